This design comes from an exercise in tuning for small area and a short achievable clock period on the open sky130 flow, not from production work.
At most, simulation tests tie the RTL to the original design; equivalence was not proved.
Runs are listed by start time; runs that overlapped did not see each other's results, and the first one shown may already differ from the original design.
Not every run is shown, and edits may drop behaviour that the tests do not exercise.
Function not checked in run 3: the RTL went through the layout flow alone.
Power and IR drop assume default switching activity.

`design/flow/run.sh`:
```
#!/bin/bash
# synth_recipe.tcl (not shown) runs the flow's synth.tcl, then flattens the netlist and writes it again
# the make line also repeats each setting of config.mk as NAME=value (left out here)
make -C /OpenROAD-flow-scripts/flow DESIGN_CONFIG=/design/flow/config.mk WORK_HOME=/design/flow/orfs CLKGATE_MAP_FILE= SYNTH_SCRIPT=/design/flow/synth_recipe.tcl finish
```
`design/flow/config.mk`:
```
export PLATFORM = sky130hd
export DESIGN_NAME = plic
export DESIGN_NICKNAME = plic
export VERILOG_FILES = /design/flow/design.v
export SDC_FILE = /design/flow/constraint.sdc
export NUM_CORES = 4
export LEC_CHECK = 0
export CAP_MARGIN = 30
export CORE_MARGIN = 2
export CORE_UTILIZATION = 35
export SLEW_MARGIN = 30
```
`design/flow/constraint.sdc`:
```
create_clock -name core_clock -period 95.0 [get_ports {clk}]
set_input_delay 19.0000 -clock core_clock [delete_from_list [all_inputs] [get_ports {clk}]]
set_output_delay 19.0000 -clock core_clock [all_outputs]
set_load 0.01 [all_outputs]
```
`design/flow/design.v`:
```
module plic (
    input             clk,
    input             rst,           
    input             req_valid,
    input             req_write,
    input      [21:0] req_addr,      
    input      [31:0] req_wdata,
    output reg        rsp_valid,
    output reg [31:0] rsp_rdata,
    input      [63:0] irq,
    output     [1:0]  eip
);
    localparam NSRC = 64;
    reg [2:0] prio  [1:NSRC-1];
    reg [NSRC-1:1] ie0, ie1;
    reg [2:0] thr   [0:1];
    reg [NSRC-1:1] ip;
    reg [NSRC-1:1] claimed;    
    reg [NSRC-1:1] owner_ctx;  
    wire aligned   = (req_addr[1:0] == 2'b00);
    wire is_prio   = aligned && (req_addr[21:8] == 14'd0);
    wire [5:0] prio_sel = req_addr[7:2];
    wire is_ie     = aligned && (req_addr[21:8] == 14'h20) && (req_addr[6:3] == 4'd0);
    wire ie_ctx    = req_addr[7];
    wire ie_word   = req_addr[2];
    wire is_ctxreg = (req_addr[21:13] == 9'h100) && (req_addr[11:3] == 9'd0) && aligned;
    wire ctx_sel   = req_addr[12];
    wire is_thr    = is_ctxreg && (req_addr[2] == 1'b0);
    wire is_claim  = is_ctxreg && (req_addr[2] == 1'b1);
    wire do_read  = req_valid && !req_write;
    wire do_write = req_valid &&  req_write;
    reg [2:0] best_prio0, best_prio1;
    reg [5:0] best_id0,   best_id1;
    reg [NSRC-1:1] elig0, elig1;
    integer s;
    always @* begin
        best_prio0 = 3'd0; best_id0 = 6'd0;
        best_prio1 = 3'd0; best_id1 = 6'd0;
        for (s = 1; s < NSRC; s = s + 1) begin
            elig0[s] = ip[s] && ie0[s] && (prio[s] > thr[0]) && !claimed[s];
            elig1[s] = ip[s] && ie1[s] && (prio[s] > thr[1]) && !claimed[s];
            if (elig0[s] && prio[s] > best_prio0) begin
                best_prio0 = prio[s];
                best_id0   = s[5:0];
            end
            if (elig1[s] && prio[s] > best_prio1) begin
                best_prio1 = prio[s];
                best_id1   = s[5:0];
            end
        end
    end
    assign eip = {|elig1, |elig0};
    wire [5:0] claim_id = ctx_sel ? best_id1 : best_id0;
    wire       claim_go = do_read && is_claim && (claim_id != 6'd0);
    wire [31:0] cpl_id  = req_wdata;
    wire        cpl_go  = do_write && is_claim && (cpl_id != 32'd0) && (cpl_id < NSRC)
                          && claimed[cpl_id[5:0]] && (owner_ctx[cpl_id[5:0]] == ctx_sel);
    reg [31:0] rdata;
    always @* begin
        rdata = 32'd0;
        if (is_prio) begin
            if (prio_sel != 6'd0) rdata = {29'd0, prio[prio_sel]};
        end else if (is_ie) begin
            if (!ie_ctx) rdata = ie_word ? ie0[63:32] : {ie0[31:1], 1'b0};
            else         rdata = ie_word ? ie1[63:32] : {ie1[31:1], 1'b0};
        end else if (is_thr) begin
            rdata = {29'd0, thr[ctx_sel]};
        end else if (is_claim) begin
            rdata = {26'd0, claim_id};
        end
    end
    always @(posedge clk) begin
        if (rst) begin
            rsp_valid <= 1'b0;
            rsp_rdata <= 32'd0;
        end else begin
            rsp_valid <= do_read;
            if (do_read) rsp_rdata <= rdata;
        end
    end
    always @(posedge clk) begin
        if (rst) begin
            for (s = 1; s < NSRC; s = s + 1) prio[s] <= 3'd0;
            ie0 <= 0;
            ie1 <= 0;
            thr[0] <= 3'd0;
            thr[1] <= 3'd0;
        end else if (do_write) begin
            if (is_prio && prio_sel != 6'd0) prio[prio_sel] <= req_wdata[2:0];
            if (is_ie) begin
                if (!ie_ctx) begin
                    if (ie_word) ie0[63:32] <= req_wdata;
                    else         ie0[31:1]  <= req_wdata[31:1];
                end else begin
                    if (ie_word) ie1[63:32] <= req_wdata;
                    else         ie1[31:1]  <= req_wdata[31:1];
                end
            end
            if (is_thr) thr[ctx_sel] <= req_wdata[2:0];
        end
    end
    always @(posedge clk) begin
        if (rst) begin
            ip        <= 0;
            claimed   <= 0;
            owner_ctx <= 0;
        end else begin
            for (s = 1; s < NSRC; s = s + 1) begin
                if (claim_go && claim_id == s[5:0]) begin
                    ip[s]        <= 1'b0;
                    claimed[s]   <= 1'b1;
                    owner_ctx[s] <= ctx_sel;
                end else begin
                    if (irq[s] && !ip[s] && !claimed[s])
                        ip[s] <= 1'b1;
                    if (cpl_go && cpl_id[5:0] == s[5:0])
                        claimed[s] <= 1'b0;
                end
            end
        end
    end
endmodule
```
==> qor.yml, run 1 <==
setup_path:
  slowest_stage: "nor3_1"
  cpMostUsedCell: "nor2_1"
  arrival_ns: 90.06
  slowest_delay_ns: 0.77
  end_kind: "register"
  start_kind: "register"
  crit_type: "reg2reg"
  worstPathMaxFanout: 18
  required_ns: 95.55
synth:
  ys_ff_latch: 546
  avgSynthCellArea_um2: 7.916
  netlist_area_um2: 50420
  synth_top_area_cell: "dfxtp_1"
  synth-edff-count: 198
  syn_inst: 6369
  synth-main-ff-cell: "dfxtp_1"
  yosysWarnings: 1
  synth_cell_types: 126
  yosys.area.top_type_share_pct: 13.82
  async_flop_share_pct: 0
  synth_area_leaders: "dfxtp_1 (14%), ha_1 (13%), edfxtp_1 (12%)"
  yosysSeqAreaShare_pct: 25.61
cells_and_area:
  nets: 7073
  multi_input_area_um2: 35990
  final_cell_mix: "nand2_1 (948), a21oi_1 (564), ha_1 (521), nor2_1 (493), dfxtp_1 (348)"
  final_util_pct: 39.79
  finalInstanceArea_um2: 57020
  areaGrowthSynthToFinish_pct: 13.09
  drive_above_1_share_pct: 9.341
  layout.cells.most_common: "nand2_1"
  ff_latch_area_um2: 12910
  fillers: 14530
floorplan:
  rows: 139
  io_pins: 157
  start_util_pct: 35.18
  die_y_um: 383.5
  die-area_um2: 147100
  design.core.area_um2: 143300
  die_w_um: 383.5
pwr:
  power.density_nw_per_um2: 10.46
  p_leak_uw: 0.02276
  pwr-share-clk_pct: 39.5
  p_sw_uw: 181.7
  pwr-share-comb_pct: 16.4
  p_int_uw: 414.7
  power_frac_seq_pct: 44.1
  switching_share_pct: 30.46
  ir_drop_uv: 15.41
clock_network:
  htree_levels: 2
  cts_buffers: 59
  cts.sinks: 546
  cts.clk_slew.worst_paths_ns: 0.07
  cts_tree: "done"
  clkLatencyLatePin_ns: 0.68
  clock_path_buffers: 3
  cts-root-buf: "clkbuf_16"
timing:
  maxSlewViolCount: 0
  setup_violations: 0
  fin_crit_sh_pct: 94.22
  relSlewSlack_pct: 25.58
  fmax_mhz: 11.17
  worst_slack_ns: 5.489
  fin_crit_ns: 89.51
  clock_skew_ns: 0.03839
  hold_viol_final: 0
  tightest_slew_ns: 1.114
route:
  initialDrtViolationCount: 7264
  first_pass_iters: 9
  wl_mm: 229.8
  routed_via_density: 6.360
  drc_errors: 0
  drtAntennaViolNets: 0
  via_count: 53310
  wire_per_inst_um: 27.41
min_path:
  min_path_type: "reg2reg"
global_route:
  grt_pass1_wl_mm: 327.0
  grt_max_degree: 99
  antenna_found_initial: 10
  grtUsageTotal_pct: 29.74
  first_global_vias: 48070
  grt.overflow.total: 0
placement:
  pre_cts_ws_ns: 0.4291
  hpwl_mm: 178.0
  place_area_um2: 54250
  place_congestion: 1.084
  io_buffer_count: 155
outcome:
  outcome: "timing/DRC/antenna clean"
run:
  drv_cap: 0
==> final cells by class <==
| class | instances | share of cell area (%) |
|---|---|---|
| multi-input cells | 5225 | 63.13 |
| flip-flops and latches | 546 | 22.65 |
| repair buffers | 287 | 4.569 |
| well taps | 1903 | 4.176 |
| clock buffers | 90 | 3.092 |
| inverters | 311 | 2.087 |
| clock inverters | 18 | 0.2897 |
| diodes | 3 | 0.01317 |
==> synth_stat cells (24+ instances only) <==
cell	n
nand2_1	949
a21oi_1	571
ha_1	521
nor2_1	496
o21ai_0	351
dfxtp_1	348
inv_1	310
clkbuf_1	233
edfxtp_1	198
nand3_1	184
nor2b_1	165
a21o_1	154
and2_1	126
a311oi_1	113
a22oi_1	98
nor3_1	89
maj3_1	85
mux2i_1	82
a31oi_1	77
and3_1	71
mux4_2	67
nand4_1	66
o21a_1	66
nor4_1	62
o211a_1	52
o211ai_1	49
or2_2	47
o31ai_1	43
mux2_2	37
a211oi_1	36
a21boi_0	35
buf_1	32
nand4b_1	25
nor3b_1	24
==> logic make-up after synthesis <==
group / count (synthesis) / share of synthesized area (%)
buffers and inverters: 601 / 4.598
DFF: 546 / 25.61
xor gates and xnor gates: 5 / 0.08687
muxes: 186 / 5.447
other: 1 / 0.007438
and+or+nand+nor: 2439 / 23.03
AOI/OAI and AO/OA: 1985 / 26.60
adders and majority gates: 606 / 14.62
==> flip-flops by register name, summed over array words and instances, names as in the netlist <==
register	flops
rsp_rdata	32
prio	192
rsp_valid	1
owner_ctx	63
claimed	63
ip	63
ie0	63
ie1	63
thr	6
==> metal layers <==
layer | global-route usage (%) | up-vias | wire (um)
met2 | 44.09 | 3201 | 95890
met1 | 39.26 | 25570 | 91360
met4 | 17.00 | 16 | 15690
met3 | 7.218 | 642 | 26740
met5 | 0 | - | 117
li1 | - | 23890 | -
==> through the flow <==
step / instances / setup TNS [ns] / hold WS, ns / total power [uW]
floorplan: 6371 / 0 / 0.4315 / 319.2
global route: 8380 / -9.319 / 0.4735 / 613.2
global placement: 8246 / 0 / 0.4421 / 355.4
CTS: 8354 / 0 / 0.4578 / 590.1
detailed placement: 8246 / 0 / 0.4481 / 359.5
finish: 8383 / 0 / 0.4520 / 596.4
==> power groups by stage <==
stage               Combinational (uW)  Clock [uW]  Sequential (uW)
finish                            97.6         236              263
detailed placement                92.4           0              267
CTS                               92.8         235              262
global placement                  88.4           0              267
floorplan                         60.6           0              259
global route                       105         245              263
==> final timing paths <==
kind,slack [ns],startpoint,depth (start not counted),endpoint
setup / recovery,5.49,thr[0][2],418,ip[21]
hold / removal,0.45,rsp_rdata[12],2,rsp_rdata[12]
setup reg to reg,5.49,thr[0][2],418,ip[21]
hold reg to reg,0.45,rsp_rdata[12],2,rsp_rdata[12]
==> repair_timing <==
item | 4_1_cts | 5_1_grt
hold buffers | 0 | 0
setup buffers | 0 | 25
gates resized for setup | 0 | 122
endpoints found under the setup margin | 0 | 195
==> worst max-delay path, delay by kind of cell (launching register included) <==
kind	cells	cell delay, ns
adders and majority gates	116	35.45
and+or+nand+nor	144	20.36
DFF	1	0.40
AOI/OAI and AO/OA	134	26.11
buffers and inverters	7	1.02
muxes	17	6.00
==> run 2, diff against run 1 <==
==> design/flow/design.v (replaced) <==
module plic (
    input             clk,
    input             rst,           
    input             req_valid,
    input             req_write,
    input      [21:0] req_addr,      
    input      [31:0] req_wdata,
    output reg        rsp_valid,
    output reg [31:0] rsp_rdata,
    input      [63:0] irq,
    output     [1:0]  eip
);
    reg [2:0]  prio [1:63];
    reg [63:1] ie0, ie1;
    reg [2:0]  thr0, thr1;
    reg [63:1] sa;    
    reg [63:1] sb;    
    wire aligned   = (req_addr[1:0] == 2'b00);
    wire is_prio   = aligned && (req_addr[21:8] == 14'd0);
    wire is_ie     = aligned && (req_addr[21:8] == 14'h20) && (req_addr[6:3] == 4'd0);
    wire ie_ctx    = req_addr[7];
    wire ie_word   = req_addr[2];
    wire is_ctxreg = aligned && (req_addr[21:13] == 9'h100) && (req_addr[11:3] == 9'd0);
    wire ctx_sel   = req_addr[12];
    wire is_thr    = is_ctxreg && !req_addr[2];
    wire is_claim  = is_ctxreg &&  req_addr[2];
    wire do_read  = req_valid && !req_write;
    wire do_write = req_valid &&  req_write;
    wire [63:1] pend = ~sa & sb;
    wire [63:1] p2, p1, p0;
    genvar g;
    generate
        for (g = 1; g < 64; g = g + 1) begin : pbits
            assign p2[g] = prio[g][2];
            assign p1[g] = prio[g][1];
            assign p0[g] = prio[g][0];
        end
    endgenerate
    wire [5:0] id0, id1;
    wire       el0, el1;
    plic_arb arb0 (.cand(pend & ie0), .p2(p2), .p1(p1), .p0(p0), .thr(thr0), .elig(el0), .id(id0));
    plic_arb arb1 (.cand(pend & ie1), .p2(p2), .p1(p1), .p0(p0), .thr(thr1), .elig(el1), .id(id1));
    assign eip = {el1, el0};
    wire [5:0] claim_id = ctx_sel ? id1 : id0;
    wire [5:0] idx = !is_ctxreg ? req_addr[7:2] : (req_write ? req_wdata[5:0] : claim_id);
    wire [63:1] dec;
    generate
        for (g = 1; g < 64; g = g + 1) begin : decs
            assign dec[g] = (idx == g);
        end
    endgenerate
    wire cl   = do_read  && is_claim;
    wire cp   = do_write && is_claim && (req_wdata[31:6] == 26'd0);
    wire cp0  = cp && !ctx_sel;
    wire cp1  = cp &&  ctx_sel;
    wire pw   = do_write && is_prio;
    reg [2:0] prio_rd;
    integer s;
    always @* begin
        prio_rd = 3'd0;
        for (s = 1; s < 64; s = s + 1)
            prio_rd = prio_rd | ({3{dec[s]}} & prio[s]);
    end
    wire [63:0] ie0x = {ie0, 1'b0};
    wire [63:0] ie1x = {ie1, 1'b0};
    wire [31:0] ie_rd = ie_ctx ? (ie_word ? ie1x[63:32] : ie1x[31:0])
                               : (ie_word ? ie0x[63:32] : ie0x[31:0]);
    wire [2:0]  thr_rd = ctx_sel ? thr1 : thr0;
    wire [31:0] rdata = ({32{is_prio}}  & {29'd0, prio_rd})
                      | ({32{is_ie}}    & ie_rd)
                      | ({32{is_thr}}   & {29'd0, thr_rd})
                      | ({32{is_claim}} & {26'd0, claim_id});
    always @(posedge clk) begin
        rsp_valid <= !rst && do_read;
        rsp_rdata <= rdata;
    end
    wire [31:0] wd = rst ? 32'd0 : req_wdata;
    always @(posedge clk) begin
        if (rst || (do_write && is_ie && !ie_ctx && !ie_word)) ie0[31:1]  <= wd[31:1];
        if (rst || (do_write && is_ie && !ie_ctx &&  ie_word)) ie0[63:32] <= wd;
        if (rst || (do_write && is_ie &&  ie_ctx && !ie_word)) ie1[31:1]  <= wd[31:1];
        if (rst || (do_write && is_ie &&  ie_ctx &&  ie_word)) ie1[63:32] <= wd;
        if (rst || (do_write && is_thr && !ctx_sel)) thr0 <= wd[2:0];
        if (rst || (do_write && is_thr &&  ctx_sel)) thr1 <= wd[2:0];
    end
    generate
        for (g = 1; g < 64; g = g + 1) begin : pregs
            always @(posedge clk)
                if (rst || (pw && dec[g])) prio[g] <= wd[2:0];
        end
    endgenerate
    generate
        for (g = 1; g < 64; g = g + 1) begin : srcs
            wire take = cl && dec[g];
            wire done = dec[g] && (sb[g] ? cp1 : cp0);
            always @(posedge clk) begin
                if (rst) begin
                    sa[g] <= 1'b0;
                    sb[g] <= 1'b0;
                end else if (take) begin
                    sa[g] <= 1'b1;
                    sb[g] <= ctx_sel;
                end else if (sa[g]) begin
                    if (done) begin
                        sa[g] <= 1'b0;
                        sb[g] <= 1'b0;
                    end
                end else begin
                    sb[g] <= sb[g] | irq[g];
                end
            end
        end
    endgenerate
endmodule
module plic_arb (
    input  [63:1] cand,
    input  [63:1] p2, p1, p0,
    input  [2:0]  thr,
    output        elig,
    output [5:0]  id
);
    wire        b2 = |(cand & p2);
    wire [63:1] m2 = cand & (p2 | {63{~b2}});
    wire        b1 = |(m2 & p1);
    wire [63:1] m1 = m2 & (p1 | {63{~b1}});
    wire        b0 = |(m1 & p0);
    wire [63:1] m0 = m1 & (p0 | {63{~b0}});
    assign elig = ({b2, b1, b0} > thr);
    wire [63:0] v0 = {m0, 1'b0};
    wire [31:0] v1; wire [31:0] i1;
    wire [15:0] v2; wire [31:0] i2;
    wire [7:0]  v3; wire [23:0] i3;
    wire [3:0]  v4; wire [15:0] i4;
    wire [1:0]  v5; wire [9:0]  i5;
    genvar n;
    generate
        for (n = 0; n < 32; n = n + 1) begin : l1
            assign v1[n] = v0[2*n] | v0[2*n+1];
            assign i1[n] = ~v0[2*n];
        end
        for (n = 0; n < 16; n = n + 1) begin : l2
            assign v2[n] = v1[2*n] | v1[2*n+1];
            assign i2[2*n+1:2*n] = v1[2*n] ? {1'b0, i1[2*n]} : {1'b1, i1[2*n+1]};
        end
        for (n = 0; n < 8; n = n + 1) begin : l3
            assign v3[n] = v2[2*n] | v2[2*n+1];
            assign i3[3*n+2:3*n] = v2[2*n] ? {1'b0, i2[4*n+1:4*n]} : {1'b1, i2[4*n+3:4*n+2]};
        end
        for (n = 0; n < 4; n = n + 1) begin : l4
            assign v4[n] = v3[2*n] | v3[2*n+1];
            assign i4[4*n+3:4*n] = v3[2*n] ? {1'b0, i3[6*n+2:6*n]} : {1'b1, i3[6*n+5:6*n+3]};
        end
        for (n = 0; n < 2; n = n + 1) begin : l5
            assign v5[n] = v4[2*n] | v4[2*n+1];
            assign i5[5*n+4:5*n] = v4[2*n] ? {1'b0, i4[8*n+3:8*n]} : {1'b1, i4[8*n+7:8*n+4]};
        end
    endgenerate
    wire [5:0] idx = v5[0] ? {1'b0, i5[4:0]} : {1'b1, i5[9:5]};
    assign id = elig ? idx : 6'd0;
endmodule
==> run 2 against run 1 <==
  * Still clean on timing, DRC and antenna
  * Hold slack gained 0.045 ns
  * Clock skew shrank 0.013 ns
  * Final area shrank 33%
  * First-iteration DRC count grew 2.1%
  * Critical path type is now reg2out
  * Critical endpoint is now eip[1]
  * Largest cell class unchanged
==> qor.yml, run 2 <==
timing:
  hold_viol_final: 0
  fmax_mhz: 34.48
  fin_crit_ns: 29.00
  fin_crit_sh_pct: 30.53
  clock_skew_ns: 0.02554
  setup_violations: 0
  setup_tns_ns: 0
  maxSlewViolCount: 0
  worst_slack_ns: 66.00
  whs_ns: 0.4968
  rsz0062_at_grt: "no"
  relSlewSlack_pct: 16.94
  tightest_slew_ns: 1.215
synth:
  ys_ff_latch: 480
  synth-main-ff-cell: "edfxtp_1"
  synthTopCellsByCount: "edfxtp_1 (321), a21oi_1 (262), nand2_1 (216), nor2_1 (215), o21ai_0 (167)"
  yosysSeqAreaShare_pct: 39.07
  synthMuxAreaShare_pct: 2.596
  synth_comb_area_leader: "compound AO/OA/AOI/OAI gates"
  netlist_area_um2: 32820
  avgSynthCellArea_um2: 9.238
  synth_top_area_cell: "edfxtp_1"
  synth_area_leaders: "edfxtp_1 (29%), dfxtp_1 (9.7%), a21oi_1 (4.0%)"
  yosys.area_share.simple_pct: 18.59
  synth_cell_types: 116
  synthAdderAreaFrac_pct: 0.2287
  synth_compound_area_share_pct: 32.22
  synth-xor-area-share_pct: 1.681
  syn_inst: 3553
  synth_most_common_cell: "edfxtp_1"
  synth-edff-count: 321
  yosysWarnings: 2
  yosys.area.top_type_share_pct: 29.37
  async_flop_share_pct: 0
floorplan:
  start_util_pct: 35.22
  die_w_um: 310.2
  rows: 112
  io_pins: 157
  design.core.area_um2: 93190
  die-area_um2: 96250
  die_y_um: 310.2
setup_path:
  arrival_ns: 10.00
  crit_type: "reg2out"
  r2r-start: "prio[33][2]"
  end_kind: "output pin"
  worstPathMaxFanout: 50
  required_ns: 76.00
  critPathLaunch: "prio[33][2]"
  start_kind: "register"
cells_and_area:
  largest_reg_flops: 189
  final_cell_mix: "edfxtp_1 (321), a21oi_1 (262), nand2_1 (216), nor2_1 (209), o21ai_0 (165)"
  layout.cells.most_common: "edfxtp_1"
  areaGrowthSynthToFinish_pct: 15.55
  drive_above_1_share_pct: 10.47
  fillers: 9271
  top_register: "prio"
  nets: 3797
  final_util_pct: 40.70
  finalInstanceArea_um2: 37930
route:
  initialDrtViolationCount: 7418
  routed_via_density: 7.510
  first_pass_iters: 9
  drc_errors: 0
  via_count: 37460
  wire_per_inst_um: 52.02
  drtAntennaViolNets: 0
  wl_mm: 259.5
placement:
  hpwl_mm: 204.8
  io_buffer_count: 155
  pre_cts_ws_ns: 67.32
  place_area_um2: 35940
  place_congestion: 1.202
pwr:
  ir_drop_uv: 15.57
  power.density_nw_per_um2: 18.11
  p_leak_uw: 0.01337
global_route:
  grt_max_degree: 101
  antenna_found_initial: 28
  grt.overflow.total: 0
  grtUsageTotal_pct: 52.77
  grt_pass1_wl_mm: 330.6
  first_global_vias: 33130
clock_network:
  cts_resized: 0
  htree_levels: 2
  cts_buffers: 55
  cts_tree: "done"
  cts.sinks: 480
  cts_hold_buffers: 0
  clkLatencyLatePin_ns: 0.68
  clock_path_buffers: 3
  cts.clk_slew.worst_paths_ns: 0.06
  cts_setup_buffers: 0
  cts-root-buf: "clkbuf_16"
min_path:
  min_path_type: "reg2reg"
  min-delay-start: "sa[50]"
run:
  drv_cap: 0
outcome:
  outcome: "timing/DRC/antenna clean"
==> run 2: final timing paths <==
check	endpoint	slack, ns	cells past startpoint
worst max-delay path	eip[1]	66.00	24
worst min-delay path	sa[50]	0.50	2
worst max register to register	rsp_rdata[1]	80.55	30
worst min register to register	sa[50]	0.50	2
==> run 2: cell type report <==
type | count | area (um2) | share of cell area, %
Antenna cell | 19 | 47.55 | 0.1254
Sequential cell | 480 | 12820 | 33.81
Timing Repair Buffer | 303 | 2688 | 7.086
Tap cell | 1254 | 1569 | 4.137
Multi-Input combinational cell | 2674 | 18350 | 48.38
Inverter | 155 | 583.1 | 1.537
Clock inverter | 37 | 429.2 | 1.132
Clock buffer | 66 | 1439 | 3.794
==> run 2: cells by family after synthesis <==
family,count (synthesis)
muxes,46
buffers and inverters,399
and+or+nand+nor,1103
xor gates and xnor gates,63
AOI/OAI and AO/OA,1456
DFF,480
adders and majority gates,6
==> run 2: worst max-delay path: stages (launching register included) <==
cell             delay (ns)
edfxtp_1               0.65
nand4b_1               0.64
nand4_1                0.40
nand3b_1               0.41
or4_4                  0.84
nor2_8                 0.14
buf_4                  0.57
buf_4                  0.57
o21ai_0                0.52
o2111ai_1              0.69
nor4_1                 0.10
and4_2                 0.31
buf_4                  0.33
buf_4                  0.35
a211oi_4               0.31
nand4_4                0.46
inv_2                  0.17
buf_4                  0.36
ha_1                   0.21
inv_1                  0.04
a21o_1                 0.16
a21oi_1                0.17
a31oi_2                0.05
buf_4                  0.20
clkdlybuf4s50_1        0.50
==> run 2: report_power, final <==
group          internal [uW]  switching (uW)  total (uW)
clock                    130            98.0         228
sequential               238            32.1         270
combinational           48.5             140         189
==> run 2: stage by stage <==
| stage | power (uW) | cells |
|---|---|---|
| floorplan | 337.5 | 3553 |
| global placement | 445.8 | 4860 |
| detailed placement | 444.3 | 4863 |
| CTS | 667.0 | 4966 |
| global route | 687.0 | 4974 |
| finish | 687.1 | 4988 |
==> run 2: metal layers <==
metal	vias up	GRT usage, %	wire (um)
met2	3511	70.76	100100
met5	-	0	110
met3	914	25.81	39280
met4	12	43.17	26870
met1	18580	63.07	93090
li1	14440	-	-
==> run 3, diff against run 2 <==
--- a/design/flow/design.v
+++ b/design/flow/design.v
@@ -7,5 +7,5 @@
     input      [31:0] req_wdata,
     output reg        rsp_valid,
-    output reg [31:0] rsp_rdata,
+    output reg [31:0] rsp_rdata,   
     input      [63:0] irq,
     output     [1:0]  eip
@@ -43,16 +43,30 @@
     assign eip = {el1, el0};
     wire [5:0] claim_id = ctx_sel ? id1 : id0;
+    wire cl  = do_read  && is_claim;
+    wire cp  = do_write && is_claim && (req_wdata[31:6] == 26'd0);
+    wire pr  = do_read  && is_prio;
+    wire pw  = do_write && is_prio;
     wire [5:0] idx = !is_ctxreg ? req_addr[7:2] : (req_write ? req_wdata[5:0] : claim_id);
-    wire [63:1] dec;
+    wire       qop = cl || cp || pr;
+    wire [7:0] qh, ql, wh, wl;
+    generate
+        for (g = 0; g < 8; g = g + 1) begin : pre
+            assign qh[g] = rst || (qop && idx[5:3] == g);
+            assign ql[g] = rst || (idx[2:0] == g);
+            assign wh[g] = rst || (pw && req_addr[7:5] == g);
+            assign wl[g] = rst || (req_addr[4:2] == g);
+        end
+    endgenerate
+    wire [63:1] dq, dw;
     generate
         for (g = 1; g < 64; g = g + 1) begin : decs
-            assign dec[g] = (idx == g);
+            assign dq[g] = qh[g/8] && ql[g%8];
+            assign dw[g] = wh[g/8] && wl[g%8];
         end
     endgenerate
-    wire cl   = do_read  && is_claim;
-    wire cp   = do_write && is_claim && (req_wdata[31:6] == 26'd0);
-    wire cp0  = cp && !ctx_sel;
-    wire cp1  = cp &&  ctx_sel;
-    wire pw   = do_write && is_prio;
+    wire t_all = !rst && cl;                     
+    wire t0    = rst || (cl && !ctx_sel);         
+    wire c0    = rst || (cp && !ctx_sel);         
+    wire c1    = rst || (cp &&  ctx_sel);         
     reg [2:0] prio_rd;
     integer s;
@@ -60,18 +74,26 @@
         prio_rd = 3'd0;
         for (s = 1; s < 64; s = s + 1)
-            prio_rd = prio_rd | ({3{dec[s]}} & prio[s]);
+            prio_rd = prio_rd | ({3{dq[s]}} & prio[s]);
     end
-    wire [63:0] ie0x = {ie0, 1'b0};
-    wire [63:0] ie1x = {ie1, 1'b0};
-    wire [31:0] ie_rd = ie_ctx ? (ie_word ? ie1x[63:32] : ie1x[31:0])
-                               : (ie_word ? ie0x[63:32] : ie0x[31:0]);
-    wire [2:0]  thr_rd = ctx_sel ? thr1 : thr0;
-    wire [31:0] rdata = ({32{is_prio}}  & {29'd0, prio_rd})
-                      | ({32{is_ie}}    & ie_rd)
-                      | ({32{is_thr}}   & {29'd0, thr_rd})
-                      | ({32{is_claim}} & {26'd0, claim_id});
+    wire [2:0] thr_rd = ctx_sel ? thr1 : thr0;
+    wire [5:0] rd_lo  = ({6{is_prio}}  & {3'd0, prio_rd})
+                      | ({6{is_thr}}   & {3'd0, thr_rd})
+                      | ({6{is_claim}} & claim_id);
+    reg [5:0] r_lo;
+    reg [3:0] r_ie;    
     always @(posedge clk) begin
         rsp_valid <= !rst && do_read;
-        rsp_rdata <= rdata;
+        r_lo      <= rd_lo;
+        r_ie[0]   <= is_ie && !ie_ctx && !ie_word;
+        r_ie[1]   <= is_ie && !ie_ctx &&  ie_word;
+        r_ie[2]   <= is_ie &&  ie_ctx && !ie_word;
+        r_ie[3]   <= is_ie &&  ie_ctx &&  ie_word;
+    end
+    always @* begin
+        rsp_rdata = ({32{r_ie[0]}} & {ie0[31:1], 1'b0})
+                  | ({32{r_ie[1]}} & ie0[63:32])
+                  | ({32{r_ie[2]}} & {ie1[31:1], 1'b0})
+                  | ({32{r_ie[3]}} & ie1[63:32])
+                  | {26'd0, r_lo};
     end
     wire [31:0] wd = rst ? 32'd0 : req_wdata;
@@ -87,26 +109,13 @@
         for (g = 1; g < 64; g = g + 1) begin : pregs
             always @(posedge clk)
-                if (rst || (pw && dec[g])) prio[g] <= wd[2:0];
+                if (dw[g]) prio[g] <= wd[2:0];
         end
     endgenerate
     generate
         for (g = 1; g < 64; g = g + 1) begin : srcs
-            wire take = cl && dec[g];
-            wire done = dec[g] && (sb[g] ? cp1 : cp0);
             always @(posedge clk) begin
-                if (rst) begin
-                    sa[g] <= 1'b0;
-                    sb[g] <= 1'b0;
-                end else if (take) begin
-                    sa[g] <= 1'b1;
-                    sb[g] <= ctx_sel;
-                end else if (sa[g]) begin
-                    if (done) begin
-                        sa[g] <= 1'b0;
-                        sb[g] <= 1'b0;
-                    end
-                end else begin
-                    sb[g] <= sb[g] | irq[g];
-                end
+                sa[g] <= (sa[g] && !(dq[g] && (sb[g] ? c1 : c0))) || (dq[g] && t_all);
+                sb[g] <= sa[g] ? (sb[g] && !(dq[g] && c1))
+                               : ((sb[g] || irq[g]) && !(dq[g] && t0));
             end
         end
==> design/flow/flow/run.sh (new file) <==
#!/bin/bash
# Layout flow: the standard flow (standard.sh), with two changes:
#  * synthesis maps the logic with an area-oriented ABC script (flow/abc_area.script)
#    in place of ORFS's delay-oriented one; everything else in synthesis (register
#    mapping, flattening, renaming) is the standard flow's own script, unchanged;
#  * repair_timing aims at a setup margin (flow/margin.txt) so that the I/O paths
#    that set the achieved period are sized up.
# Each tool's output goes to a log file of its own here (and ORFS's logs under orfs/logs).
set -euo pipefail
W=$PWD
F=$W/flow
# The standard flow's synthesis, with the ABC script replaced
sed "s#^\( *\)log_cmd abc {\*}\$abc_args#\1set abc_args [lreplace \$abc_args 1 1 $F/abc_area.script]\n\1log_cmd abc {*}\$abc_args#" \
    "$FLOW_HOME/scripts/synth.tcl" > "$W/area_synth_core.tcl"
grep -q "abc_area.script" "$W/area_synth_core.tcl"
sed "s#source \$::env(SCRIPTS_DIR)/synth.tcl#source $W/area_synth_core.tcl#" synth_recipe.tcl > "$W/area_synth.tcl"
grep -q "area_synth_core.tcl" "$W/area_synth.tcl"
MARGIN=$(cat "$F/margin.txt" 2>/dev/null || echo "")
sed "s#SYNTH_SCRIPT=[^ ]*#SYNTH_SCRIPT=$W/area_synth.tcl#" standard.sh > "$W/area_standard.sh"
if [[ -n "$MARGIN" ]]; then
  sed -i "s#CLKGATE_MAP_FILE= #CLKGATE_MAP_FILE= SETUP_SLACK_MARGIN=$MARGIN #" "$W/area_standard.sh"
fi
bash "$W/area_standard.sh" > "$W/flow_make.log" 2>&1
==> design/flow/flow/abc_area.script (new file) <==
strash
dch -f
amap
topo
==> design/flow/flow/margin.txt (new file) <==
73
==> design/flow/standard.sh (new file) <==
#!/bin/bash
# synth_recipe.tcl (not shown) runs the flow's synth.tcl, then flattens the netlist and writes it again
# the make line also repeats each setting of config.mk as NAME=value (left out here)
make -C /OpenROAD-flow-scripts/flow DESIGN_CONFIG=/design/flow/config.mk WORK_HOME=/design/flow/orfs CLKGATE_MAP_FILE= SYNTH_SCRIPT=/design/flow/synth_recipe.tcl "${@:-finish}"
removed: design/flow/run.sh
==> run 3 against run 2 <==
  * Critical path depth grew 46
  * Combinational power shrank 38%
  * Largest power group unchanged
  * Global-route usage shrank 19 points
  * Sequential power shrank 9.3%
  * Hold slack lost 0.048 ns
  * Die area shrank 24%
==> qor.yml, run 3 <==
floorplan:
  start_util_pct: 35.43
  die_y_um: 270.7
  io_pins: 157
  design.core.area_um2: 70270
  die-area_um2: 73290
  rows: 97
  die_w_um: 270.7
setup_path:
  slowest_delay_ns: 0.31
  crit_type: "in2reg"
  end_kind: "register"
  required_ns: 95.49
  start_kind: "input pin"
  cpMostUsedCell: "o21ai_1"
  slowest_stage: "a32oi_4"
  worstPathMaxFanout: 8
  arrival_ns: 28.58
placement:
  placed_cells: 3953
  io_buffer_count: 155
  hpwl_mm: 89.94
  place_congestion: 1.086
route:
  via_count: 27080
  wire_per_inst_um: 30.83
  wl_mm: 128.4
  drc_errors: 0
  drtAntennaViolNets: 0
  routed_via_density: 6.501
  first_pass_iters: 9
  initialDrtViolationCount: 4357
run:
  drv_cap: 0
timing:
  setup_violations: 0
  rsz0062_at_grt: "yes"
  fin_crit_ns: 28.09
  relSlewSlack_pct: 25.16
  tightest_slew_ns: 1.119
  maxSlewViolCount: 0
  fmax_mhz: 35.61
  hold_viol_final: 0
  clock_skew_ns: 0.02207
  setup_tns_ns: 0
  fin_crit_sh_pct: 29.56
clock_network:
  cts_buffers: 51
  clkLatencyLatePin_ns: 0.62
  cts_hold_buffers: 0
  cts.clk_slew.worst_paths_ns: 0.07
  htree_levels: 2
  cts-root-buf: "clkbuf_16"
  cts.sinks: 458
  cts_tree: "done"
  clock_path_buffers: 3
outcome:
  outcome: "timing/DRC/antenna clean"
synth:
  synth-main-ff-cell: "edfxtp_1"
  yosysWarnings: 2
  synth_area_leaders: "edfxtp_1 (39%), dfxtp_1 (11%), o21ai_0 (8.6%)"
  synthTopCellsByCount: "clkinv_1 (438), o21ai_0 (428), nor2_1 (378), edfxtp_1 (321), a21oi_1 (209)"
  netlist_area_um2: 24900
  synth_top_area_cell: "edfxtp_1"
  avgSynthCellArea_um2: 8.851
  yosys.area.top_type_share_pct: 38.72
  syn_inst: 2813
  synth-edff-count: 321
  synth_most_common_cell: "clkinv_1"
  async_flop_share_pct: 0
  yosysSeqAreaShare_pct: 49.73
  synth_cell_types: 50
  ys_ff_latch: 458
global_route:
  first_global_vias: 24300
  grtUsageTotal_pct: 33.42
  grt_pass1_wl_mm: 176.3
  antenna_found_initial: 5
  grt.overflow.total: 0
  grt_max_degree: 70
min_path:
  min_path_type: "reg2reg"
cells_and_area:
  nets: 3304
  top_register: "prio"
  drive_above_1_share_pct: 19.42
  layout.cells.most_common: "clkinv_1"
  final_cell_mix: "clkinv_1 (398), nor2_1 (336), edfxtp_1 (321), o21ai_0 (279), a21oi_1 (175)"
  final_cell_count_no_fill: 4165
  areaGrowthSynthToFinish_pct: 33.64
  largest_reg_flops: 189
pwr:
  p_total_uw: 563.4
  p_leak_uw: 0.01096
  ir_drop_uv: 17.00
  power.density_nw_per_um2: 16.93
-- run 3: logic make-up after synthesis --
| family | share of synthesized area [%] |
|---|---|
| AO/OA/AOI/OAI | 29.88 |
| AND/OR/NAND/NOR | 13.43 |
| flip-flops | 49.73 |
| buffers and inverters | 6.664 |
| adder cells (fa/ha/maj) | 0.3015 |
-- run 3: final timing paths --
| check | start | end | slack, ns | cells past startpoint |
|---|---|---|---|---|
| worst max-delay path | req_addr[6] | r_lo[2] | 66.91 | 70 |
| worst min-delay path | sa[6] | sb[6] | 0.45 | 1 |
| worst max register to register | ie0[61] | r_lo[2] | 76.89 | 103 |
| worst min register to register | sa[6] | sb[6] | 0.45 | 1 |
-- run 3: per-layer routing --
layer	global-route usage, %	wire length, um
met1	46.14	50470
met3	8.290	16850
met5	0	11
met4	17.62	8978
met2	48.07	52110
-- run 3: power by group --
| part | internal (uW) | switching, uW | leakage (uW) |
|---|---|---|---|
| clock network | 113 | 87.7 | 0.000808 |
| logic | 38.5 | 78.7 | 0.00608 |
| registers | 229 | 16.1 | 0.00406 |
| total | 381 | 183 | 0.0110 |
-- run 3: layout make-up --
type	instances	area, um2
Multi-Input combinational cell	1915	12930
Sequential cell	458	12400
Antenna cell	6	15.01
Fill cell	6694	37000
Clock inverter	34	296.5
Tap cell	940	1176
Timing Repair Buffer	306	3139
Timing Repair inverter	6	115.1
Inverter	438	1846
Clock buffer	62	1358
-- run 3: repair_timing --
item	CTS	global route
setup endpoints to repair	222	172
gates cloned	14	3
setup buffers	70	23
resized for setup	505	202
pin swaps	109	65
-- run 3: worst max-delay path, delay by kind of cell --
kind | cells | cell delay (ns)
buf+inv | 5 | 0.67
compound gates | 53 | 7.24
simple gates | 12 | 1.67
-- run 3: per-stage QoR --
stage / utilization (%) / setup slack [ns] / hold WS [ns] / cell area, um2
floorplan: - / 68.09 / 0.4306 / 25200
global placement: 40.39 / 63.35 / 0.4454 / 28380
detailed placement: 40.44 / 63.32 / 0.4554 / 28420
CTS: 46.08 / 67.22 / 0.4446 / 32380
global route: 47.34 / 66.60 / 0.4607 / 33260
finish: 47.35 / 66.91 / 0.4484 / 33270
==> run 4, diff against run 3 <==
--- a/design/flow/design.v
+++ b/design/flow/design.v
@@ -41,26 +41,39 @@
     plic_arb arb0 (.cand(pend & ie0), .p2(p2), .p1(p1), .p0(p0), .thr(thr0), .elig(el0), .id(id0));
     plic_arb arb1 (.cand(pend & ie1), .p2(p2), .p1(p1), .p0(p0), .thr(thr1), .elig(el1), .id(id1));
-    assign eip = {el1, el0};
+    function maj(input a, input b, input c);
+        maj = (a & b) | (a & c) | (b & c);
+    endfunction
+    wire [63:1] gt0, gt1;
+    generate
+        for (g = 1; g < 64; g = g + 1) begin : gts
+            assign gt0[g] = maj(prio[g][2], ~thr0[2], maj(prio[g][1], ~thr0[1], prio[g][0] & ~thr0[0]));
+            assign gt1[g] = maj(prio[g][2], ~thr1[2], maj(prio[g][1], ~thr1[1], prio[g][0] & ~thr1[0]));
+        end
+    endgenerate
+    assign eip = {|(pend & ie1 & gt1), |(pend & ie0 & gt0)};
     wire [5:0] claim_id = ctx_sel ? id1 : id0;
-    wire cl  = do_read  && is_claim;
+    wire cl  = do_read  && is_claim;    
     wire cp  = do_write && is_claim && (req_wdata[31:6] == 26'd0);
     wire pr  = do_read  && is_prio;
     wire pw  = do_write && is_prio;
-    wire [5:0] idx = !is_ctxreg ? req_addr[7:2] : (req_write ? req_wdata[5:0] : claim_id);
-    wire       qop = cl || cp || pr;
-    wire [7:0] qh, ql, wh, wl;
+    wire [7:0] rh, rl, wh, ch, cl8, ph, pl;
     generate
         for (g = 0; g < 8; g = g + 1) begin : pre
-            assign qh[g] = rst || (qop && idx[5:3] == g);
-            assign ql[g] = rst || (idx[2:0] == g);
-            assign wh[g] = rst || (pw && req_addr[7:5] == g);
-            assign wl[g] = rst || (req_addr[4:2] == g);
+            assign rh[g]  = (req_addr[7:5] == g);
+            assign rl[g]  = (req_addr[4:2] == g);
+            assign wh[g]  = rst || (pw && req_addr[7:5] == g);
+            assign ch[g]  = rst || (claim_id[5:3] == g);
+            assign cl8[g] = rst || (claim_id[2:0] == g);
+            assign ph[g]  = rst || (req_wdata[5:3] == g);
+            assign pl[g]  = rst || (req_wdata[2:0] == g);
         end
     endgenerate
-    wire [63:1] dq, dw;
+    wire [63:1] dr, dw, dc, dp;
     generate
         for (g = 1; g < 64; g = g + 1) begin : decs
-            assign dq[g] = qh[g/8] && ql[g%8];
-            assign dw[g] = wh[g/8] && wl[g%8];
+            assign dr[g] = rh[g/8] && rl[g%8];
+            assign dw[g] = wh[g/8] && (rst || rl[g%8]);
+            assign dc[g] = ch[g/8] && cl8[g%8];
+            assign dp[g] = ph[g/8] && pl[g%8];
         end
     endgenerate
@@ -69,11 +82,5 @@
     wire c0    = rst || (cp && !ctx_sel);         
     wire c1    = rst || (cp &&  ctx_sel);         
-    reg [2:0] prio_rd;
-    integer s;
-    always @* begin
-        prio_rd = 3'd0;
-        for (s = 1; s < 64; s = s + 1)
-            prio_rd = prio_rd | ({3{dq[s]}} & prio[s]);
-    end
+    wire [2:0] prio_rd = {|(dr & p2), |(dr & p1), |(dr & p0)};
     wire [2:0] thr_rd = ctx_sel ? thr1 : thr0;
     wire [5:0] rd_lo  = ({6{is_prio}}  & {3'd0, prio_rd})
@@ -115,7 +122,7 @@
         for (g = 1; g < 64; g = g + 1) begin : srcs
             always @(posedge clk) begin
-                sa[g] <= (sa[g] && !(dq[g] && (sb[g] ? c1 : c0))) || (dq[g] && t_all);
-                sb[g] <= sa[g] ? (sb[g] && !(dq[g] && c1))
-                               : ((sb[g] || irq[g]) && !(dq[g] && t0));
+                sa[g] <= (sa[g] && !(dp[g] && (sb[g] ? c1 : c0))) || (dc[g] && t_all);
+                sb[g] <= sa[g] ? (sb[g] && !(dp[g] && c1))
+                               : ((sb[g] || irq[g]) && !(dc[g] && t0));
             end
         end
==> design/flow/flow/run.sh (replaced) <==
#!/bin/bash
# Layout flow: the standard flow (standard.sh) with these changes:
#  * synthesis maps the logic with an area-oriented ABC script (flow/abc_area.script)
#    in place of ORFS's delay-oriented one; everything else in synthesis (register
#    mapping, flattening, renaming) is the standard flow's own script, unchanged;
#  * extra make variables from flow/make_args.txt (one NAME=value per line): a setup
#    margin for repair_timing, so that the I/O paths that set the achieved period
#    get sized up, and the smallest buffer cell for the port buffers.
# make's output goes to flow_make.log here; ORFS's per-step logs are under orfs/logs.
set -euo pipefail
W=$PWD
F=$W/flow
sed "s#^\( *\)log_cmd abc {\*}\$abc_args#\1set abc_args [lreplace \$abc_args 1 1 $F/abc_area.script]\n\1log_cmd abc {*}\$abc_args#" \
    "$FLOW_HOME/scripts/synth.tcl" > "$W/area_synth_core.tcl"
grep -q "abc_area.script" "$W/area_synth_core.tcl"
sed "s#source \$::env(SCRIPTS_DIR)/synth.tcl#source $W/area_synth_core.tcl#" synth_recipe.tcl > "$W/area_synth.tcl"
grep -q "area_synth_core.tcl" "$W/area_synth.tcl"
EXTRA=""
while IFS= read -r line; do
  [[ -z "$line" ]] && continue
  EXTRA+=" '$line'"
done < "$F/make_args.txt"
sed -e "s#SYNTH_SCRIPT=[^ ]*#SYNTH_SCRIPT=$W/area_synth.tcl#" \
    -e "s#\"\${@:-finish}\"#$EXTRA \"\${@:-finish}\"#" standard.sh > "$W/area_standard.sh"
grep -q "area_synth.tcl" "$W/area_standard.sh"
bash "$W/area_standard.sh" > "$W/flow_make.log" 2>&1
==> design/flow/flow/make_args.txt (new file) <==
SETUP_SLACK_MARGIN=73
BUFFER_PORTS_ARGS=-buffer_cell sky130_fd_sc_hd__buf_1
--- a/design/flow/config.mk
+++ b/design/flow/config.mk
@@ -8,4 +8,5 @@
 export CAP_MARGIN = 30
 export CORE_MARGIN = 2
-export CORE_UTILIZATION = 35
+export CORE_UTILIZATION = 65
+export CTS_BUF_LIST = sky130_fd_sc_hd__clkbuf_4 sky130_fd_sc_hd__clkbuf_8
 export SLEW_MARGIN = 30
removed: design/flow/flow/margin.txt
==> run 4 against run 3 <==
  * The run now fails in global routing
  * Synthesized area increased by 16%
  * Synthesized cell count is 23% higher
==> qor.yml, run 4 <==
outcome:
  outcome: "stopped before the end"
  failed_stage: "global routing"
  error: "[ERROR GRT-0116] Global routing finished with congestion. Check the congestion regions in the DRC Viewer."
synth:
  yosysSeqAreaShare_pct: 43.04
  synth_top_area_cell: "edfxtp_1"
  ys_ff_latch: 458
  synth_compound_area_share_pct: 30.45
  synth_most_common_cell: "nor2_1"
  async_flop_share_pct: 0
  synth-xor-area-share_pct: 0
  avgSynthCellArea_um2: 8.300
  synthAdderAreaFrac_pct: 0.2609
  synth_cell_types: 50
  syn_inst: 3466
  yosysWarnings: 2
  synth_comb_area_leader: "compound AO/OA/AOI/OAI gates"
  synthMuxAreaShare_pct: 0
  yosys.area_share.simple_pct: 20.96
  synth-edff-count: 321
  synthTopCellsByCount: "nor2_1 (484), clkinv_1 (405), edfxtp_1 (321), o22ai_1 (321), o21ai_0 (258)"
  netlist_area_um2: 28770
  synth-main-ff-cell: "edfxtp_1"
  synth_area_leaders: "edfxtp_1 (34%), dfxtp_1 (9.5%), o22ai_1 (7.0%)"
  yosys.area.top_type_share_pct: 33.51
clock_network:
  cts.sinks: 458
  clock_path_buffers: 3
  cts_hold_buffers: 0
  cts_buffers: 77
  cts-root-buf: "clkbuf_8"
  htree_levels: 3
global_route:
  grtUsageTotal_pct: 79.79
  grt.overflow.total: 339
  first_global_vias: 37900
  grt_pass1_wl_mm: 267.7
  grt_max_degree: 97
placement:
  hpwl_mm: 110.2
  place_area_um2: 30870
  io_buffer_count: 155
  place_congestion: 1.547
  pre_cts_ws_ns: 71.66
floorplan:
  rows: 77
  io_pins: 157
  die_y_um: 214.4
  die_w_um: 214.4
  start_util_pct: 65.48
run 4: cell count changes after synthesis, moves of 88 or more:
cell and delta:
o221ai_1 +162, o22ai_1 +139, o21ai_0 -170, nand2_1 +172, or2_0 +88, nor2_1 +106
run 4: cells by family after synthesis:
kind of cell,Yosys count
buffers and inverters,405
DFF,458
adders and majority gates,6
and+or+nand+nor,1267
AOI/OAI and AO/OA,1330
run 4: through the flow:
step / utilization (%) / hold WS (ns) / total power (uW) / cells
2_1_floorplan: - / 0.4524 / 338.7 / 3466
3_3_place_gp: 70.10 / 0.4593 / 406.0 / 4273
3_5_place_dp: 70.28 / 0.4731 / 411.5 / 4273
4_1_cts: 76.58 / 0.4844 / 603.8 / 4465
run 4: how the worst max path moves through the flow:
stage,endpoint,slack (ns)
3_5_place_dp,eip[0],71.66
2_1_floorplan,eip[0],71.98
3_3_place_gp,eip[0],71.56
4_1_cts,eip[0],71.81
run 4: power by group through the flow:
stage	clock network, uW	logic, uW	registers, uW
2_1_floorplan	0	91.1	248
3_3_place_gp	0	152	254
3_5_place_dp	0	157	254
4_1_cts	184	169	251
run 4: timing repair:
action                                  CTS
resized for setup                        95
endpoints found under the setup margin   98
setup buffers                            33
pin swaps                                12
cloned                                   19
run 4: routing by layer:
metal	overflow	track usage (%)
met5	3	43.23
met1	32	82.23
met2	180	91.63
met3	20	69.16
met4	104	73.87
==> run 5, diff against run 4 <==
--- a/design/flow/flow/run.sh
+++ b/design/flow/flow/run.sh
@@ -11,5 +11,8 @@
 W=$PWD
 F=$W/flow
-sed "s#^\( *\)log_cmd abc {\*}\$abc_args#\1set abc_args [lreplace \$abc_args 1 1 $F/abc_area.script]\n\1log_cmd abc {*}\$abc_args#" \
+# cells kept out of ABC's mapping (flow/abc_dont_use.txt): the slow non-inverting gates
+DU=""
+while IFS= read -r c; do [[ -n "$c" ]] && DU+=" -dont_use $c"; done < "$F/abc_dont_use.txt"
+sed "s#^\( *\)log_cmd abc {\*}\$abc_args#\1set abc_args [lreplace \$abc_args 1 1 $F/abc_area.script]\n\1lappend abc_args $DU\n\1log_cmd abc {*}\$abc_args#" \
     "$FLOW_HOME/scripts/synth.tcl" > "$W/area_synth_core.tcl"
 grep -q "abc_area.script" "$W/area_synth_core.tcl"
==> design/flow/flow/abc_dont_use.txt (new file) <==
sky130_fd_sc_hd__or4*
sky130_fd_sc_hd__and4*
sky130_fd_sc_hd__or3*
sky130_fd_sc_hd__and3*
sky130_fd_sc_hd__or2*
sky130_fd_sc_hd__and2*
sky130_fd_sc_hd__a*o_*
sky130_fd_sc_hd__o*a_*
--- a/design/flow/config.mk
+++ b/design/flow/config.mk
@@ -8,5 +8,7 @@
 export CAP_MARGIN = 30
 export CORE_MARGIN = 2
-export CORE_UTILIZATION = 65
-export CTS_BUF_LIST = sky130_fd_sc_hd__clkbuf_4 sky130_fd_sc_hd__clkbuf_8
+export CORE_UTILIZATION = 50
+export CTS_BUF_LIST = sky130_fd_sc_hd__clkbuf_8 sky130_fd_sc_hd__clkbuf_16
+export CTS_CLUSTER_DIAMETER = 100
+export CTS_CLUSTER_SIZE = 30
 export SLEW_MARGIN = 30
==> run 5 against run 4 <==
  * Now clean on timing, DRC and antenna
  * Synthesized cell count down 3.6%
  * Synthesized area down 1.3%
==> qor.yml, run 5 <==
placement:
  io_buffer_count: 155
  hpwl_mm: 123.6
  place_congestion: 1.171
cells_and_area:
  largest_reg_flops: 189
  areaGrowthSynthToFinish_pct: 18.85
  final_cell_mix: "clkinv_1 (485), nor2_1 (423), o22ai_1 (384), edfxtp_1 (321), o21ai_0 (194)"
  layout.cells.most_common: "clkinv_1"
  nets: 3788
  final_util_pct: 59.98
  top_register: "prio"
  drive_above_1_share_pct: 8.644
floorplan:
  io_pins: 157
  die-area_um2: 58720
  die_w_um: 242.3
  start_util_pct: 50.46
  design.core.area_um2: 56280
  die_y_um: 242.3
  rows: 87
run:
  drv_cap: 0
route:
  drtAntennaViolNets: 0
  wl_mm: 181.6
  highest_layer: "met5"
  drc_errors: 0
  via_count: 36380
  wire_per_inst_um: 40.91
  routed_via_density: 8.196
  met1_length_mm: 57.05
  first_pass_iters: 13
  dr_wl_met2_mm: 67.27
  initialDrtViolationCount: 8434
  met3_length_mm: 35.21
setup_path:
  r2r_slack_ns: 78.67
  r2r-start: "sa[12]"
  slowest_stage: "a2111oi_4"
  worstPathMaxFanout: 5
  r2r-end: "sb[36]"
  crit_chain: "buf_6 > buf_16 > buf_12 > a211oi_1 > a21oi_1 > nor2_2 > a2111oi_4 > o2111ai_4 > nor4_4 > clkinv_1 > buf_2"
  cp_top_family: "compound AO/OA/AOI/OAI gates"
  arrival_ns: 3.81
  reg2regPathDepth: 44
  worst-path-buf-inv: 5
  slowest_delay_ns: 0.73
  cp.depth: 11
  crit_end: "eip[1]"
  start_kind: "register"
  critPathLaunch: "thr1[1]"
  crit_type: "reg2out"
  end_kind: "output pin"
  required_ns: 76.00
clock_network:
  clkLatencyLatePin_ns: 0.69
  cts_hold_buffers: 0
  cts_buffers: 25
  cts_tree: "done"
  clock_path_buffers: 3
  cts-root-buf: "clkbuf_16"
  cts.clk_slew.worst_paths_ns: 0.12
  cts.sinks: 458
  htree_levels: 1
synth:
  synth_most_common_cell: "clkinv_1"
  synth_top_area_cell: "edfxtp_1"
  yosysWarnings: 2
  synth_cell_types: 34
  netlist_area_um2: 28400
  synth-main-ff-cell: "edfxtp_1"
  synth-edff-count: 321
  synthTopCellsByCount: "clkinv_1 (494), nor2_1 (451), o22ai_1 (388), edfxtp_1 (321), o21ai_0 (204)"
  async_flop_share_pct: 0
  syn_inst: 3342
  yosysSeqAreaShare_pct: 43.60
  yosys.area.top_type_share_pct: 33.94
  synth_area_leaders: "edfxtp_1 (34%), dfxtp_1 (9.7%), o22ai_1 (8.5%)"
  ys_ff_latch: 458
  avgSynthCellArea_um2: 8.498
timing:
  maxSlewViolCount: 0
  fmax_mhz: 43.84
  hold_viol_final: 0
  setup_violations: 0
  fin_crit_ns: 22.81
  rsz0062_at_grt: "yes"
  relSlewSlack_pct: 19.43
  setup_tns_ns: 0
  tightest_slew_ns: 1.197
  clock_skew_ns: 0.05035
  fin_crit_sh_pct: 24.01
pwr:
  p_sw_uw: 276.0
  pwr-share-clk_pct: 22.2
  power_frac_seq_pct: 39.9
  pwr-share-comb_pct: 37.9
  p_int_uw: 347.4
  ir_drop_uv: 19.48
  p_leak_uw: 0.01038
  switching_share_pct: 44.28
  power.density_nw_per_um2: 18.47
global_route:
  grt_max_degree: 70
  grt.overflow.total: 0
  grt_pass1_wl_mm: 245.0
  first_global_vias: 32910
  grtUsageTotal_pct: 58.77
  antenna_found_initial: 11
outcome:
  outcome: "timing/DRC/antenna clean"
min_path:
  min_path_type: "reg2reg"
==> run 5: through the flow <==
step / total power, uW / std cells / hold slack [ns] / area, um2 / setup slack [ns]
floorplan: 346.7 / 3342 / 0.4306 / 28440 / 71.58
global placement: 435.9 / 4344 / 0.4361 / 30930 / 70.93
detailed placement: 444.1 / 4346 / 0.4414 / 31160 / 71.12
CTS: 591.7 / 4432 / 0.4648 / 33530 / 72.53
global route: 622.8 / 4436 / 0.4886 / 33750 / 72.27
finish: 623.5 / 4439 / 0.4625 / 33750 / 72.19
==> run 5: cells by family (layout without fill, tap and decap cells) <==
family	after synthesis	after routing	share of synthesized area (%)
flops	458	458	43.60
simple gates	1067	1067	17.91
other cells	0	4	0
fa+ha+maj	6	6	0.2643
compound gates	1317	1317	31.70
buf+inv	494	831	6.529
==> run 5: worst min path at each step <==
| stage | startpoint | to | slack [ns] | cells after the start |
|---|---|---|---|---|
| floorplan | sa[10] | sb[10] | 0.43 | 1 |
| global placement | sa[35] | sb[35] | 0.44 | 1 |
| detailed placement | sa[13] | sb[13] | 0.44 | 1 |
| CTS | sa[61] | sb[61] | 0.46 | 1 |
| global route | sa[61] | sb[61] | 0.49 | 1 |
| finish | sa[61] | sb[61] | 0.46 | 1 |
==> run 5: cell type report <==
| class | instances | area [um2] |
|---|---|---|
| inverter | 494 | 1967 |
| timing repair buffer | 291 | 2281 |
| fill | 4791 | 22520 |
| antenna | 4 | 10.01 |
| clock buffer | 25 | 625.6 |
| sequential | 458 | 12380 |
| clock inverter | 21 | 284.0 |
| multi-input combinational | 2390 | 15260 |
| tap | 756 | 945.9 |
==> run 5: layer usage <==
| layer | GRT usage (%) | vias to the layer above |
|---|---|---|
| li1 | - | 14120 |
| met1 | 68.77 | 16700 |
| met2 | 79.92 | 4218 |
| met3 | 30.34 | 1331 |
| met4 | 47.51 | 16 |
| met5 | 0 | - |
==> run 5: what timing repair did <==
action | in CTS | in global routing
gates cloned | 14 | 1
endpoints found under the hold margin | 0 | 0
gates resized for setup | 160 | 15
pin swaps | 16 | 3
endpoints found under the setup margin | 128 | 107
setup buffers | 26 | 1
==> run 5: power by group through the flow <==
stage                     Clock [uW]  Combinational, uW  Sequential, uW
final                            138                236             249
after global routing             142                231             250
after CTS                        135                209             247
after detailed placement           0                192             252
after global placement             0                186             250
after floorplan                    0               97.9             249
==> run 6, diff against run 5 <==
==> design/flow/flow/make_args.txt (replaced) <==
SETUP_SLACK_MARGIN=72.5
BUFFER_PORTS_ARGS=-buffer_cell sky130_fd_sc_hd__buf_1
--- a/design/flow/config.mk
+++ b/design/flow/config.mk
@@ -6,9 +6,9 @@
 export NUM_CORES = 4
 export LEC_CHECK = 0
-export CAP_MARGIN = 30
+export CAP_MARGIN = 20
 export CORE_MARGIN = 2
-export CORE_UTILIZATION = 50
+export CORE_UTILIZATION = 42
 export CTS_BUF_LIST = sky130_fd_sc_hd__clkbuf_8 sky130_fd_sc_hd__clkbuf_16
 export CTS_CLUSTER_DIAMETER = 100
 export CTS_CLUSTER_SIZE = 30
-export SLEW_MARGIN = 30
+export SLEW_MARGIN = 20
==> run 6 against run 5 <==
  * Via count shrank 5.0%
  * Critical path depth grew 1
  * Clock power grew 9%
  * Wire length shrank 0.65%
  * Combinational power shrank 3%
  * Synthesized area is the same
  * Critical path type unchanged
  * Largest cell class unchanged
==> qor.yml, run 6 <==
synth:
  avgSynthCellArea_um2: 8.498
  synth-main-ff-cell: "edfxtp_1"
  yosysSeqAreaShare_pct: 43.60
  synth_area_leaders: "edfxtp_1 (34%), dfxtp_1 (9.7%), o22ai_1 (8.5%)"
  netlist_area_um2: 28400
  synth_cell_types: 34
  synth_most_common_cell: "clkinv_1"
  synth-edff-count: 321
  syn_inst: 3342
  yosys.area.top_type_share_pct: 33.94
  yosysWarnings: 2
  synthTopCellsByCount: "clkinv_1 (494), nor2_1 (451), o22ai_1 (388), edfxtp_1 (321), o21ai_0 (204)"
  async_flop_share_pct: 0
  ys_ff_latch: 458
  synth_top_area_cell: "edfxtp_1"
cells_and_area:
  layout.cells.most_common: "clkinv_1"
  finalInstanceArea_um2: 33770
  largest_reg_flops: 189
  nets: 3805
  drive_above_1_share_pct: 9.005
  top_register: "prio"
  final_cell_mix: "clkinv_1 (487), nor2_1 (424), o22ai_1 (385), edfxtp_1 (321), o21ai_0 (197)"
  areaGrowthSynthToFinish_pct: 18.90
  fillers: 6582
clock_network:
  cts_buffers: 28
  cts.clk_slew.worst_paths_ns: 0.12
  cts.sinks: 458
  htree_levels: 1
  clock_path_buffers: 3
  cts_tree: "done"
  cts-root-buf: "clkbuf_16"
  clkLatencyLatePin_ns: 0.66
  cts_hold_buffers: 0
timing:
  maxSlewViolCount: 0
  relSlewSlack_pct: 10.41
  tightest_slew_ns: 1.332
  rsz0062_at_grt: "yes"
  fmax_mhz: 43.92
  setup_tns_ns: 0
  setup_violations: 0
  fin_crit_ns: 22.77
  hold_viol_final: 0
  clock_skew_ns: 0.03078
  fin_crit_sh_pct: 23.97
global_route:
  grtUsageTotal_pct: 49.72
  grtUsageMet3_pct: 17.91
  use_met2_pct: 66.98
  antenna_found_initial: 8
  gr-usage-met1_pct: 65.37
  first_global_vias: 30940
  grt_pass1_wl_mm: 244.2
  grt-busiest-layer: "met2"
  grt_max_degree: 70
  grt.overflow.total: 0
setup_path:
  start_kind: "register"
  worstPathMaxFanout: 27
  reg2regPathDepth: 44
  crit_type: "reg2out"
  worst-path-buf-inv: 5
  crit_end: "eip[1]"
  cp.depth: 12
  slowest_stage: "nor4_4"
  arrival_ns: 3.77
  slowest_delay_ns: 0.54
  r2r-start: "sa[12]"
  critPathLaunch: "thr1[2]"
  end_kind: "output pin"
  cp_top_family: "simple AND/OR/NAND/NOR gates"
  crit_chain: "buf_12 > clkinvlp_4 > buf_12 > o221ai_1 > nor2_1 > a2111oi_4 > nand4_1 > nor2_1 > nand4_1 > nor4_4 > inv_2 > buf_1"
  r2r_slack_ns: 79.05
  required_ns: 76.00
  r2r-end: "sb[28]"
route:
  routed_via_density: 7.554
  via_count: 34560
  initialDrtViolationCount: 6644
  first_pass_iters: 10
  wire_per_inst_um: 39.44
  drc_errors: 0
  drtAntennaViolNets: 0
  wl_mm: 180.4
floorplan:
  die_w_um: 264.0
  die_y_um: 264.0
  io_pins: 157
  design.core.area_um2: 67040
  start_util_pct: 42.36
  rows: 95
  die-area_um2: 69710
pwr:
  ir_drop_uv: 17.28
  power.density_nw_per_um2: 18.56
  p_leak_uw: 0.01035
placement:
  place_area_um2: 31310
  hpwl_mm: 131.0
  place_congestion: 1.109
  io_buffer_count: 155
run:
  drv_cap: 0
min_path:
  min_path_type: "reg2reg"
outcome:
  outcome: "timing/DRC/antenna clean"
-- run 6: cell types whose count changed in the layout (fill, tap and decap cells not counted), sizes merged --
cell / change
buf: +18
bufbuf: -5
bufinv: +1
clkbuf: +5
clkinv: +6
clkinvlp: +1
inv: -7
-- run 6: cell type report --
type	instances	area, um2	area share [%]
clock inverters	22	342.8	1.015
repair buffers	305	2252	6.670
clock buffers	29	725.7	2.149
multi-input cells	2390	15040	44.53
well taps	873	1092	3.235
diodes	4	10.01	0.02964
inverters	494	1923	5.695
flip-flops and latches	458	12380	36.68
-- run 6: per-layer routing --
metal	vias to the layer above	share of wire (%)	wire length, um
met3	753	15	27460
met4	8	9.8	17630
met2	3035	38	68150
met5	-	0.030	54
met1	16610	37	67150
li1	14150	-	-
-- run 6: kinds of logic after synthesis --
group	after synthesis	share of synthesized area [%]
DFF	458	43.60
AOI/OAI and AO/OA	1317	31.70
buffers and inverters	494	6.529
and+or+nand+nor	1067	17.91
adders and majority gates	6	0.2643
-- run 6: worst min path at each step --
stage / start / endpoint / slack (ns) / cells after the start
6_report: sa[24] / sb[24] / 0.46 / 1
4_1_cts: sa[33] / sb[33] / 0.46 / 1
5_1_grt: sa[15] / sb[15] / 0.47 / 1
3_5_place_dp: sa[24] / sb[24] / 0.44 / 1
3_3_place_gp: sa[20] / sb[20] / 0.44 / 1
2_1_floorplan: sa[10] / sb[10] / 0.43 / 1
-- run 6: stage by stage --
| step | std cells | util, % | hold slack, ns | power [uW] | setup WS, ns |
|---|---|---|---|---|---|
| 4_1_cts | 4565 | 49.83 | 0.4636 | 605.6 | 72.43 |
| 6_report | 4575 | 50.37 | 0.4621 | 626.8 | 72.23 |
| 3_3_place_gp | 4490 | 46.69 | 0.4383 | 447.5 | 71.43 |
| 2_1_floorplan | 3342 | - | 0.4306 | 346.7 | 71.58 |
| 5_1_grt | 4571 | 50.35 | 0.4739 | 635.4 | 72.32 |
| 3_5_place_dp | 4491 | 46.70 | 0.4449 | 447.2 | 71.43 |
-- run 6: repair_timing --
item,4_1_cts,5_1_grt
gates resized for setup,125,46
pin swaps,12,12
endpoints found under the setup margin,39,39
cloned,8,3
setup buffers,15,3
-- run 6: power breakdown --
group	switching [uW]	internal, uW
combinational	167	60.5
clock	85.7	64.4
sequential	17.0	232
total	270	357
==> run 7, diff against run 6 <==
--- a/design/flow/config.mk
+++ b/design/flow/config.mk
@@ -8,7 +8,7 @@
 export CAP_MARGIN = 20
 export CORE_MARGIN = 2
-export CORE_UTILIZATION = 42
+export CORE_UTILIZATION = 35
 export CTS_BUF_LIST = sky130_fd_sc_hd__clkbuf_8 sky130_fd_sc_hd__clkbuf_16
-export CTS_CLUSTER_DIAMETER = 100
-export CTS_CLUSTER_SIZE = 30
+export CTS_CLUSTER_DIAMETER = 60
+export CTS_CLUSTER_SIZE = 20
 export SLEW_MARGIN = 20
==> run 7 against run 6 <==
  * Clock skew fell by 0.0047 ns
  * Synthesized area did not move
  * Final area up 3.4%
  * Non-clock buffer count decreased by 9
  * Hold slack worse by 0.016 ns
  * Combinational power hardly changed
  * Via count shrank 0.24%
  * Still clean on timing, DRC and antenna
  * Die area increased by 20%
  * Critical path depth shrank 2
  * Largest power group unchanged
  * Utilization fell by 6.9 points
  * Wire length up 1.9%
==> qor.yml, run 7 <==
cells_and_area:
  final_cell_mix: "clkinv_1 (486), nor2_1 (423), o22ai_1 (383), edfxtp_1 (321), o21ai_0 (196)"
  areaGrowthSynthToFinish_pct: 22.95
  ff_latch_area_um2: 12380
  drive_above_1_share_pct: 10.06
  final_cell_count_no_fill: 4792
  fillers: 8060
  largest_reg_flops: 189
  final_util_pct: 43.42
  nets: 3816
  multi_input_area_um2: 15350
  top_register: "prio"
  layout.cells.most_common: "clkinv_1"
timing:
  setup_violations: 0
  worst_slack_ns: 72.36
  tightest_slew_ns: 1.285
  rsz0062_at_grt: "yes"
  fmax_mhz: 44.16
  fin_crit_sh_pct: 23.84
  maxSlewViolCount: 0
  fin_crit_ns: 22.64
  setup_tns_ns: 0
  hold_viol_final: 0
  clock_skew_ns: 0.02610
  relSlewSlack_pct: 13.68
setup_path:
  crit_end: "eip[1]"
  reg2regPathDepth: 44
  required_ns: 76.00
  arrival_ns: 3.65
  r2r_slack_ns: 79.46
  r2r-start: "sa[12]"
  slowest_stage: "nor3_1"
  slowest_delay_ns: 0.63
  cp_top_family: "simple AND/OR/NAND/NOR gates"
  crit_chain: "clkinv_1 > nand3_1 > o22ai_1 > nor3_1 > nand4_1 > clkinv_1 > a31oi_1 > nor4_4 > inv_2 > buf_1"
  cpMostUsedCell: "clkinv_1"
  start_kind: "register"
  critPathLaunch: "sa[13]"
  r2r-end: "sb[40]"
  cp.depth: 10
  worstPathMaxFanout: 4
  end_kind: "output pin"
  crit_type: "reg2out"
  worst-path-buf-inv: 4
pwr:
  pwr-share-comb_pct: 33.4
  power.density_nw_per_um2: 19.80
  p_leak_uw: 0.01072
  p_int_uw: 408.2
  ir_drop_uv: 15.15
  p_sw_uw: 283.2
  pwr-share-clk_pct: 30.6
  switching_share_pct: 40.96
  power_frac_seq_pct: 36.1
  p_total_uw: 691.5
clock_network:
  cts_hold_buffers: 0
  clkLatencyLatePin_ns: 0.64
  cts_tree: "done"
  htree_levels: 2
  cts.clk_slew.worst_paths_ns: 0.08
  cts-root-buf: "clkbuf_16"
  cts.sinks: 458
  cts_buffers: 47
  clock_path_buffers: 3
placement:
  place_congestion: 1.114
  pre_cts_ws_ns: 71.36
  io_buffer_count: 155
  hpwl_mm: 132.7
  placed_cells: 4657
synth:
  synth_area_leaders: "edfxtp_1 (34%), dfxtp_1 (9.7%), o22ai_1 (8.5%)"
  synth_top_area_cell: "edfxtp_1"
  synth-main-ff-cell: "edfxtp_1"
  yosys.area.top_type_share_pct: 33.94
  syn_inst: 3342
  synth_cell_types: 34
  avgSynthCellArea_um2: 8.498
  netlist_area_um2: 28400
  yosysSeqAreaShare_pct: 43.60
  synthTopCellsByCount: "clkinv_1 (494), nor2_1 (451), o22ai_1 (388), edfxtp_1 (321), o21ai_0 (204)"
  yosysWarnings: 2
  ys_ff_latch: 458
  synth-edff-count: 321
  async_flop_share_pct: 0
  synth_most_common_cell: "clkinv_1"
route:
  drtAntennaViolNets: 0
  drc_errors: 0
  first_pass_iters: 8
  via_count: 34480
  routed_via_density: 7.195
  wire_per_inst_um: 38.36
  initialDrtViolationCount: 6425
  wl_mm: 183.8
floorplan:
  rows: 104
  io_pins: 157
  design.core.area_um2: 80420
  die_w_um: 288.9
  die-area_um2: 83440
  start_util_pct: 35.32
  die_y_um: 288.9
min_path:
  min_path_type: "reg2reg"
  holdPathStages: 1
run:
  drv_cap: 0
outcome:
  outcome: "timing/DRC/antenna clean"
global_route:
  grt.overflow.total: 0
  first_global_vias: 30910
  grt_pass1_wl_mm: 248.1
  grt_max_degree: 70
  antenna_found_initial: 15
  grtUsageTotal_pct: 42.71
[run 7: cell count changes in the layout (fill, tap and decap cells not counted), moves of 5 or more]
cell,delta
clkbuf_16,+17
buf_4,-10
a2111oi_2,-8
a31oi_2,-7
a31oi_4,+7
nor3_1,-7
o221ai_4,+6
a2111oi_4,+5
buf_8,+5
inv_6,+5
nor3_2,+5
[run 7: per-layer routing]
metal | track usage (%) | wire [um]
met1 | 56.40 | 69260
met2 | 58.67 | 71420
met3 | 13.24 | 25940
met4 | 30.76 | 17160
met5 | 0 | 48
[run 7: repair_timing]
action | CTS | global route
endpoints found under the setup margin | 65 | 65
pin swaps | 18 | 20
gates resized for setup | 140 | 58
gates cloned | 10 | 0
setup buffers | 19 | 10
[run 7: logic make-up after synthesis]
kind of cell	share of synthesized area, %
DFF	43.60
AOI/OAI and AO/OA	31.70
adders and majority gates	0.2643
and+or+nand+nor	17.91
buffers and inverters	6.529
[run 7: metrics by stage]
| stage | hold slack, ns | instance area (um2) |
|---|---|---|
| finish | 0.4461 | 34920 |
| global route | 0.4680 | 34900 |
| CTS | 0.4482 | 34380 |
| detailed placement | 0.4449 | 31440 |
| global placement | 0.4359 | 31430 |
| floorplan | 0.4306 | 28420 |
[run 7: worst min-delay path by stage]
stage,startpoint,end,slack (ns)
5_1_grt,sa[25],sb[25],0.47
2_1_floorplan,sa[10],sb[10],0.43
3_3_place_gp,sa[10],sb[10],0.44
6_report,sa[25],sb[25],0.45
4_1_cts,sa[25],sb[25],0.45
3_5_place_dp,sa[28],sb[28],0.44
[run 7: layout make-up]
class	count	area share, %
Multi-Input combinational cell	2390	43.96
Sequential cell	458	35.47
Inverter	494	5.529
Antenna cell	5	0.03583
Timing Repair Buffer	296	6.117
Tap cell	1060	3.798
Clock inverter	37	1.458
Timing Repair inverter	1	0.04658
Clock buffer	51	3.590
[run 7: power by group through the flow]
stage / registers [uW] / clock network (uW) / logic (uW)
floorplan: 249 / 0 / 97.8
global placement: 252 / 0 / 197
detailed placement: 252 / 0 / 197
CTS: 248 / 213 / 210
global route: 251 / 219 / 232
finish: 249 / 211 / 231
==> run 8, diff against run 7 <==
--- a/design/flow/config.mk
+++ b/design/flow/config.mk
@@ -6,5 +6,5 @@
 export NUM_CORES = 4
 export LEC_CHECK = 0
-export CAP_MARGIN = 20
+export CAP_MARGIN = 10
 export CORE_MARGIN = 2
 export CORE_UTILIZATION = 35
@@ -12,3 +12,3 @@
 export CTS_CLUSTER_DIAMETER = 60
 export CTS_CLUSTER_SIZE = 20
-export SLEW_MARGIN = 20
+export SLEW_MARGIN = 10
==> run 8 against run 7 <==
  * Now fails the layout checks on capacitance limit, slew limit
  * Hold slack worse by 0.0039 ns
  * Final area shrank 0.96%
  * Sequential share of layout area rose by 0.35 points
  * Worst setup slack better by 0.034 ns
  * Clock skew rose by 0.010 ns
  * Maximum frequency increased by 0.15%
  * Synthesized area stayed put
  * Wire length fell by 0.59%
  * Non-clock buffer count is 10 lower
  * Register-to-register slack worse by 0.13 ns
  * First-iteration DRC count shrank 0.42%
  * Critical path type unchanged
  * Largest power group unchanged
==> qor.yml, run 8 <==
timing:
  clock_skew_ns: 0.03606
  fin_crit_ns: 22.61
  setup_violations: 0
  tightest_slew_ns: 1.638
  maxSlewViolCount: 2
  fin_crit_sh_pct: 23.80
  setup_tns_ns: 0
  hold_viol_final: 0
  fmax_mhz: 44.23
  rsz0062_at_grt: "yes"
  relSlewSlack_pct: -10.18
clock_network:
  cts_hold_buffers: 0
  cts-root-buf: "clkbuf_16"
  clkLatencyLatePin_ns: 0.64
  cts.clk_slew.worst_paths_ns: 0.08
  cts.sinks: 458
  htree_levels: 2
  cts_tree: "done"
  cts_buffers: 47
  clock_path_buffers: 3
cells_and_area:
  nets: 3806
  largest_reg_flops: 189
  layout.cells.most_common: "clkinv_1"
  areaGrowthSynthToFinish_pct: 21.76
  final_cell_mix: "clkinv_1 (489), nor2_1 (427), o22ai_1 (385), edfxtp_1 (321), o21ai_0 (197)"
  final_util_pct: 43.00
  top_register: "prio"
  drive_above_1_share_pct: 9.685
synth:
  yosys.area.top_type_share_pct: 33.94
  synth_top_area_cell: "edfxtp_1"
  synth_cell_types: 34
  syn_inst: 3342
  synthTopCellsByCount: "clkinv_1 (494), nor2_1 (451), o22ai_1 (388), edfxtp_1 (321), o21ai_0 (204)"
  synth_area_leaders: "edfxtp_1 (34%), dfxtp_1 (9.7%), o22ai_1 (8.5%)"
  synth-main-ff-cell: "edfxtp_1"
  netlist_area_um2: 28400
  ys_ff_latch: 458
  yosysWarnings: 2
  synth-edff-count: 321
  synth_most_common_cell: "clkinv_1"
  yosysSeqAreaShare_pct: 43.60
  async_flop_share_pct: 0
  avgSynthCellArea_um2: 8.498
route:
  wire_per_inst_um: 38.19
  drtAntennaViolNets: 0
  dr_wl_met2_mm: 70.83
  drc_errors: 0
  via_count: 34470
  initialDrtViolationCount: 6398
  highest_layer: "met5"
  wl_mm: 182.7
  first_pass_iters: 7
  met1_length_mm: 69.22
  routed_via_density: 7.204
  met3_length_mm: 25.44
placement:
  io_buffer_count: 155
  place_congestion: 1.114
  hpwl_mm: 132.5
floorplan:
  rows: 104
  start_util_pct: 35.32
  die_w_um: 288.9
  design.core.area_um2: 80420
  io_pins: 157
  die-area_um2: 83440
  die_y_um: 288.9
pwr:
  power.density_nw_per_um2: 19.78
  p_sw_uw: 283.5
  p_int_uw: 400.3
  pwr-share-comb_pct: 33.2
  ir_drop_uv: 15.86
  p_leak_uw: 0.01059
  switching_share_pct: 41.46
  power_frac_seq_pct: 36.5
  pwr-share-clk_pct: 30.3
setup_path:
  end_kind: "output pin"
  arrival_ns: 3.61
  required_ns: 76.00
  worstPathMaxFanout: 4
  crit_type: "reg2out"
  start_kind: "register"
run:
  drv_cap: 1
global_route:
  antenna_found_initial: 15
  grt_max_degree: 70
  grt.overflow.total: 0
  grtUsageTotal_pct: 42.45
  grt_pass1_wl_mm: 246.4
  first_global_vias: 30680
outcome:
  outcome: "failed layout checks"
  violations: "capacitance limit, slew limit"
min_path:
  min_path_type: "reg2reg"
-- run 8: stage by stage --
| stage | area (um2) | std cells | hold slack [ns] | total power (uW) | setup slack [ns] |
|---|---|---|---|---|---|
| after floorplan | 28420 | 3342 | 0.4306 | 346.7 | 71.58 |
| after global placement | 31430 | 4657 | 0.4359 | 448.6 | 71.29 |
| after detailed placement | 31430 | 4657 | 0.4449 | 447.8 | 71.37 |
| after CTS | 34360 | 4777 | 0.4464 | 667.9 | 72.45 |
| after global routing | 34560 | 4777 | 0.4669 | 694.7 | 72.41 |
| final | 34580 | 4785 | 0.4422 | 683.8 | 72.39 |
-- run 8: logic make-up after synthesis --
kind of cell / synth area share [%]
AOI/OAI and AO/OA: 31.70
adders and majority gates: 0.2643
buffers and inverters: 6.529
DFF: 43.60
and+or+nand+nor: 17.91
-- run 8: area by class of cell --
| class | instances | area, um2 |
|---|---|---|
| fill | 8144 | 45840 |
| multi-input combinational | 2390 | 15190 |
| sequential | 458 | 12380 |
| timing repair buffer | 286 | 1971 |
| inverter | 494 | 1928 |
| tap | 1060 | 1326 |
| clock buffer | 51 | 1265 |
| clock inverter | 37 | 478.0 |
| antenna | 8 | 20.02 |
| timing repair inverter | 1 | 16.27 |
-- run 8: power by group through the flow --
| stage | sequential (uW) | combinational, uW | clock [uW] |
|---|---|---|---|
| after floorplan | 249 | 97.8 | 0 |
| after global placement | 252 | 197 | 0 |
| after detailed placement | 252 | 196 | 0 |
| after CTS | 248 | 210 | 210 |
| after global routing | 251 | 227 | 216 |
| final | 249 | 227 | 207 |
-- run 8: what timing repair did --
| item | 4_1_cts | 5_1_grt |
|---|---|---|
| pin swaps | 20 | 9 |
| setup buffers | 24 | 0 |
| gates cloned | 8 | 0 |
| endpoints found under the setup margin | 65 | 66 |
| resized for setup | 148 | 43 |
-- run 8: routing by layer --
| layer | global-route usage, % | up-vias |
|---|---|---|
| met5 | 0 | - |
| li1 | - | 14200 |
| met2 | 58.01 | 2944 |
| met4 | 31.25 | 10 |
| met1 | 55.89 | 16660 |
| met3 | 13.43 | 666 |
-- run 8: worst paths after layout --
path           from      to  slack, ns  cells after the start
min reg2reg  sa[25]  sb[25]       0.44                      1
max          sb[62]  eip[1]      72.39                     10
min          sa[25]  sb[25]       0.44                      1
max reg2reg  sa[12]  sb[58]      79.33                     44
-- run 8: worst max-delay path: stages, from the launching register on --
cell      delay, ns
dfxtp_1        0.41
clkinv_1       0.14
nor3_1         0.79
clkinv_1       0.29
nor2_1         0.29
nor4_1         0.09
nor3b_1        0.18
a31oi_1        0.45
nor4_4         0.13
inv_2          0.06
buf_1          0.14

-- port drivers added, routing unchanged --
No port has a modelled driver above. Below, the same layouts with a new extraction and two added sets of constraints. Step 1: set_driving_cell puts a clkbuf_16 on clk and a buf_2 on each other input, an assumption about the parent block. Step 2 adds t to the input delays and takes it off the output delays; t is the mean of the earliest and latest rising clock arrival at the registers after step 1. Input paths then give back, and output paths get back, about the clock's delay inside the block. Slacks: ideal / step 1 / step 2; pairs: ideal / step 1.
| run | t (ns) | setup WS [ns] | worst setup path after step 2 | pins driven straight from the clock port |
|---|---|---|---|---|
| run 1 | 0.738 | 5.489 / 5.489 / 5.489 | register to register | 1 |
| run 2 | 0.750 | 65.997 / 65.918 / 66.668 | register to output | 1 |
| run 3 | 0.675 | 66.914 / 66.937 / 66.262 | input to register | 1 |
| run 5 | 0.730 | 72.190 / 72.123 / 72.257 | input to register | 1 |
| run 6 | 0.725 | 72.233 / 72.155 / 71.996 | input to register | 1 |
| run 7 | 0.698 | 72.355 / 72.279 / 71.975 | input to register | 1 |
| run 8 | 0.685 | 72.389 / 72.323 / 71.908 | input to register | 1 |
For run 3, which loses most, drivers alone change the setup slack by +0.023 ns; drivers and shift together by -0.652 ns.
